Source: an optimization exercise on an open RTL-to-GDS flow (aim: small area and a short achievable clock period). Production flows keep margins and buffers that such runs may drop. Only simulation tests tie the RTL to the original design; equivalence was not proved. Order is by start time. A run may have started before the one above it ended, and the first run may already hold edits. Some runs may be left out. An edit can pass the tests and still lose a function that they never use. The clock port is modelled as an ideal driver; clocking choices that lean on that would not hold on a real chip. No activity file was given, so power comes from the tool's default toggle rates.

==> design/flow/design.v <==
module dle_rx #(
    parameter MAX_LEN = 32
) (
    input  wire                       clk,
    input  wire                       rst,
    input  wire                       in_valid,
    input  wire [7:0]                 in_byte,
    output reg                        pkt_valid,
    output reg                        pkt_ok,
    output reg  [7:0]                 pkt_id,
    output reg  [5:0]                 pkt_data_len,
    output reg  [8*(MAX_LEN-4)-1:0]   pkt_data,
    output reg  [5:0]                 pkt_raw_len,
    output wire [8*MAX_LEN-1:0]       pkt_raw,
    output reg                        too_long
);
    localparam [7:0] DLE = 8'h10;
    localparam [7:0] ETX = 8'h03;
    localparam DMAX = MAX_LEN - 4;
    reg [7:0] buffer [0:MAX_LEN-1];
    reg [5:0] len;
    reg       parity;      
    reg [5:0] frame_len;   
    wire [5:0] next_len = len + 6'd1;
    wire       complete = (in_byte == ETX) && (next_len >= 6'd5) && parity;
    always @(posedge clk) begin
        if (rst) begin
            len       <= 6'd0;
            parity    <= 1'b0;
            pkt_valid <= 1'b0;
            too_long  <= 1'b0;
            frame_len <= 6'd0;
        end else begin
            pkt_valid <= 1'b0;
            too_long  <= 1'b0;
            if (in_valid) begin
                if (len == 6'd0) begin
                    if (in_byte == DLE) begin
                        buffer[0] <= in_byte;
                        len       <= 6'd1;
                        parity    <= 1'b0;
                    end
                end else begin
                    buffer[len] <= in_byte;
                    if (complete) begin
                        frame_len <= next_len;
                        pkt_valid <= 1'b1;
                        len       <= 6'd0;
                    end else if (next_len >= MAX_LEN) begin
                        too_long  <= 1'b1;
                        len       <= 6'd0;
                    end else begin
                        len <= next_len;
                        if (in_byte == DLE && len >= 6'd2)
                            parity <= ~parity;
                    end
                end
            end
        end
    end
    genvar g;
    generate
        for (g = 0; g < MAX_LEN; g = g + 1) begin : g_raw
            assign pkt_raw[8*g +: 8] = buffer[g];
        end
    endgenerate
    integer   k;
    reg [5:0] out_idx;
    reg       pend;
    reg       failed;
    reg [7:0] c;
    always @* begin
        out_idx  = 6'd0;
        pend     = 1'b0;
        failed   = 1'b0;
        pkt_data = {8*DMAX{1'b0}};
        for (k = 2; k < MAX_LEN - 2; k = k + 1) begin
            if (k < frame_len - 6'd2 && !failed) begin
                c = buffer[k];
                if (c != DLE) begin
                    if (pend) begin
                        failed = 1'b1;
                    end else begin
                        pkt_data[8*out_idx +: 8] = c;
                        out_idx = out_idx + 6'd1;
                    end
                end else begin
                    if (pend) begin
                        pend = 1'b0;
                    end else begin
                        pkt_data[8*out_idx +: 8] = c;
                        out_idx = out_idx + 6'd1;
                        pend    = 1'b1;
                    end
                end
            end
        end
        pkt_ok = !failed;
        if (failed) begin
            pkt_id       = 8'h00;
            pkt_data_len = 6'd0;
            pkt_raw_len  = 6'd0;
        end else begin
            pkt_id       = buffer[1];
            pkt_data_len = out_idx;
            pkt_raw_len  = frame_len;
        end
    end
endmodule
==> design/flow/run.sh <==
#!/bin/bash
# synth_recipe.tcl (not shown) runs the flow's synth.tcl, then flattens the netlist and writes it again
# the make line also repeats each setting of config.mk as NAME=value (left out here)
make -C /OpenROAD-flow-scripts/flow DESIGN_CONFIG=/design/flow/config.mk WORK_HOME=/design/flow/orfs CLKGATE_MAP_FILE= SYNTH_SCRIPT=/design/flow/synth_recipe.tcl finish
==> design/flow/config.mk <==
export PLATFORM = sky130hd
export DESIGN_NAME = dle_rx
export DESIGN_NICKNAME = dle_rx
export VERILOG_FILES = /design/flow/design.v
export SDC_FILE = /design/flow/constraint.sdc
export NUM_CORES = 4
export LEC_CHECK = 0
export CAP_MARGIN = 20
export CORE_MARGIN = 2
export CORE_UTILIZATION = 25
export PLACE_DENSITY = 0.45
export SLEW_MARGIN = 20
==> design/flow/constraint.sdc <==
create_clock -name core_clock -period 30.0 [get_ports {clk}]
set_input_delay 6.0000 -clock core_clock [delete_from_list [all_inputs] [get_ports {clk}]]
set_output_delay 6.0000 -clock core_clock [all_outputs]
set_load 0.01 [all_outputs]
==> results.yml, run 1 <==
run_status:
  outcome: "complete, no violations"
clock_network:
  clk_path_buf_depth: 3
  cts_max_level: 1
  clock_sinks: 271
  cts-root-buf: "clkbuf_16"
  cts-buffers-inserted: 28
  tritoncts: "built"
  worstSkewPairLatency_ns: 0.65
  clk_pin_slew_worst_paths_ns: 0.06
worst_setup_path:
  cp-start-kind: "flip-flop"
  max_stage_delay_ns: 0.95
  path_buf_inv: 8
  crit_fanout: 16
  path_class: "flip-flop to output pin"
  cp.arrival_ns: 23.00
  crit_family: "adder cells"
  cp_data_required_time_ns: 24.00
  critPathCaptureType: "output pin"
  slowest_stage: "nand4_1"
  crit_path_frequent_cell: "ha_1"
global_route:
  globalRouteOverflowTotal: 0
  grt_pass1_wl_um: 984000
  grt_max_degree: 35
  antenna_found_initial: 43
  track_usage_pct: 43.8
  grt_pass1_vias: 103000
sta:
  setup_viol: 0
  finalHoldViolations: 0
  fin_worst_skew_ns: 0.0730
  max_slew.worst_pin.slew_ns: 1.31
  whs_ns: 0.502
  relSlewSlack_pct: 11.9
  slew_viol_final: 0
  fin_crit_ns: 29.00
  setup_ws_ns: 0.998
  fin_crit_sh_pct: 96.7
  clock.fmax_ghz: 0.0345
  rsz0062_at_grt: "no"
run:
  drv_cap: 0
die:
  num_rows: 207
  coreArea_um2: 319000
  die_w_um: 570
  die_y_um: 570
  io_pins: 514
  dieArea_um2: 325000
  initial_core_util_pct: 25.2
routing:
  dr_total_vias: 115000
  antenna_left: 0
  drt-initial-drc-count: 19400
  viasPerCell: 6.92
  drc: 0
  avgRoutedWirePerCell_um: 44.9
  wl_um: 748000
  drt_pass1_iterations: 9
yosys:
  synth.most_common_cell: "nand2_1"
  synth_common_cells: "1528 x nand2_1, 1360 x nor2_1, 1088 x clkbuf_1"
  synth-edff-count: 256
  synth_area_leaders: "edfxtp_1 9.6%, o211ai_1 8.7%, nand2_1 7.2%"
  ys_types: 139
  synth_top_area_share_pct: 9.59
  ys_seq_elements: 271
  async_reset_ff_share_pct: 0
  yosys_warnings: 1
  synth_area_um2: 80200
  synth_top_area_cell: "edfxtp_1"
  ys.flop_type: "edfxtp_1"
  synth_seq_area_share_pct: 9.97
  synthCells: 12200
  syn_area_per_cell_um2: 6.55
placed_design:
  dp_hpwl_um: 598000
  preCtsSetupSlack_ns: -0.259
  gp_congestion: 1.12
  io_buffers: 513
final_layout:
  syn_to_final_growth_pct: 18.4
  final_core_util_pct: 29.8
  nFillCells: 35500
  nets: 12500
  drive_gt1_share_pct: 12.3
hold_path:
  hold_path.class: "flip-flop to flip-flop"
## registers in the layout, indices dropped and copies added (netlist names)
register and cells:
too_long 1, buffer 256, pkt_valid 1, len 6, parity 1, frame_len 6
## tightest hold or removal path: stages, from the launching register on
cell	delay [ns]
dfxtp_1	0.31
inv_1	0.07
a211oi_1	0.07
## routing by layer
layer,global-route usage (%),part of all wire (%)
met1,49.6,36
met2,64.3,41
met3,11.8,10
met4,45.9,13
met5,0.0297,0.014
## path summary, 6_finish.rpt
path | start | to | slack, ns | cells past startpoint
worst max-delay path | frame_len[1] | pkt_data[135] | 1.0 | 84
worst min-delay path | frame_len[2] | frame_len[2] | 0.50 | 2
worst max register to register | len[4] | buffer[28][0] | 26.47 | 8
worst min register to register | frame_len[2] | frame_len[2] | 0.50 | 2
## per-stage QoR
step,setup TNS (ns),instance area (um^2),instances
3_3_place_gp,-9.48,92500,16500
5_1_grt,0,94800,16600
2_1_floorplan,0,80200,12200
4_1_cts,-0.0321,93900,16600
6_report,0,94900,16700
3_5_place_dp,-2.61,92700,16500
## logic make-up after synthesis
| kind of cell | share of synthesized area (%) |
|---|---|
| AOI/OAI and AO/OA | 41.9 |
| xor gates and xnor gates | 3.43 |
| adders and majority gates | 1.28 |
| buffers and inverters | 6.92 |
| DFF | 9.97 |
| muxes | 8.03 |
| other | 0.00468 |
| and+or+nand+nor | 28.5 |
## timing repair
| item | 4_1_cts | 5_1_grt |
|---|---|---|
| cloned | 0 | 1 |
| resized for setup | 34 | 81 |
| setup buffers | 7 | 24 |
| hold buffers | 0 | 0 |
| setup endpoints to repair | 218 | 226 |
| pin swaps | 7 | 17 |
## cells in the final DEF (no fill, tap or decap), types with 400 or more instances in the layout
cell type,instances
clkdlybuf4s50_1,496
o21ai_0,581
a21oi_1,661
a211oi_1,565
nor3_1,400
mux2i_1,462
nor2_1,1349
nand3_1,514
o211ai_1,928
buf_4,832
nand2_1,1519
## area by class of cell
class	count	area (um^2)	area share, %
clock inverters	21	234	0.247
flip-flops and latches	271	7990	8.42
clock buffers	30	708	0.746
well taps	4180	5230	5.51
repair buffers	1373	11700	12.4
multi-input cells	10500	68100	71.7
inverters	225	845	0.890
diodes	27	67.6	0.0712
Power of run 1 is not shown: the default activity estimate is doubtful for this run.
==> run 2: changes to the inputs <==
==> design/flow/design.v (replaced) <==
module dle_rx #(
    parameter MAX_LEN = 32
) (
    input  wire                       clk,
    input  wire                       rst,
    input  wire                       in_valid,
    input  wire [7:0]                 in_byte,
    output reg                        pkt_valid,
    output wire                       pkt_ok,
    output wire [7:0]                 pkt_id,
    output wire [5:0]                 pkt_data_len,
    output wire [8*(MAX_LEN-4)-1:0]   pkt_data,
    output wire [5:0]                 pkt_raw_len,
    output wire [8*MAX_LEN-1:0]       pkt_raw,
    output reg                        too_long
);
    localparam [7:0] DLE = 8'h10;
    localparam [7:0] ETX = 8'h03;
    localparam DMAX = MAX_LEN - 4;
    reg       inframe;
    reg [5:0] len;
    reg       par;         
    reg [7:0] d1, d2;
    reg       k1, f1, k2, f2;
    reg       failed;      
    reg [4:0] cnt;         
    wire is_dle  = (in_byte == DLE);
    wire is_etx  = (in_byte == ETX);
    wire idx2    = (len >= 6'd2);
    wire complete = inframe && is_etx && (len >= 6'd4) && par;
    always @(posedge clk) begin
        if (rst) begin
            inframe   <= 1'b0;
            pkt_valid <= 1'b0;
            too_long  <= 1'b0;
        end else begin
            pkt_valid <= 1'b0;
            too_long  <= 1'b0;
            if (in_valid) begin
                if (!inframe) begin
                    if (is_dle) begin
                        inframe <= 1'b1;
                        len     <= 6'd1;
                        par     <= 1'b0;
                        failed  <= 1'b0;
                        cnt     <= 5'd0;
                        k1      <= 1'b0;
                        f1      <= 1'b0;
                        k2      <= 1'b0;
                        f2      <= 1'b0;
                    end
                end else begin
                    d1     <= in_byte;
                    k1     <= idx2 && !par;
                    f1     <= idx2 && par && !is_dle;
                    d2     <= d1;
                    k2     <= k1;
                    f2     <= f1;
                    failed <= failed | f2;
                    cnt    <= cnt + {4'd0, k2};
                    len    <= len + 6'd1;
                    if (complete) begin
                        pkt_valid <= 1'b1;
                        inframe   <= 1'b0;
                    end else if (len == MAX_LEN - 1) begin
                        too_long  <= 1'b1;
                        inframe   <= 1'b0;
                    end else if (is_dle && idx2) begin
                        par <= ~par;
                    end
                end
            end
        end
    end
    reg [7:0] raw [1:MAX_LEN-2];
    genvar g;
    generate
        for (g = 1; g < MAX_LEN - 1; g = g + 1) begin : g_raw
            always @(posedge clk)
                if (len == g)
                    raw[g] <= in_byte;
            assign pkt_raw[8*g +: 8] = raw[g];
        end
    endgenerate
    assign pkt_raw[7:0] = DLE;
    assign pkt_raw[8*MAX_LEN-1 -: 8] = ETX;
    reg [7:0] data [0:DMAX-2];
    wire [7:0] wbus = d2 & {8{inframe}};
    generate
        for (g = 0; g < DMAX - 1; g = g + 1) begin : g_data
            always @(posedge clk)
                if (!inframe || (k2 && cnt == g))
                    data[g] <= wbus;
            assign pkt_data[8*g +: 8] = data[g];
        end
    endgenerate
    assign pkt_data[8*DMAX-1 -: 8] = raw[DMAX+1] & {8{cnt[4] & cnt[3] & cnt[2]}};
    assign pkt_ok       = !failed;
    assign pkt_id       = raw[1] & {8{!failed}};
    assign pkt_data_len = {1'b0, cnt} & {6{!failed}};
    assign pkt_raw_len  = len & {6{!failed}};
endmodule
==> results.yml, run 2 <==
worst_setup_path:
  path_class: "flip-flop to output pin"
  crit_fanout: 9
  reg2reg_from: "len[2]"
  r2r_cells: 2
  critPathCaptureType: "output pin"
  cp_data_required_time_ns: 24.00
  r2r-end: "raw[28][0]"
  crit_start: "cnt[2]"
  worst-r2r-setup-slack_ns: 27.67
  cp-start-kind: "flip-flop"
  cp-endpoint: "pkt_data[218]"
  cp.arrival_ns: 2.23
routing:
  wl_met3_um: 6010
  top_layer: "met5"
  dr_wl_met2_um: 23000
  drc: 0
  wl_um: 49900
  antenna_left: 0
  viasPerCell: 4.03
  drt-initial-drc-count: 473
  dr_total_vias: 8781
  drt_pass1_iterations: 4
  avgRoutedWirePerCell_um: 22.9
  wl_met1_um: 20100
yosys:
  yosys.area_share.adder_pct: 0.468
  synthCells: 715
  synth_top_area_share_pct: 91.6
  synth.most_common_cell: "edfxtp_1"
  synthXorXnorAreaFrac_pct: 0.328
  syn_area_per_cell_um2: 22.4
  synth_area_um2: 16000
  async_reset_ff_share_pct: 0
  yosys_warnings: 3
  synth-compound-area-share_pct: 1.19
  synth_area_leaders: "edfxtp_1 92%, and2_1 1.0%, buf_4 0.89%"
  synth_common_cells: "489 x edfxtp_1, 37 x nor2_1, 28 x o21ai_0"
  synthMuxAreaShare_pct: 0
  synthSimpleGateAreaFrac_pct: 4.68
  ys_seq_elements: 492
  synth-edff-count: 489
  synth_top_area_cell: "edfxtp_1"
  ys.flop_type: "edfxtp_1"
  ys_types: 36
  synth_comb_area_leader: "simple AND/OR/NAND/NOR gates"
  synth_seq_area_share_pct: 92.0
final_layout:
  syn_to_final_growth_pct: 48.8
  largest_register: "raw"
  largest_reg_flops: 240
  nets: 1306
  reg_top3: "raw: 240 flops, data: 216 flops"
  drive_gt1_share_pct: 9.60
  final_cell_mix: "489 x edfxtp_1, 488 x clkdlybuf4s50_1, 55 x clkbuf_16"
  final_common_cell: "edfxtp_1"
die:
  die_y_um: 257
  coreArea_um2: 63200
  dieArea_um2: 66200
  num_rows: 92
  io_pins: 514
  die_w_um: 257
  initial_core_util_pct: 25.4
global_route:
  grt_pass1_vias: 9269
  grt_pass1_wl_um: 69600
  antenna_found_initial: 4
  grt_max_degree: 40
  track_usage_pct: 14.6
  globalRouteOverflowTotal: 0
power_and_ir_drop:
  p_leak_nw: 8.37
  power.density_nw_per_um2: 58.8
  peakVddDrop_mv: 0.0420
sta:
  setup_ws_ns: 21.77
  tns_ns: 0
  max_slew.worst_pin.slew_ns: 0.900
  relSlewSlack_pct: 39.8
  rsz0062_at_grt: "no"
  slew_viol_final: 0
  fin_worst_skew_ns: 0.0149
  setup_viol: 0
  fin_crit_ns: 8.23
  finalHoldViolations: 0
  fin_crit_sh_pct: 27.4
  clock.fmax_ghz: 0.122
clock_network:
  cts_max_level: 2
  worstSkewPairLatency_ns: 0.59
  clock_sinks: 492
  cts-buffers-inserted: 54
  clk_path_buf_depth: 3
  post-cts-setup-buffer-count: 0
  cts_resized: 0
  cts-root-buf: "clkbuf_16"
  clk_pin_slew_worst_paths_ns: 0.06
  tritoncts: "built"
  postCtsHoldBufs: 0
hold_path:
  hold_path.class: "flip-flop to flip-flop"
  min-delay-start: "d1[1]"
placed_design:
  dp_hpwl_um: 33700
  gp_congestion: 0.745
  preCtsSetupSlack_ns: 21.67
  io_buffers: 496
run:
  drv_cap: 0
run_status:
  outcome: "complete, no violations"
run 2: worst min path at each step:
stage               cells past startpoint  slack, ns  endpoint
floorplan                               0       0.40     d2[0]
global placement                        0       0.40     d2[3]
detailed placement                      0       0.41     d2[3]
CTS                                     0       0.42     d2[1]
global route                            0       0.43     d2[1]
finish                                  0       0.42     d2[1]
run 2: cells by family (layout without fill, tap and decap cells):
| kind of cell | count (synthesis) | after routing |
|---|---|---|
| and+or+nand+nor | 138 | 138 |
| AOI/OAI and AO/OA | 34 | 34 |
| DFF | 492 | 492 |
| other | 2 | 18 |
| buffers and inverters | 37 | 640 |
| xor gates and xnor gates | 6 | 6 |
| adders and majority gates | 6 | 6 |
run 2: worst max-delay path: stages (launching register included):
cell and delay, ns:
edfxtp_1 0.50, and3_1 0.41, and2_1 0.18, clkdlybuf4s50_1 0.54
run 2: final cells by class:
type | instances | area [um^2]
Antenna cell | 1 | 2.50
Sequential cell | 492 | 14700
Multi-Input combinational cell | 201 | 1140
Clock buffer | 69 | 1430
Tap cell | 846 | 1060
Inverter | 4 | 15.0
Clock inverter | 31 | 245
Timing Repair Buffer | 536 | 5220
Fill cell | 5836 | 39300
run 2: per-layer routing:
metal / GRT usage [%] / vias to the layer above
met4: 3.63 / 4
li1: - / 3884
met1: 17.4 / 4402
met2: 23.5 / 433
met3: 7.33 / 58
met5: 0 / -
run 2: stage by stage:
step	total power, mW	hold slack, ns	area (um^2)	instances	util [%]
2_1_floorplan	0.774	0.400	16100	730	-
3_3_place_gp	0.788	0.404	22200	2078	35.1
3_5_place_dp	0.788	0.408	22200	2079	35.1
4_1_cts	1.42	0.423	23900	2179	37.7
5_1_grt	1.45	0.426	23900	2179	37.7
6_report	1.40	0.422	23900	2180	37.8
run 2: report_power, final:
group	switching (mW)	internal, mW	total (mW)
sequential	0.000825	0.753	0.754
combinational	0.0130	0.00586	0.0188
clock	0.267	0.363	0.630
total	0.281	1.12	1.40
==> run 3: changes to the inputs <==
==> design/flow/design.v (replaced) <==
module dle_rx #(
    parameter MAX_LEN = 32
) (
    input  wire                       clk,
    input  wire                       rst,
    input  wire                       in_valid,
    input  wire [7:0]                 in_byte,
    output reg                        pkt_valid,
    output reg                        pkt_ok,
    output wire [7:0]                 pkt_id,
    output reg  [5:0]                 pkt_data_len,
    output wire [8*(MAX_LEN-4)-1:0]   pkt_data,
    output reg  [5:0]                 pkt_raw_len,
    output wire [8*MAX_LEN-1:0]       pkt_raw,
    output reg                        too_long
);
    localparam [7:0] DLE = 8'h10;
    localparam [7:0] ETX = 8'h03;
    localparam DMAX = MAX_LEN - 4;
    reg       inframe;
    reg [5:0] len;
    reg       par;         
    reg [7:0] d1;          
    reg       w1;          
    reg       kd1, kd2;    
    reg       k1;          
    reg       f1, f2;      
    reg [4:0] wp;          
    wire is_dle   = (in_byte == DLE);
    wire is_etx   = (in_byte == ETX);
    wire idx2     = (len >= 6'd2);
    wire keep     = idx2 && !par;
    wire complete = inframe && is_etx && (len >= 6'd4) && par;
    wire full     = inframe && (len == MAX_LEN - 1);
    wire fail_now = !pkt_ok || f2;
    always @(posedge clk) begin
        if (rst) begin
            inframe   <= 1'b0;
            pkt_valid <= 1'b0;
            too_long  <= 1'b0;
        end else begin
            pkt_valid <= in_valid && complete;
            too_long  <= in_valid && full && !complete;
            if (in_valid) begin
                if (!inframe)
                    inframe <= is_dle;
                else if (complete || full)
                    inframe <= 1'b0;
            end
        end
    end
    always @(posedge clk) begin
        if (!inframe) begin
            len <= 6'd1;
            par <= 1'b0;
            w1  <= 1'b0;
            kd1 <= 1'b0;
            kd2 <= 1'b0;
            k1  <= 1'b0;
            f1  <= 1'b0;
            f2  <= 1'b0;
            wp  <= 5'h1f;
        end else if (in_valid) begin
            len <= len + 6'd1;
            par <= par ^ (is_dle && idx2);
            w1  <= keep && !is_dle;
            kd1 <= keep && is_dle;
            kd2 <= kd1;
            k1  <= keep;
            f1  <= idx2 && par && !is_dle;
            f2  <= f1;
            wp  <= wp + {4'd0, keep};
        end
    end
    always @(posedge clk)
        if (in_valid)
            d1 <= in_byte;
    always @(posedge clk) begin
        pkt_ok       <= !inframe || !fail_now;
        pkt_data_len <= fail_now ? 6'd0 : {1'b0, wp + {4'd0, !k1}};
        pkt_raw_len  <= fail_now ? 6'd0 : len + 6'd1;
    end
    reg [7:0] raw [1:MAX_LEN-2];
    always @(posedge clk)
        if (inframe && fail_now)
            raw[1] <= 8'h00;
        else if (len == 6'd1)
            raw[1] <= in_byte;
    genvar g;
    generate
        for (g = 2; g < MAX_LEN - 1; g = g + 1) begin : g_raw
            always @(posedge clk)
                if (len == g)
                    raw[g] <= in_byte;
        end
        for (g = 1; g < MAX_LEN - 1; g = g + 1) begin : g_rawo
            assign pkt_raw[8*g +: 8] = raw[g];
        end
    endgenerate
    assign pkt_raw[7:0] = DLE;
    assign pkt_raw[8*MAX_LEN-1 -: 8] = ETX;
    assign pkt_id = raw[1];
    reg [7:0] data [1:DMAX-1];
    wire [7:0] wbus = (kd2 ? DLE : d1) & {8{inframe}};
    wire       wr   = w1 || kd2;
    generate
        for (g = 1; g < DMAX; g = g + 1) begin : g_data
            always @(posedge clk)
                if (!inframe || (wr && wp == g))
                    data[g] <= wbus;
            assign pkt_data[8*g +: 8] = data[g];
        end
    endgenerate
    assign pkt_data[7:0] = raw[2];
endmodule
==> design/flow/flow/run.sh (new file) <==
#!/bin/bash
# The standard layout (standard.sh, standard synthesis unchanged),
# with every port buffered by a sky130_fd_sc_hd__buf_1 instead of the
# resizer's default choice (a clkdlybuf4s50_1 delay cell, which is larger
# and slower). All of make's output goes to flow_make.log.
set -euo pipefail
bash standard.sh "BUFFER_PORTS_ARGS=-buffer_cell sky130_fd_sc_hd__buf_1" finish > flow_make.log 2>&1
==> design/flow/standard.sh (new file) <==
#!/bin/bash
# synth_recipe.tcl (not shown) runs the flow's synth.tcl, then flattens the netlist and writes it again
# the make line also repeats each setting of config.mk as NAME=value (left out here)
make -C /OpenROAD-flow-scripts/flow DESIGN_CONFIG=/design/flow/config.mk WORK_HOME=/design/flow/orfs CLKGATE_MAP_FILE= SYNTH_SCRIPT=/design/flow/synth_recipe.tcl "${@:-finish}"
--- a/design/flow/config.mk
+++ b/design/flow/config.mk
@@ -7,6 +7,6 @@
 export LEC_CHECK = 0
 export CAP_MARGIN = 20
 export CORE_MARGIN = 2
-export CORE_UTILIZATION = 25
-export PLACE_DENSITY = 0.45
-export SLEW_MARGIN = 20
+export CORE_UTILIZATION = 50
+export PLACE_DENSITY = 0.65
+export SLEW_MARGIN = 60
removed: design/flow/run.sh
==> results.yml, run 3 <==
placed_design:
  io_buffers: 496
  dpl_cell_area_um2: 18600
  gp_congestion: 0.795
  dp_hpwl_um: 28400
worst_setup_path:
  cp_cell_sequence: "buf_1"
  r2r_cells: 3
  crit_family: "flip-flops"
  worst-path-stages: 1
  critPathCaptureType: "output pin"
  cp.arrival_ns: 1.21
  cp-start-kind: "flip-flop"
  max_stage_delay_ns: 0.42
  path_buf_inv: 1
  slowest_stage: "edfxtp_1"
  path_class: "flip-flop to output pin"
  cp_data_required_time_ns: 24.00
  crit_fanout: 2
final_layout:
  antenna_cells: 0
  largest_register: "raw"
  nets: 1341
  largest_reg_flops: 240
  syn_to_final_growth_pct: 23.9
  reg_top3: "raw: 240 flops, data: 216 flops, d1: 8 flops"
  final_common_cell: "buf_1"
  final_core_util_pct: 63.2
  final_area_um2: 20100
  final_cell_mix: "493 x buf_1, 456 x edfxtp_1, 47 x clkbuf_16"
  drive_gt1_share_pct: 11.2
  nFillCells: 2318
yosys:
  synth_area_leaders: "edfxtp_1 85%, dfxtp_1 5.1%, buf_4 1.5%"
  async_reset_ff_share_pct: 0
  synthCells: 786
  ys.flop_type: "edfxtp_1"
  synth_area_um2: 16200
  synth_top_area_cell: "edfxtp_1"
  synth_seq_area_share_pct: 89.7
  synth-edff-count: 456
  synth.most_common_cell: "edfxtp_1"
  yosys_warnings: 3
  syn_area_per_cell_um2: 20.6
  ys_seq_elements: 497
  synth_common_cells: "456 x edfxtp_1, 52 x nor2_1, 41 x dfxtp_1"
  ys_types: 42
  synth_top_area_share_pct: 84.6
die:
  die_y_um: 184
  coreArea_um2: 31700
  die_w_um: 184
  initial_core_util_pct: 51.0
  io_pins: 514
  num_rows: 65
  dieArea_um2: 33800
sta:
  fin_crit_sh_pct: 24.0
  slew_viol_final: 0
  setup_viol: 0
  relSlewSlack_pct: 61.8
  clock.fmax_ghz: 0.139
  whs_ns: 0.459
  max_slew.worst_pin.slew_ns: 0.572
  rsz0062_at_grt: "no"
  tns_ns: 0
  finalHoldViolations: 0
  fin_worst_skew_ns: 0.0119
  fin_crit_ns: 7.21
clock_network:
  postCtsHoldBufs: 0
  clk_path_buf_depth: 3
  cts_resized: 0
  worstSkewPairLatency_ns: 0.55
  tritoncts: "built"
  post-cts-setup-buffer-count: 0
  clk_pin_slew_worst_paths_ns: 0.06
  cts_max_level: 2
  cts-root-buf: "clkbuf_16"
  cts-buffers-inserted: 47
  clock_sinks: 497
global_route:
  grt_pass1_vias: 8643
  antenna_found_initial: 0
  track_usage_pct: 23.7
  grt_max_degree: 41
  globalRouteOverflowTotal: 0
  grt_pass1_wl_um: 57800
power_and_ir_drop:
  power.density_nw_per_um2: 65.5
  total_power_mw: 1.31
  peakVddDrop_mv: 0.0550
  switchingPower_mw: 0.257
  seqPwrFrac_pct: 57.6
  p_leak_nw: 7.13
  switching_share_pct: 19.5
  pwr-share-comb_pct: 1.4
  power_frac_clock_pct: 41.1
  internal_power_mw: 1.06
hold_path:
  min_path_cells: 2
  hold_path.class: "flip-flop to flip-flop"
routing:
  wl_um: 41300
  avgRoutedWirePerCell_um: 23.5
  dr_total_vias: 9064
  antenna_left: 0
  viasPerCell: 5.15
  drt_pass1_iterations: 5
  drt-initial-drc-count: 688
  drc: 0
run_status:
  outcome: "complete, no violations"
run:
  drv_cap: 0
==> run 3: cell types whose count changed in the layout (fill, tap and decap cells not counted), moves of 18 or more <==
cell / before / now
buf_1: 0 / 493
clkdlybuf4s50_1: 488 / 0
dfxtp_1: 3 / 40
edfxtp_1: 489 / 456
nor2_2: 0 / 24
nand2_1: 14 / 32
==> run 3: worst min-delay path: cells and delay by family (launching register included) <==
| family | cells | cell delay [ns] |
|---|---|---|
| flops | 1 | 0.31 |
| simple gates | 1 | 0.05 |
| compound gates | 1 | 0.06 |
==> run 3: final timing paths <==
check | startpoint | to | slack, ns
setup reg to reg | len[0] | raw[5][3] | 27.61
setup / recovery | raw[2][6] | pkt_raw[22] | 22.79
hold reg to reg | k1 | k1 | 0.46
hold / removal | k1 | k1 | 0.46
==> run 3: power by group through the flow <==
stage               logic, mW  registers (mW)  clock network [mW]
finish                 0.0178           0.757               0.539
global route           0.0194           0.757               0.573
CTS                    0.0180           0.757               0.548
detailed placement     0.0180           0.771                   0
global placement       0.0175           0.771                   0
floorplan             0.00638           0.773                   0
==> run 3: routing by layer <==
layer | global-route usage [%] | up-vias | wire [um]
met5 | 0 | - | 0
met2 | 40.5 | 464 | 21000
met1 | 29.0 | 4494 | 15100
met4 | 9.38 | 0 | 1600
met3 | 6.18 | 96 | 3600
li1 | - | 4010 | -
==> run 3: logic make-up (layout without fill, tap and decap cells) <==
group	count (synthesis)	in the layout	synth area share, %
AOI/OAI and AO/OA	44	44	1.48
xor gates and xnor gates	14	14	0.758
adders and majority gates	8	8	0.618
buffers and inverters	61	618	2.26
DFF	497	497	89.7
muxes	5	5	0.309
other	2	17	0.0464
and+or+nand+nor	155	155	4.85
==> run 3: stage by stage <==
stage / instances / setup slack [ns]
floorplan: 801 / 23.01
global placement: 1672 / 22.40
detailed placement: 1675 / 22.50
CTS: 1760 / 22.77
global route: 1760 / 22.77
finish: 1760 / 22.79
==> run 3: layout make-up <==
| cell class | instances | area, um^2 | area share, % |
|---|---|---|---|
| sequential | 497 | 14500 | 72.4 |
| timing repair buffer | 525 | 2080 | 10.4 |
| inverter | 8 | 30.0 | 0.150 |
| clock buffer | 54 | 1210 | 6.05 |
| multi-input combinational | 243 | 1530 | 7.61 |
| tap | 402 | 503 | 2.51 |
| clock inverter | 31 | 186 | 0.930 |
==> run 4: changes to the inputs <==
--- a/design/flow/design.v
+++ b/design/flow/design.v
@@ -72,44 +72,55 @@
             wp  <= wp + {4'd0, keep};
         end
     end
+    wire [7:0] d1_nx;
+    dle_rx_hold u_d1 (.s(in_valid), .sn(!in_valid), .d(in_byte), .q(d1), .y(d1_nx));
     always @(posedge clk)
-        if (in_valid)
-            d1 <= in_byte;
+        d1 <= d1_nx;
     always @(posedge clk) begin
         pkt_ok       <= !inframe || !fail_now;
         pkt_data_len <= fail_now ? 6'd0 : {1'b0, wp + {4'd0, !k1}};
         pkt_raw_len  <= fail_now ? 6'd0 : len + 6'd1;
     end
-    reg [7:0] raw [1:MAX_LEN-2];
-    always @(posedge clk)
-        if (inframe && fail_now)
-            raw[1] <= 8'h00;
-        else if (len == 6'd1)
-            raw[1] <= in_byte;
+    wire [7:0] raw [1:MAX_LEN-2];
+    wire       raw1_clr = inframe && fail_now;
     genvar g;
     generate
-        for (g = 2; g < MAX_LEN - 1; g = g + 1) begin : g_raw
+        for (g = 1; g < MAX_LEN - 1; g = g + 1) begin : g_raw
+            reg  [7:0] q;
+            wire       we = (g == 1) ? (raw1_clr || len == 6'd1) : (len == g);
+            wire [7:0] wd = (g == 1) ? (in_byte & {8{!raw1_clr}}) : in_byte;
+            wire [7:0] nx;
+            dle_rx_hold u_hold (.s(we), .sn(!we), .d(wd), .q(q), .y(nx));
             always @(posedge clk)
-                if (len == g)
-                    raw[g] <= in_byte;
-        end
-        for (g = 1; g < MAX_LEN - 1; g = g + 1) begin : g_rawo
-            assign pkt_raw[8*g +: 8] = raw[g];
+                q <= nx;
+            assign raw[g] = q;
+            assign pkt_raw[8*g +: 8] = q;
         end
     endgenerate
     assign pkt_raw[7:0] = DLE;
     assign pkt_raw[8*MAX_LEN-1 -: 8] = ETX;
     assign pkt_id = raw[1];
-    reg [7:0] data [1:DMAX-1];
     wire [7:0] wbus = (kd2 ? DLE : d1) & {8{inframe}};
     wire       wr   = w1 || kd2;
     generate
         for (g = 1; g < DMAX; g = g + 1) begin : g_data
+            reg  [7:0] q;
+            wire       we = !inframe || (wr && wp == g);
+            wire [7:0] nx;
+            dle_rx_hold u_hold (.s(we), .sn(!we), .d(wbus), .q(q), .y(nx));
             always @(posedge clk)
-                if (!inframe || (wr && wp == g))
-                    data[g] <= wbus;
-            assign pkt_data[8*g +: 8] = data[g];
+                q <= nx;
+            assign pkt_data[8*g +: 8] = q;
         end
     endgenerate
     assign pkt_data[7:0] = raw[2];
 endmodule
+module dle_rx_hold (
+    input  wire       s,
+    input  wire       sn,
+    input  wire [7:0] d,
+    input  wire [7:0] q,
+    output wire [7:0] y
+);
+    assign y = (d & {8{s}}) | (q & {8{sn}});
+endmodule
--- a/design/flow/config.mk
+++ b/design/flow/config.mk
@@ -7,6 +7,10 @@
 export LEC_CHECK = 0
 export CAP_MARGIN = 20
 export CORE_MARGIN = 2
-export CORE_UTILIZATION = 50
-export PLACE_DENSITY = 0.65
+export CORE_UTILIZATION = 60
+export CTS_CLUSTER_DIAMETER = 100
+export CTS_CLUSTER_SIZE = 30
+export PLACE_DENSITY = 0.75
 export SLEW_MARGIN = 60
+export SYNTH_HIERARCHICAL = 1
+export SYNTH_MINIMUM_KEEP_SIZE = 0
==> results.yml, run 4 <==
run_status:
  outcome: "complete, no violations"
yosys:
  synthMuxAreaShare_pct: 0.289
  synth_area_leaders: "dfxtp_1 57%, a22o_1 23%, buf_6 7.7%"
  synth_top_area_share_pct: 57.4
  syn_area_per_cell_um2: 12.3
  synth_top_area_cell: "dfxtp_1"
  yosys.area_share.adder_pct: 0.578
  synth-edff-count: 0
  synth-compound-area-share_pct: 25.7
  synthSimpleGateAreaFrac_pct: 4.39
  synth_seq_area_share_pct: 57.4
  ys.flop_type: "dfxtp_1"
  synth_comb_area_leader: "compound AO/OA/AOI/OAI gates"
  synth_common_cells: "497 x dfxtp_1, 464 x a22o_1, 118 x buf_6"
  synth_area_um2: 17300
  yosys_warnings: 7
  synthXorXnorAreaFrac_pct: 0.708
  ys_types: 47
  synthCells: 1407
  synth.most_common_cell: "dfxtp_1"
  ys_seq_elements: 497
  async_reset_ff_share_pct: 0
clock_network:
  cts_resized: 0
  cts-buffers-inserted: 20
  clock_sinks: 497
  post-cts-setup-buffer-count: 0
  clk_pin_slew_worst_paths_ns: 0.11
  clk_path_buf_depth: 3
  cts-root-buf: "clkbuf_16"
  tritoncts: "built"
  postCtsHoldBufs: 0
  cts_max_level: 1
  worstSkewPairLatency_ns: 0.55
global_route:
  use_met1_pct: 38.2
  grt_busiest_layer: "met2"
  track_usage_pct: 29.3
  grt_pass1_vias: 11600
  use_met3_pct: 6.69
  antenna_found_initial: 1
  grt_max_degree: 71
  globalRouteOverflowTotal: 0
  grt_util_met2_pct: 48.5
  grt_pass1_wl_um: 70600
final_layout:
  largest_register: "g_raw.q"
  final_cell_mix: "496 x dfxtp_1, 488 x buf_1, 464 x a22o_1"
  syn_to_final_growth_pct: 8.27
  reg_top3: "g_raw.q: 240 flops, g_data.q: 216 flops, d1: 8 flops"
  drive_gt1_share_pct: 5.39
  largest_reg_flops: 240
  nFillCells: 2306
  final_common_cell: "dfxtp_1"
  nets: 1799
sta:
  slew_viol_final: 0
  fin_crit_sh_pct: 24.1
  rsz0062_at_grt: "no"
  relSlewSlack_pct: 61.6
  fin_crit_ns: 7.23
  max_slew.worst_pin.slew_ns: 0.572
  clock.fmax_ghz: 0.138
  setup_viol: 0
  fin_worst_skew_ns: 0.0185
  whs_ns: 0.477
  tns_ns: 0
  finalHoldViolations: 0
placed_design:
  dp_hpwl_um: 31700
  gp_congestion: 0.846
  io_buffers: 496
hold_path:
  hold_path.class: "flip-flop to flip-flop"
  min_path_cells: 1
  min-delay-start: "g_data[26].q[1]"
  hold_path_end: "g_data[26].q[1]"
worst_setup_path:
  r2r-end: "wp[4]"
  reg2reg_from: "len[0]"
  path_class: "flip-flop to output pin"
  cp_data_required_time_ns: 24.00
  path_buf_inv: 1
  cp.arrival_ns: 1.23
  r2r_cells: 9
  cp-start-kind: "flip-flop"
  critPathCaptureType: "output pin"
  slowest_stage: "dfxtp_1"
  worst-r2r-setup-slack_ns: 27.78
  crit_family: "flip-flops"
  cp_cell_sequence: "buf_1"
  crit_fanout: 3
  max_stage_delay_ns: 0.43
die:
  die_y_um: 174
  initial_core_util_pct: 60.7
  die_w_um: 174
  num_rows: 62
  io_pins: 514
  dieArea_um2: 30300
  coreArea_um2: 28500
routing:
  dr_total_vias: 12700
  viasPerCell: 5.85
  drc: 0
  drt-initial-drc-count: 809
  drt_pass1_iterations: 5
  avgRoutedWirePerCell_um: 21.7
  wl_um: 47000
  antenna_left: 0
power_and_ir_drop:
  p_leak_nw: 7.43
  peakVddDrop_mv: 0.0489
  power.density_nw_per_um2: 53.8
run:
  drv_cap: 0
==> run 4: cell count changes after synthesis, moves of 9 or more <==
cell      change
dfxtp_1     +456
inv_2        +10
inv_1        +29
nor2_1       -36
edfxtp_1    -456
buf_6       +117
and2_1       +12
a22o_1      +463
o21ai_0      -11
o21a_1       +16
nand3_1      +10
buf_2         +9
o21ai_2      +13
==> run 4: cell families (layout without fill, tap and decap cells) <==
group,Yosys count,after routing
other,2,18
AOI/OAI and AO/OA,520,520
buffers and inverters,225,583
muxes,5,5
adders and majority gates,8,8
DFF,497,497
xor gates and xnor gates,14,14
and+or+nand+nor,136,136
==> run 4: how the worst max path moves through the flow <==
stage	depth (start not counted)	end	from
2_1_floorplan	4	f1	in_byte[2]
3_3_place_gp	5	f1	in_byte[7]
3_5_place_dp	6	pkt_valid	in_byte[5]
4_1_cts	1	pkt_id[3]	g_raw[1].q[3]
5_1_grt	1	pkt_id[3]	g_raw[1].q[3]
6_report	1	pkt_id[7]	g_raw[1].q[7]
==> run 4: layout make-up <==
type	instances	area [um^2]	share of cell area, %
clock inverters	1	16.3	0.0867
multi-input cells	700	5600	29.8
inverters	48	180	0.960
diodes	1	2.50	0.0133
well taps	384	480	2.56
flip-flops and latches	497	9950	53.0
repair buffers	513	2010	10.7
clock buffers	21	526	2.80
==> run 4: per-module statistics from Yosys (local to each module, per instance) <==
| module | copies in the design | cells | cell area, um^2 |
|---|---|---|---|
| dle_rx | 1 | 827 | 12000 |
| dle_rx_hold | 58 | 10 | 92.6 |
==> run 4: routing by layer <==
| layer | share of wire [%] | vias up | wire length (um) |
|---|---|---|---|
| li1 | - | 5857 | - |
| met1 | 42 | 6212 | 19700 |
| met2 | 47 | 515 | 22000 |
| met3 | 8.0 | 84 | 3750 |
| met4 | 3.4 | 0 | 1590 |
| met5 | 0 | - | 0 |
==> run 4: power by group <==
group	switching, mW	internal, mW
Combinational	0.0146	0.00532
Sequential	0.00226	0.663
Clock	0.197	0.128
Total	0.213	0.796
==> run 4: metrics by stage <==
step | utilization (%) | std cells | cell area, um^2 | total power [mW] | worst slack [ns]
2_1_floorplan | - | 1422 | 17400 | 0.690 | 23.16
3_3_place_gp | 63.6 | 2142 | 18200 | 0.699 | 22.51
3_5_place_dp | 63.7 | 2142 | 18200 | 0.700 | 22.63
4_1_cts | 65.6 | 2164 | 18700 | 1.01 | 22.76
5_1_grt | 65.7 | 2165 | 18800 | 1.04 | 22.74
6_report | 65.7 | 2165 | 18800 | 1.01 | 22.77
==> run 4: worst register-to-register path: cells and delay by family (launching register included) <==
family | cells | cell delay (ns)
fa+ha+maj | 3 | 0.76
flops | 1 | 0.52
simple gates | 3 | 0.40
compound gates | 1 | 0.14
xor+xnor | 1 | 0.14
buf+inv | 1 | 0.13
==> run 5: changes to the inputs <==
==> design/flow/flow/run.sh (replaced) <==
#!/bin/bash
# The standard layout (standard.sh, standard synthesis unchanged),
# with two changes to how it is placed:
# - every port is buffered by a sky130_fd_sc_hd__buf_1 instead of the
#   resizer's default choice (a clkdlybuf4s50_1 delay cell, which is larger
#   and slower);
# - after global placement, flow/upsize.tcl gives the port buffers on the
#   slowest output paths (and the flip-flops driving them) the next drive
#   strength.
# All of make's output goes to flow_make.log.
set -euo pipefail
bash standard.sh \
  "BUFFER_PORTS_ARGS=-buffer_cell sky130_fd_sc_hd__buf_1" \
  "POST_GLOBAL_PLACE_TCL=$PWD/flow/upsize.tcl" \
  "UPSIZE_OUT_NS=0.53" \
  finish > flow_make.log 2>&1
==> design/flow/flow/upsize.tcl (new file) <==
set thr $::env(UPSIZE_OUT_NS)
set block [ord::get_db_block]
set nbuf 0
set nff 0
foreach p [get_ports -filter "direction==output"] {
  set s [get_property $p slack_max]
  if {$s == "INF" || $s == "inf"} continue
  set arr [expr {30.0 - 6.0 - $s}]
  if {$arr <= $thr} continue
  set bterm [$block findBTerm [get_property $p name]]
  set net [$bterm getNet]
  foreach it [$net getITerms] {
    if {![$it isOutputSignal]} continue
    set inst [$it getInst]
    set m [[$inst getMaster] getName]
    if {$m == "sky130_fd_sc_hd__buf_1"} {
      replace_cell [$inst getName] sky130_fd_sc_hd__buf_2
      incr nbuf
      # the buffer's driver
      set in [$inst findITerm A]
      set n2 [$in getNet]
      foreach it2 [$n2 getITerms] {
        if {![$it2 isOutputSignal]} continue
        set i2 [$it2 getInst]
        if {[[$i2 getMaster] getName] == "sky130_fd_sc_hd__dfxtp_1"} {
          replace_cell [$i2 getName] sky130_fd_sc_hd__dfxtp_2
          incr nff
        }
      }
    }
  }
}
puts "upsize.tcl: $nbuf output buffers and $nff flip-flops upsized (threshold $thr ns)"
estimate_parasitics -placement
--- a/design/flow/config.mk
+++ b/design/flow/config.mk
@@ -7,10 +7,10 @@
 export LEC_CHECK = 0
 export CAP_MARGIN = 20
 export CORE_MARGIN = 2
-export CORE_UTILIZATION = 60
+export CORE_UTILIZATION = 70
 export CTS_CLUSTER_DIAMETER = 100
 export CTS_CLUSTER_SIZE = 30
-export PLACE_DENSITY = 0.75
+export PLACE_DENSITY = 0.85
 export SLEW_MARGIN = 60
 export SYNTH_HIERARCHICAL = 1
 export SYNTH_MINIMUM_KEEP_SIZE = 0
==> results.yml, run 5 <==
run:
  drv_cap: 0
yosys:
  synth.most_common_cell: "dfxtp_1"
  synth-edff-count: 0
  synth_seq_area_share_pct: 57.4
  ys.flop_type: "dfxtp_1"
  synth_top_area_cell: "dfxtp_1"
  synth_top_area_share_pct: 57.4
  synth_common_cells: "497 x dfxtp_1, 464 x a22o_1, 118 x buf_6"
  ys_seq_elements: 497
  yosys_warnings: 7
  synthCells: 1407
  synth_area_leaders: "dfxtp_1 57%, a22o_1 23%, buf_6 7.7%"
  syn_area_per_cell_um2: 12.3
  synth_area_um2: 17300
  ys_types: 47
  async_reset_ff_share_pct: 0
final_layout:
  syn_to_final_growth_pct: 8.18
  final_cell_mix: "464 x a22o_1, 463 x dfxtp_1, 455 x buf_1"
  largest_register: "g_raw.q"
  drive_gt1_share_pct: 9.00
  largest_reg_flops: 240
  reg_top3: "g_raw.q: 240 flops, g_data.q: 216 flops, d1: 8 flops"
  final_common_cell: "a22o_1"
  final_core_util_pct: 77.1
  nets: 1797
  layout.cells.non_filler: 2103
  nFillCells: 1659
die:
  die_y_um: 161
  dieArea_um2: 26000
  io_pins: 514
  coreArea_um2: 24300
  num_rows: 57
  die_w_um: 161
  initial_core_util_pct: 71.3
clock_network:
  cts_max_level: 1
  clock_sinks: 497
  cts-root-buf: "clkbuf_16"
  tritoncts: "built"
  worstSkewPairLatency_ns: 0.54
  post-cts-setup-buffer-count: 0
  clk_pin_slew_worst_paths_ns: 0.11
  postCtsHoldBufs: 0
  cts-buffers-inserted: 20
  cts_resized: 0
  clk_path_buf_depth: 3
worst_setup_path:
  cp_cell_sequence: "buf_1"
  reg2reg_from: "len[0]"
  r2r_cells: 9
  slowest_stage: "dfxtp_1"
  crit_fanout: 2
  cp.arrival_ns: 1.12
  crit_family: "flip-flops"
  max_stage_delay_ns: 0.35
  cp-start-kind: "flip-flop"
  crit_start: "g_data[3].q[5]"
  critPathCaptureType: "output pin"
  worst-path-stages: 1
  worst-r2r-setup-slack_ns: 27.77
  cp_data_required_time_ns: 24.00
  path_class: "flip-flop to output pin"
  path_buf_inv: 1
routing:
  avgRoutedWirePerCell_um: 22.4
  drc: 0
  dr_total_vias: 12900
  antenna_left: 0
  drt_pass1_iterations: 5
  wl_um: 47100
  drt-initial-drc-count: 1089
  viasPerCell: 6.14
sta:
  finalHoldViolations: 0
  setup_viol: 0
  slew_viol_final: 0
  fin_crit_ns: 7.12
  max_slew.worst_pin.slew_ns: 0.575
  fin_worst_skew_ns: 0.0134
  tns_ns: 0
  rsz0062_at_grt: "no"
  clock.fmax_ghz: 0.140
  fin_crit_sh_pct: 23.7
  relSlewSlack_pct: 61.7
  whs_ns: 0.469
hold_path:
  min_path_cells: 1
  hold_path.class: "flip-flop to flip-flop"
  min-delay-start: "g_raw[19].q[4]"
power_and_ir_drop:
  total_power_mw: 1.01
  peakVddDrop_mv: 0.0463
  power.density_nw_per_um2: 53.7
  p_leak_nw: 7.57
run_status:
  outcome: "complete, no violations"
global_route:
  grt_pass1_wl_um: 70500
  globalRouteOverflowTotal: 0
  grt_pass1_vias: 12200
  track_usage_pct: 33.9
  antenna_found_initial: 1
  grt_max_degree: 71
placed_design:
  io_buffers: 496
  placed_cells: 2080
  dp_hpwl_um: 31600
-- run 5: path summary, 6_finish.rpt --
path | end
worst max register to register | wp[4]
worst min-delay path | g_raw[19].q[4]
worst min register to register | g_raw[19].q[4]
worst max-delay path | pkt_data[29]
-- run 5: layer usage --
layer | part of all wire (%) | global-route usage, % | routed length [um]
met4 | 3.5 | 11.9 | 1630
met5 | 0 | 0 | 0
met3 | 8.8 | 7.11 | 4160
met1 | 39 | 42.6 | 18400
met2 | 49 | 58.2 | 23000
-- run 5: kinds of logic after synthesis --
logic type,after synthesis,synth area share [%]
buffers and inverters,225,10.9
muxes,5,0.289
xor gates and xnor gates,14,0.708
adders and majority gates,8,0.578
other,2,0.0433
and+or+nand+nor,136,4.39
DFF,497,57.4
AOI/OAI and AO/OA,520,25.7
-- run 5: layout make-up --
| type | instances | area (um^2) | share of cell area [%] |
|---|---|---|---|
| sequential | 497 | 9990 | 53.3 |
| multi-input combinational | 700 | 5590 | 29.8 |
| timing repair buffer | 511 | 2030 | 10.8 |
| clock buffer | 21 | 526 | 2.80 |
| tap | 324 | 405 | 2.16 |
| inverter | 48 | 180 | 0.961 |
| clock inverter | 1 | 16.3 | 0.0868 |
| antenna | 1 | 2.50 | 0.0133 |
-- run 5: Yosys stat by module, one instance, submodules excluded --
module / cells / copies in the design / cell area [um^2]
dle_rx: 827 / 1 / 12000
dle_rx_hold: 10 / 58 / 92.6
-- run 5: power breakdown --
part	switching, mW	internal (mW)	leakage [nW]
logic	0.0151	0.00544	3.28
clock network	0.194	0.128	0.266
registers	0.00222	0.663	4.02
-- run 5: metrics by stage --
step	instance area, um^2	setup WS [ns]
after floorplan	17400	23.16
after global placement	18100	22.52
after detailed placement	18200	22.59
after CTS	18700	22.86
after global routing	18700	22.84
final	18700	22.88
==> run 6: changes to the inputs <==
--- a/design/flow/design.v
+++ b/design/flow/design.v
@@ -105,9 +105,9 @@
     generate
         for (g = 1; g < DMAX; g = g + 1) begin : g_data
             reg  [7:0] q;
-            wire       we = !inframe || (wr && wp == g);
+            wire       we = wr && wp == g;
             wire [7:0] nx;
-            dle_rx_hold u_hold (.s(we), .sn(!we), .d(wbus), .q(q), .y(nx));
+            dle_rx_hold u_hold (.s(we), .sn(inframe), .d(wbus), .q(q), .y(nx));
             always @(posedge clk)
                 q <= nx;
             assign pkt_data[8*g +: 8] = q;
==> results.yml, run 6 <==
run_status:
  outcome: "complete, no violations"
placed_design:
  dp_hpwl_um: 31300
  io_buffers: 496
  dpl_cell_area_um2: 18000
  preCtsSetupSlack_ns: 22.37
final_layout:
  nFillCells: 1661
  nets: 1782
  antenna_cells: 0
  syn_to_final_growth_pct: 9.24
  largest_reg_flops: 240
  final_area_um2: 18600
  reg_top3: "g_raw.q: 240 flops, g_data.q: 216 flops, d1: 8 flops"
  largest_register: "g_raw.q"
  final_common_cell: "dfxtp_1"
  drive_gt1_share_pct: 6.75
  final_cell_mix: "476 x dfxtp_1, 469 x buf_1, 465 x a22o_1"
sta:
  finalHoldViolations: 0
  setup_ws_ns: 22.88
  clock.fmax_ghz: 0.140
  fin_worst_skew_ns: 0.0145
  slew_viol_final: 0
  max_slew.worst_pin.slew_ns: 0.593
  relSlewSlack_pct: 60.4
  tns_ns: 0
  setup_viol: 0
  fin_crit_ns: 7.12
  rsz0062_at_grt: "no"
  fin_crit_sh_pct: 23.7
die:
  die_y_um: 160
  dieArea_um2: 25500
  initial_core_util_pct: 70.5
  die_w_um: 160
  io_pins: 514
  coreArea_um2: 24100
  num_rows: 57
yosys:
  synth_seq_area_share_pct: 58.5
  synth_top_area_share_pct: 58.5
  ys.flop_type: "dfxtp_1"
  synth_area_um2: 17000
  ys_seq_elements: 497
  yosys_warnings: 7
  ys_types: 40
  synth_area_leaders: "dfxtp_1 59%, a22o_1 24%, buf_6 7.7%"
  synth-edff-count: 0
  async_reset_ff_share_pct: 0
  syn_area_per_cell_um2: 12.4
  synth_common_cells: "497 x dfxtp_1, 465 x a22o_1, 116 x buf_6"
  synth_top_area_cell: "dfxtp_1"
  synthCells: 1375
  synth.most_common_cell: "dfxtp_1"
clock_network:
  cts_max_level: 1
  postCtsHoldBufs: 0
  clock_sinks: 497
  tritoncts: "built"
  cts_resized: 0
  clk_pin_slew_worst_paths_ns: 0.10
  worstSkewPairLatency_ns: 0.54
  post-cts-setup-buffer-count: 0
  clk_path_buf_depth: 3
  cts-buffers-inserted: 20
  cts-root-buf: "clkbuf_16"
worst_setup_path:
  path_buf_inv: 1
  cp_cell_sequence: "buf_1"
  critPathCaptureType: "output pin"
  crit_family: "flip-flops"
  slowest_stage: "dfxtp_1"
  cp_data_required_time_ns: 24.00
  cp-start-kind: "flip-flop"
  max_stage_delay_ns: 0.37
  crit_fanout: 2
  path_class: "flip-flop to output pin"
  cp.arrival_ns: 1.12
routing:
  wl_met3_um: 4270
  drt_pass1_iterations: 7
  dr_total_vias: 12900
  viasPerCell: 6.17
  avgRoutedWirePerCell_um: 22.4
  drt-initial-drc-count: 1206
  wl_um: 46800
  top_layer: "met4"
  wl_met1_um: 18000
  drc: 0
  dr_wl_met2_um: 22600
  antenna_left: 0
hold_path:
  hold_path.class: "flip-flop to flip-flop"
power_and_ir_drop:
  peakVddDrop_mv: 0.0461
  power.density_nw_per_um2: 54.0
  p_leak_nw: 7.40
global_route:
  antenna_found_initial: 0
  grt_pass1_wl_um: 71000
  track_usage_pct: 34.5
  grt_pass1_vias: 12100
  grt_max_degree: 82
  globalRouteOverflowTotal: 0
run:
  drv_cap: 0
==> run 6: worst paths after layout <==
path                                     start  slack [ns]  depth (start not counted)             end
worst max-delay path            g_raw[12].q[4]       22.88                          1    pkt_raw[100]
worst min-delay path            g_data[2].q[5]        0.47                          1  g_data[2].q[5]
worst max register to register          len[0]       27.62                          9           wp[4]
worst min register to register  g_data[2].q[5]        0.47                          1  g_data[2].q[5]
==> run 6: routing by layer <==
metal  track usage [%]  vias up
li1                  -     5750
met1              43.8     6305
met2              58.3      706
met3              7.22      121
met4              13.3        0
met5                 0        -
==> run 6: cells by family after synthesis <==
group                    share of synthesized area, %
flip-flops                                       58.5
multiplexers                                    0.294
adder cells (fa/ha/maj)                         0.589
AND/OR/NAND/NOR                                  5.03
AO/OA/AOI/OAI                                    24.4
other                                          0.0442
XOR/XNOR                                        0.721
buffers and inverters                            10.4
==> run 6: per-module statistics from Yosys (local to each module, per instance) <==
module / cells inside / flip-flops and latches
dle_rx: 795 / 497
dle_rx_hold: 10 / 0
==> run 6: layout make-up <==
type / instances / area, um^2 / area share [%]
clock buffers: 22 / 529 / 2.85
clock inverters: 1 / 16.3 / 0.0876
inverters: 38 / 143 / 0.768
multi-input cells: 688 / 5420 / 29.2
flip-flops and latches: 497 / 9980 / 53.7
well taps: 324 / 405 / 2.18
repair buffers: 518 / 2080 / 11.2
==> run 6: power breakdown <==
part | internal [mW] | switching (mW) | leakage, nW
Combinational | 0.00437 | 0.0137 | 3.12
Sequential | 0.662 | 0.00180 | 4.01
Clock | 0.128 | 0.193 | 0.267
Total | 0.794 | 0.209 | 7.40
==> run 6: per-stage QoR <==
stage | utilization, % | hold slack [ns] | cells | power, mW
2_1_floorplan | - | 0.431 | 1390 | 0.687
3_3_place_gp | 74.1 | 0.448 | 2062 | 0.695
3_5_place_dp | 74.6 | 0.441 | 2065 | 0.696
4_1_cts | 76.9 | 0.468 | 2088 | 1.01
5_1_grt | 77.0 | 0.474 | 2088 | 1.03
6_report | 77.0 | 0.469 | 2088 | 1.00
==> run 7: changes to the inputs <==
--- a/design/flow/design.v
+++ b/design/flow/design.v
@@ -32,7 +32,8 @@
     wire keep     = idx2 && !par;
     wire complete = inframe && is_etx && (len >= 6'd4) && par;
     wire full     = inframe && (len == MAX_LEN - 1);
-    wire fail_now = !pkt_ok || f2;
+    reg  failed;           
+    wire fail_now = failed || f2;
     always @(posedge clk) begin
         if (rst) begin
             inframe   <= 1'b0;
@@ -77,6 +78,7 @@
     always @(posedge clk)
         d1 <= d1_nx;
     always @(posedge clk) begin
+        failed       <= inframe && fail_now;
         pkt_ok       <= !inframe || !fail_now;
         pkt_data_len <= fail_now ? 6'd0 : {1'b0, wp + {4'd0, !k1}};
         pkt_raw_len  <= fail_now ? 6'd0 : len + 6'd1;
--- a/design/flow/config.mk
+++ b/design/flow/config.mk
@@ -11,6 +11,6 @@
 export CTS_CLUSTER_DIAMETER = 100
 export CTS_CLUSTER_SIZE = 30
 export PLACE_DENSITY = 0.85
-export SLEW_MARGIN = 60
+export SLEW_MARGIN = 20
 export SYNTH_HIERARCHICAL = 1
 export SYNTH_MINIMUM_KEEP_SIZE = 0
==> results.yml, run 7 <==
routing:
  antenna_left: 0
  drc: 0
  drt_pass1_iterations: 5
  top_layer: "met4"
  wl_met1_um: 18400
  drt-initial-drc-count: 1322
  wl_met3_um: 4450
  dr_total_vias: 12800
  dr_wl_met2_um: 22000
  viasPerCell: 6.12
  avgRoutedWirePerCell_um: 22.4
  wl_um: 46800
clock_network:
  clk_pin_slew_worst_paths_ns: 0.11
  post-cts-setup-buffer-count: 0
  tritoncts: "built"
  cts-buffers-inserted: 20
  cts-root-buf: "clkbuf_16"
  clock_sinks: 498
  cts_resized: 0
  clk_path_buf_depth: 3
  postCtsHoldBufs: 0
  worstSkewPairLatency_ns: 0.55
  cts_max_level: 1
final_layout:
  nets: 1782
  reg_top3: "g_raw.q: 240 flops, g_data.q: 216 flops, d1: 8 flops"
  largest_reg_flops: 240
  final_common_cell: "dfxtp_1"
  multiInputGateArea_um2: 5370
  nFillCells: 1638
  drive_gt1_share_pct: 6.75
  final_cell_mix: "468 x dfxtp_1, 465 x a22o_1, 459 x buf_1"
  final_area_um2: 18500
  syn_to_final_growth_pct: 8.69
  largest_register: "g_raw.q"
  seqCellArea_um2: 10000
die:
  num_rows: 57
  die_w_um: 160
  io_pins: 514
  die_y_um: 160
  dieArea_um2: 25600
  initial_core_util_pct: 70.7
  coreArea_um2: 24100
sta:
  slew_viol_final: 0
  clock.fmax_ghz: 0.140
  setup_ws_ns: 22.86
  setup_viol: 0
  fin_worst_skew_ns: 0.0259
  tns_ns: 0
  finalHoldViolations: 0
  rsz0062_at_grt: "no"
  fin_crit_ns: 7.14
  max_slew.worst_pin.slew_ns: 1.12
  relSlewSlack_pct: 25.7
  fin_crit_sh_pct: 23.8
power_and_ir_drop:
  p_leak_nw: 7.43
  peakVddDrop_mv: 0.0470
  power.density_nw_per_um2: 55.2
run_status:
  outcome: "complete, no violations"
global_route:
  grt_pass1_wl_um: 69700
  grt_pass1_vias: 11800
  antenna_found_initial: 0
  globalRouteOverflowTotal: 0
  track_usage_pct: 34.2
  grt_max_degree: 123
yosys:
  synth_top_area_share_pct: 58.5
  ys_seq_elements: 498
  synth_top_area_cell: "dfxtp_1"
  synth.most_common_cell: "dfxtp_1"
  syn_area_per_cell_um2: 12.3
  synth_common_cells: "498 x dfxtp_1, 465 x a22o_1, 116 x buf_6"
  yosys_warnings: 7
  async_reset_ff_share_pct: 0
  synth_seq_area_share_pct: 58.5
  synth-edff-count: 0
  synth_area_um2: 17000
  ys.flop_type: "dfxtp_1"
  synthCells: 1380
  ys_types: 42
  synth_area_leaders: "dfxtp_1 59%, a22o_1 24%, buf_6 7.7%"
worst_setup_path:
  crit_fanout: 3
  cp_cell_sequence: "buf_1"
  max_stage_delay_ns: 0.40
  path_buf_inv: 1
  crit_family: "flip-flops"
  critPathCaptureType: "output pin"
  slowest_stage: "dfxtp_1"
  cp_data_required_time_ns: 24.00
  cp-start-kind: "flip-flop"
  path_class: "flip-flop to output pin"
  cp.arrival_ns: 1.14
placed_design:
  preCtsSetupSlack_ns: 22.44
  dp_hpwl_um: 31600
  io_buffers: 496
  dpl_cell_area_um2: 18000
run:
  drv_cap: 0
hold_path:
  hold_path.class: "flip-flop to flip-flop"
[run 7: changes by cell type after synthesis, moves of 2 or more]
cell | before | now
nor3_1 | 7 | 10
nor4_1 | 2 | 4
and2_1 | 19 | 22
nand2_1 | 35 | 31
buf_2 | 3 | 5
[run 7: logic make-up after synthesis]
logic type,Yosys count,share of synthesized area (%)
AO/OA/AOI/OAI,473,24.3
XOR/XNOR,14,0.720
adder cells (fa/ha/maj),8,0.587
buffers and inverters,205,10.4
flip-flops,498,58.5
multiplexers,5,0.294
other,2,0.0441
AND/OR/NAND/NOR,175,5.20
[run 7: per-module statistics from Yosys, one instance, submodules excluded]
module	times used	flip-flops and latches	area (um^2)
dle_rx_hold	58	0	92.6
dle_rx	1	498	11700
[run 7: routing by layer]
layer,up-vias,track usage (%)
met3,119,7.97
met2,686,56.2
met4,0,13.1
li1,5759,-
met1,6225,44.2
met5,-,0
[run 7: area by class of cell]
class,count,area share [%]
well taps,324,2.19
multi-input cells,692,29.0
inverters,36,0.730
repair buffers,515,11.1
clock inverters,1,0.0878
flip-flops and latches,498,54.0
clock buffers,22,2.86
diodes,1,0.0135
[run 7: power by group]
part           switching (mW)  internal, mW  total [mW]  leakage, nW
clock                   0.192         0.128       0.321        0.267
sequential            0.00478         0.668       0.672         4.03
combinational          0.0196       0.00913      0.0287         3.14
total                   0.217         0.805        1.02         7.43
[run 7: final timing paths]
| kind | from | end | depth (start not counted) | slack (ns) |
|---|---|---|---|---|
| setup / recovery | g_raw[2].q[1] | pkt_data[1] | 1 | 22.86 |
| setup reg to reg | len[4] | wp[4] | 8 | 27.44 |
| hold / removal | g_data[21].q[1] | g_data[21].q[1] | 1 | 0.46 |
| hold reg to reg | g_data[21].q[1] | g_data[21].q[1] | 1 | 0.46 |
[run 7: metrics by stage]
step / instances / power, mW / hold WS [ns] / utilization, %
2_1_floorplan: 1395 / 0.702 / 0.431 / -
3_3_place_gp: 2065 / 0.714 / 0.450 / 74.2
3_5_place_dp: 2065 / 0.716 / 0.439 / 74.5
4_1_cts: 2088 / 1.02 / 0.467 / 76.8
5_1_grt: 2088 / 1.05 / 0.479 / 76.8
6_report: 2089 / 1.02 / 0.464 / 76.8
==> run 8: changes to the inputs <==
--- a/design/flow/design.v
+++ b/design/flow/design.v
@@ -84,15 +84,18 @@
         pkt_raw_len  <= fail_now ? 6'd0 : len + 6'd1;
     end
     wire [7:0] raw [1:MAX_LEN-2];
-    wire       raw1_clr = inframe && fail_now;
+    wire [7:0] lo_v;
     genvar g;
     generate
+        for (g = 0; g < 8; g = g + 1) begin : g_lo
+            dle_rx_gate u_lo (.a(inframe && len[2:0] == g), .b(in_valid), .y(lo_v[g]));
+        end
         for (g = 1; g < MAX_LEN - 1; g = g + 1) begin : g_raw
             reg  [7:0] q;
-            wire       we = (g == 1) ? (raw1_clr || len == 6'd1) : (len == g);
-            wire [7:0] wd = (g == 1) ? (in_byte & {8{!raw1_clr}}) : in_byte;
+            wire       we = lo_v[g % 8] && (len[5:3] == g / 8);
+            wire       keep = (g == 1) ? (inframe && !fail_now) : inframe;
             wire [7:0] nx;
-            dle_rx_hold u_hold (.s(we), .sn(!we), .d(wd), .q(q), .y(nx));
+            dle_rx_hold u_hold (.s(we), .sn(keep), .d(in_byte), .q(q), .y(nx));
             always @(posedge clk)
                 q <= nx;
             assign raw[g] = q;
@@ -126,3 +129,10 @@
 );
     assign y = (d & {8{s}}) | (q & {8{sn}});
 endmodule
+module dle_rx_gate (
+    input  wire a,
+    input  wire b,
+    output wire y
+);
+    assign y = a & b;
+endmodule
==> results.yml, run 8 <==
sta:
  rsz0062_at_grt: "no"
  fin_crit_ns: 7.28
  slew_viol_final: 0
  clock.fmax_ghz: 0.137
  finalHoldViolations: 0
  tns_ns: 0
  relSlewSlack_pct: 27.6
  whs_ns: 0.465
  fin_worst_skew_ns: 0.0275
  fin_crit_sh_pct: 24.3
  setup_viol: 0
  max_slew.worst_pin.slew_ns: 1.09
routing:
  avgRoutedWirePerCell_um: 22.3
  drt_pass1_iterations: 5
  dr_total_vias: 12800
  drt-initial-drc-count: 1438
  antenna_left: 0
  wl_um: 45800
  viasPerCell: 6.22
  drc: 0
clock_network:
  clk_pin_slew_worst_paths_ns: 0.11
  clk_path_buf_depth: 3
  worstSkewPairLatency_ns: 0.54
  cts-buffers-inserted: 20
  cts-root-buf: "clkbuf_16"
  tritoncts: "built"
  cts_max_level: 1
  cts_resized: 0
  clock_sinks: 498
  post-cts-setup-buffer-count: 0
  postCtsHoldBufs: 0
power_and_ir_drop:
  power.density_nw_per_um2: 54.0
  switchingPower_mw: 0.204
  pwr-share-comb_pct: 1.3
  peakVddDrop_mv: 0.0457
  internal_power_mw: 0.792
  power_frac_clock_pct: 32.2
  total_power_mw: 0.996
  p_leak_nw: 7.15
  seqPwrFrac_pct: 66.5
  switching_share_pct: 20.5
global_route:
  grt_max_degree: 269
  grt_pass1_vias: 11600
  grt_pass1_wl_um: 69000
  globalRouteOverflowTotal: 0
  antenna_found_initial: 0
  track_usage_pct: 33.6
yosys:
  syn_area_per_cell_um2: 12.7
  synth_seq_area_share_pct: 58.6
  ys_seq_elements: 498
  synth_common_cells: "498 x dfxtp_1, 464 x a22o_1, 117 x buf_6"
  synthXorXnorAreaFrac_pct: 0.515
  ys_types: 42
  synth-edff-count: 0
  async_reset_ff_share_pct: 0
  synthSimpleGateAreaFrac_pct: 5.49
  synth.most_common_cell: "dfxtp_1"
  synthMuxAreaShare_pct: 0.353
  synth_top_area_share_pct: 58.6
  ys.flop_type: "dfxtp_1"
  yosys_warnings: 7
  synthCells: 1342
  synth_area_um2: 17000
  synth-compound-area-share_pct: 24.6
  synth_comb_area_leader: "compound AO/OA/AOI/OAI gates"
  synth_area_leaders: "dfxtp_1 59%, a22o_1 24%, buf_6 7.7%"
  yosys.area_share.adder_pct: 0.736
  synth_top_area_cell: "dfxtp_1"
placed_design:
  placed_cells: 2030
  io_buffers: 496
  dp_hpwl_um: 29600
final_layout:
  reg_top3: "g_raw.q: 240 flops, g_data.q: 216 flops, d1: 8 flops"
  nets: 1749
  drive_gt1_share_pct: 6.07
  largest_reg_flops: 240
  syn_to_final_growth_pct: 8.58
  final_core_util_pct: 76.6
  final_common_cell: "dfxtp_1"
  largest_register: "g_raw.q"
  nFillCells: 1631
  antenna_cells: 0
  final_cell_mix: "474 x dfxtp_1, 464 x a22o_1, 464 x buf_1"
  layout.cells.non_filler: 2053
run_status:
  outcome: "complete, no violations"
die:
  die_w_um: 160
  dieArea_um2: 25600
  io_pins: 514
  coreArea_um2: 24100
  initial_core_util_pct: 70.5
  die_y_um: 160
  num_rows: 57
worst_setup_path:
  crit_fanout: 32
  r2r_cells: 6
  cp_data_required_time_ns: 30.45
  cp-start-kind: "primary input"
  critPathCaptureType: "flip-flop"
  cp_cell_sequence: "clkbuf_2, nor3_1, and4_1, a31oi_1, o21a_1"
  cp.arrival_ns: 7.73
  reg2reg_from: "inframe"
  slowest_stage: "nor3_1"
  max_stage_delay_ns: 0.56
  path_class: "primary input to flip-flop"
  crit_start: "in_byte[5]"
run:
  drv_cap: 0
hold_path:
  min-delay-start: "g_raw[11].q[0]"
  min_path_cells: 1
  hold_path.class: "flip-flop to flip-flop"
==> run 8: stage by stage <==
step | cell area, um^2 | setup slack [ns]
after floorplan | 17100 | 22.94
after global placement | 17900 | 22.25
after detailed placement | 17900 | 22.20
after CTS | 18500 | 22.77
after global routing | 18500 | 22.65
final | 18500 | 22.72
==> run 8: critical path, delay by kind of cell <==
family	cells	cell delay [ns]
and+or+nand+nor	2	0.91
buffers and inverters	1	0.48
AOI/OAI and AO/OA	2	0.33
==> run 8: per-module statistics from Yosys (local to each module, per instance) <==
module       times used  cell area, um^2  cells  flops+latches
dle_rx_hold          58             92.6     10              0
dle_rx                1            11600    754            498
dle_rx_gate           8             6.26      1              0
==> run 8: area by class of cell <==
cell class | count | area, um^2 | area share [%]
Timing Repair Buffer | 512 | 2030 | 11.0
Clock buffer | 22 | 529 | 2.87
Multi-Input combinational cell | 689 | 5450 | 29.5
Inverter | 7 | 26.3 | 0.142
Sequential cell | 498 | 10000 | 54.2
Tap cell | 324 | 405 | 2.20
Clock inverter | 1 | 16.3 | 0.0881
==> run 8: final timing paths <==
check	slack, ns	to
min reg2reg	0.46	g_raw[11].q[0]
max reg2reg	26.56	g_raw[27].q[4]
max	22.72	par
min	0.46	g_raw[11].q[0]
==> run 8: routing by layer <==
| metal | part of all wire, % | global-route usage (%) | up-vias |
|---|---|---|---|
| met4 | 3.9 | 12.6 | 0 |
| met2 | 47 | 54.2 | 735 |
| li1 | - | - | 5674 |
| met3 | 9.0 | 6.60 | 111 |
| met5 | 0 | 0 | - |
| met1 | 40 | 45.2 | 6241 |
==> run 8: cell families (layout without fill, tap and decap cells) <==
family / count (synthesis) / count (layout)
xor gates and xnor gates: 10 / 10
DFF: 498 / 498
and+or+nand+nor: 165 / 165
AOI/OAI and AO/OA: 481 / 481
adders and majority gates: 10 / 10
other: 2 / 17
muxes: 6 / 6
buffers and inverters: 170 / 542
==> run 8: power by group through the flow <==
stage / Clock [mW] / Combinational [mW] / Sequential (mW)
after CTS: 0.324 / 0.0125 / 0.662
final: 0.321 / 0.0128 / 0.662
after global placement: 0 / 0.0122 / 0.677
after global routing: 0.345 / 0.0134 / 0.663
after floorplan: 0 / 0.00576 / 0.677
after detailed placement: 0 / 0.0124 / 0.677
==> run 9: changes to the inputs <==
--- a/design/flow/design.v
+++ b/design/flow/design.v
@@ -84,18 +84,15 @@
         pkt_raw_len  <= fail_now ? 6'd0 : len + 6'd1;
     end
     wire [7:0] raw [1:MAX_LEN-2];
-    wire [7:0] lo_v;
+    wire       raw1_clr = inframe && fail_now;
     genvar g;
     generate
-        for (g = 0; g < 8; g = g + 1) begin : g_lo
-            dle_rx_gate u_lo (.a(inframe && len[2:0] == g), .b(in_valid), .y(lo_v[g]));
-        end
         for (g = 1; g < MAX_LEN - 1; g = g + 1) begin : g_raw
             reg  [7:0] q;
-            wire       we = lo_v[g % 8] && (len[5:3] == g / 8);
-            wire       keep = (g == 1) ? (inframe && !fail_now) : inframe;
+            wire       we = (g == 1) ? (raw1_clr || len == 6'd1) : (len == g);
+            wire [7:0] wd = (g == 1) ? (in_byte & {8{!raw1_clr}}) : in_byte;
             wire [7:0] nx;
-            dle_rx_hold u_hold (.s(we), .sn(keep), .d(in_byte), .q(q), .y(nx));
+            dle_rx_hold u_hold (.s(we), .sn(!we), .d(wd), .q(q), .y(nx));
             always @(posedge clk)
                 q <= nx;
             assign raw[g] = q;
@@ -129,10 +126,3 @@
 );
     assign y = (d & {8{s}}) | (q & {8{sn}});
 endmodule
-module dle_rx_gate (
-    input  wire a,
-    input  wire b,
-    output wire y
-);
-    assign y = a & b;
-endmodule
--- a/design/flow/flow/run.sh
+++ b/design/flow/flow/run.sh
@@ -6,7 +6,8 @@
 #   and slower);
 # - after global placement, flow/upsize.tcl gives the port buffers on the
 #   slowest output paths (and the flip-flops driving them) the next drive
-#   strength.
+#   strength, and the data inputs' port buffers a buf_4 (in_byte drives
+#   some 30 loads).
 # All of make's output goes to flow_make.log.
 set -euo pipefail
 bash standard.sh \
--- a/design/flow/flow/upsize.tcl
+++ b/design/flow/flow/upsize.tcl
@@ -30,5 +30,20 @@
     }
   }
 }
+set nin 0
+foreach p [get_ports -filter "direction==input"] {
+  set name [get_property $p name]
+  if {$name == "clk"} continue
+  set bterm [$block findBTerm $name]
+  set net [$bterm getNet]
+  foreach it [$net getITerms] {
+    set inst [$it getInst]
+    if {[[$inst getMaster] getName] == "sky130_fd_sc_hd__buf_1"} {
+      replace_cell [$inst getName] sky130_fd_sc_hd__buf_4
+      incr nin
+    }
+  }
+}
+puts "upsize.tcl: $nin input buffers upsized"
 puts "upsize.tcl: $nbuf output buffers and $nff flip-flops upsized (threshold $thr ns)"
 estimate_parasitics -placement
==> results.yml, run 9 <==
clock_network:
  tritoncts: "built"
  post-cts-setup-buffer-count: 0
  cts_max_level: 1
  cts-root-buf: "clkbuf_16"
  clock_sinks: 498
  worstSkewPairLatency_ns: 0.54
  cts-buffers-inserted: 20
  cts_resized: 0
  clk_pin_slew_worst_paths_ns: 0.11
  postCtsHoldBufs: 0
  clk_path_buf_depth: 3
final_layout:
  final_cell_mix: "468 x dfxtp_1, 465 x a22o_1, 457 x buf_1"
  largest_register: "g_raw.q"
  nets: 1783
  final_common_cell: "dfxtp_1"
  antenna_cells: 0
  drive_gt1_share_pct: 6.86
  reg_top3: "g_raw.q: 240 flops, g_data.q: 216 flops, d1: 8 flops"
  layout.cells.non_filler: 2089
  nFillCells: 1634
  syn_to_final_growth_pct: 8.72
  largest_reg_flops: 240
sta:
  setup_viol: 0
  fin_crit_sh_pct: 23.8
  finalHoldViolations: 0
  clock.fmax_ghz: 0.140
  relSlewSlack_pct: 26.4
  fin_crit_ns: 7.14
  fin_worst_skew_ns: 0.0121
  slew_viol_final: 0
  rsz0062_at_grt: "no"
  max_slew.worst_pin.slew_ns: 1.10
  tns_ns: 0
routing:
  antenna_left: 0
  drt-initial-drc-count: 1254
  avgRoutedWirePerCell_um: 22.4
  wl_um: 46900
  viasPerCell: 6.14
  dr_total_vias: 12800
  drc: 0
  drt_pass1_iterations: 6
power_and_ir_drop:
  power.density_nw_per_um2: 55.3
  seqPwrFrac_pct: 65.6
  peakVddDrop_mv: 0.0473
  internal_power_mw: 0.805
  pwr-share-comb_pct: 2.8
  p_leak_nw: 7.45
  power_frac_clock_pct: 31.6
  total_power_mw: 1.02
  switching_share_pct: 21.4
  switchingPower_mw: 0.220
yosys:
  ys_seq_elements: 498
  synth.most_common_cell: "dfxtp_1"
  synth-edff-count: 0
  ys_types: 42
  synth_seq_area_share_pct: 58.5
  syn_area_per_cell_um2: 12.3
  ys.flop_type: "dfxtp_1"
  synth_common_cells: "498 x dfxtp_1, 465 x a22o_1, 116 x buf_6"
  synth_top_area_cell: "dfxtp_1"
  synth_area_um2: 17000
  synthCells: 1380
  synth_area_leaders: "dfxtp_1 59%, a22o_1 24%, buf_6 7.7%"
  synth_top_area_share_pct: 58.5
  yosys_warnings: 7
  async_reset_ff_share_pct: 0
hold_path:
  min-delay-start: "g_data[21].q[0]"
  min_path_cells: 1
  hold_path_end: "g_data[21].q[0]"
  hold_path.class: "flip-flop to flip-flop"
worst_setup_path:
  cp_cell_sequence: "buf_1"
  path_buf_inv: 1
  crit_fanout: 2
  cp-start-kind: "flip-flop"
  cp.arrival_ns: 1.14
  critPathCaptureType: "output pin"
  r2r-end: "wp[4]"
  worst-r2r-setup-slack_ns: 27.44
  cp_data_required_time_ns: 24.00
  path_class: "flip-flop to output pin"
  crit_family: "flip-flops"
  r2r_cells: 8
  reg2reg_from: "len[4]"
  slowest_stage: "dfxtp_1"
  max_stage_delay_ns: 0.36
placed_design:
  dp_hpwl_um: 31500
  io_buffers: 496
  placed_cells: 2065
global_route:
  grt_pass1_wl_um: 70200
  track_usage_pct: 34.2
  grt_pass1_vias: 11900
  globalRouteOverflowTotal: 0
  grt_max_degree: 123
  antenna_found_initial: 0
die:
  dieArea_um2: 25600
  num_rows: 57
  io_pins: 514
  initial_core_util_pct: 70.7
  coreArea_um2: 24100
  die_w_um: 160
  die_y_um: 160
run:
  drv_cap: 0
run_status:
  outcome: "complete, no violations"
-- run 9: changes by cell type in the layout (fill, tap and decap cells not counted), sizes merged, moves of 5 or more --
cell	previous run	this run
nand3	8	25
nor2	35	53
and2	56	23
nor4	0	5
nand2	17	31
xor2	6	11
inv	7	36
-- run 9: worst max path at each step --
| stage | slack (ns) | endpoint | cells past startpoint | start |
|---|---|---|---|---|
| 2_1_floorplan | 22.99 | par | 4 | in_byte[2] |
| 3_3_place_gp | 22.50 | par | 6 | in_byte[2] |
| 3_5_place_dp | 22.38 | par | 6 | in_byte[2] |
| 4_1_cts | 22.85 | pkt_data[1] | 1 | g_raw[2].q[1] |
| 5_1_grt | 22.82 | par | 6 | in_byte[2] |
| 6_report | 22.86 | pkt_raw[225] | 1 | g_raw[28].q[1] |
-- run 9: layer usage --
| metal | vias to the layer above | GRT usage [%] | part of all wire (%) |
|---|---|---|---|
| met5 | - | 0 | 0 |
| met4 | 0 | 12.4 | 3.3 |
| met3 | 108 | 7.53 | 9.2 |
| met2 | 698 | 56.6 | 48 |
| met1 | 6268 | 44.4 | 40 |
| li1 | 5761 | - | - |
-- run 9: power by group through the flow --
| stage | Combinational, mW | Clock [mW] | Sequential (mW) |
|---|---|---|---|
| 6_report | 0.0289 | 0.324 | 0.672 |
| 5_1_grt | 0.0304 | 0.346 | 0.673 |
| 4_1_cts | 0.0284 | 0.323 | 0.672 |
| 3_5_place_dp | 0.0283 | 0 | 0.687 |
| 3_3_place_gp | 0.0273 | 0 | 0.687 |
| 2_1_floorplan | 0.0134 | 0 | 0.689 |
-- run 9: cells by family after synthesis --
kind of cell | count (synthesis) | synth area share [%]
other cells | 2 | 0.0441
buf+inv | 205 | 10.4
compound gates | 473 | 24.3
flops | 498 | 58.5
fa+ha+maj | 8 | 0.587
simple gates | 175 | 5.20
xor+xnor | 14 | 0.720
mux | 5 | 0.294
-- run 9: per-module statistics from Yosys (local to each module, per instance) --
module       area, um^2  cells
dle_rx_hold        92.6     10
dle_rx            11700    800
-- run 9: final cells by class --
class / count / area (um^2) / area share (%)
Clock buffer: 22 / 529 / 2.86
Clock inverter: 1 / 16.3 / 0.0878
Inverter: 36 / 135 / 0.729
Multi-Input combinational cell: 692 / 5360 / 28.9
Sequential cell: 498 / 10000 / 54.0
Tap cell: 324 / 405 / 2.19
Timing Repair Buffer: 516 / 2070 / 11.2
-- run 9: through the flow --
stage	area, um^2	utilization (%)	hold slack, ns	setup WS [ns]
2_1_floorplan	17100	-	0.431	22.99
3_3_place_gp	17900	74.2	0.450	22.50
3_5_place_dp	18000	74.5	0.440	22.38
4_1_cts	18500	76.8	0.467	22.85
5_1_grt	18500	76.9	0.481	22.82
6_report	18500	76.9	0.466	22.86
==> run 10: changes to the inputs <==
--- a/design/flow/design.v
+++ b/design/flow/design.v
@@ -84,15 +84,18 @@
         pkt_raw_len  <= fail_now ? 6'd0 : len + 6'd1;
     end
     wire [7:0] raw [1:MAX_LEN-2];
-    wire       raw1_clr = inframe && fail_now;
+    wire [7:0] lo_v;
     genvar g;
     generate
+        for (g = 0; g < 8; g = g + 1) begin : g_lo
+            dle_rx_gate u_lo (.a(inframe && len[2:0] == g), .b(in_valid), .y(lo_v[g]));
+        end
         for (g = 1; g < MAX_LEN - 1; g = g + 1) begin : g_raw
             reg  [7:0] q;
-            wire       we = (g == 1) ? (raw1_clr || len == 6'd1) : (len == g);
-            wire [7:0] wd = (g == 1) ? (in_byte & {8{!raw1_clr}}) : in_byte;
+            wire       we = lo_v[g % 8] && (len[5:3] == g / 8);
+            wire       keep = (g == 1) ? (inframe && !fail_now) : inframe;
             wire [7:0] nx;
-            dle_rx_hold u_hold (.s(we), .sn(!we), .d(wd), .q(q), .y(nx));
+            dle_rx_hold u_hold (.s(we), .sn(keep), .d(in_byte), .q(q), .y(nx));
             always @(posedge clk)
                 q <= nx;
             assign raw[g] = q;
@@ -126,3 +129,10 @@
 );
     assign y = (d & {8{s}}) | (q & {8{sn}});
 endmodule
+module dle_rx_gate (
+    input  wire a,
+    input  wire b,
+    output wire y
+);
+    assign y = a & b;
+endmodule
==> results.yml, run 10 <==
run_status:
  outcome: "complete, no violations"
worst_setup_path:
  cp-start-kind: "primary input"
  cp_data_required_time_ns: 30.45
  critPathCaptureType: "flip-flop"
  max_stage_delay_ns: 0.56
  slowest_stage: "nor3_1"
  cp_cell_sequence: "clkbuf_2, nor3_1, and4_1, a31oi_1, o21a_1"
  cp.arrival_ns: 7.74
  path_class: "primary input to flip-flop"
  crit_fanout: 32
power_and_ir_drop:
  p_leak_nw: 7.15
  peakVddDrop_mv: 0.0627
  power.density_nw_per_um2: 54.0
  total_power_mw: 0.998
yosys:
  synthCells: 1342
  async_reset_ff_share_pct: 0
  synth-edff-count: 0
  ys_types: 42
  syn_area_per_cell_um2: 12.7
  synth.most_common_cell: "dfxtp_1"
  synth_area_leaders: "dfxtp_1 59%, a22o_1 24%, buf_6 7.7%"
  synth_area_um2: 17000
  synth_seq_area_share_pct: 58.6
  synth_top_area_cell: "dfxtp_1"
  ys.flop_type: "dfxtp_1"
  yosys_warnings: 7
  synth_top_area_share_pct: 58.6
  synth_common_cells: "498 x dfxtp_1, 464 x a22o_1, 117 x buf_6"
  ys_seq_elements: 498
die:
  die_y_um: 160
  initial_core_util_pct: 70.5
  die_w_um: 160
  coreArea_um2: 24100
  num_rows: 57
  io_pins: 514
  dieArea_um2: 25600
clock_network:
  worstSkewPairLatency_ns: 0.54
  cts_max_level: 1
  clock_sinks: 498
  tritoncts: "built"
  clk_pin_slew_worst_paths_ns: 0.11
  cts-buffers-inserted: 20
  cts-root-buf: "clkbuf_16"
  post-cts-setup-buffer-count: 0
  clk_path_buf_depth: 3
  cts_resized: 0
  postCtsHoldBufs: 0
placed_design:
  dp_hpwl_um: 29700
  io_buffers: 496
final_layout:
  nFillCells: 1614
  nets: 1749
  final_common_cell: "dfxtp_1"
  final_cell_mix: "474 x dfxtp_1, 464 x a22o_1, 463 x buf_1"
  largest_register: "g_raw.q"
  reg_top3: "g_raw.q: 240 flops, g_data.q: 216 flops, d1: 8 flops"
  syn_to_final_growth_pct: 8.60
  antenna_cells: 0
  drive_gt1_share_pct: 6.13
  largest_reg_flops: 240
global_route:
  globalRouteOverflowTotal: 0
  grt_util_met2_pct: 53.4
  antenna_found_initial: 0
  grt_pass1_vias: 11700
  grt_pass1_wl_um: 69200
  use_met1_pct: 46.2
  use_met3_pct: 6.03
  track_usage_pct: 33.8
  grt_max_degree: 269
  grt_busiest_layer: "met2"
routing:
  avgRoutedWirePerCell_um: 22.4
  antenna_left: 0
  wl_um: 46100
  drt_pass1_iterations: 5
  drc: 0
  drt-initial-drc-count: 1265
  dr_total_vias: 12800
  viasPerCell: 6.21
sta:
  clock.fmax_ghz: 0.137
  rsz0062_at_grt: "no"
  relSlewSlack_pct: 28.6
  slew_viol_final: 0
  setup_viol: 0
  fin_worst_skew_ns: 0.0171
  max_slew.worst_pin.slew_ns: 1.07
  finalHoldViolations: 0
  fin_crit_sh_pct: 24.3
  tns_ns: 0
  fin_crit_ns: 7.29
run:
  drv_cap: 0
hold_path:
  hold_path.class: "flip-flop to flip-flop"
[run 10: kinds of logic after synthesis]
kind of cell	after synthesis	share of synthesized area [%]
and+or+nand+nor	165	5.49
other	2	0.0442
adders and majority gates	10	0.736
DFF	498	58.6
muxes	6	0.353
AOI/OAI and AO/OA	481	24.6
xor gates and xnor gates	10	0.515
buffers and inverters	170	9.65
[run 10: metal layers]
metal | wire [um] | share of wire, %
met5 | 0 | 0
met4 | 2150 | 4.7
met3 | 3740 | 8.1
met2 | 21100 | 46
met1 | 19100 | 41
[run 10: area by class of cell]
| cell class | count | area, um^2 | share of cell area [%] |
|---|---|---|---|
| tap | 324 | 405 | 2.19 |
| inverter | 7 | 26.3 | 0.142 |
| multi-input combinational | 689 | 5450 | 29.5 |
| clock inverter | 1 | 16.3 | 0.0881 |
| clock buffer | 22 | 529 | 2.87 |
| sequential | 498 | 10000 | 54.2 |
| timing repair buffer | 512 | 2040 | 11.0 |
[run 10: per-module statistics from Yosys (local to each module, per instance)]
module       cell area, um^2  flip-flops and latches  cells inside  copies in the design
dle_rx                 11600                     498           754                     1
dle_rx_gate             6.26                       0             1                     8
dle_rx_hold             92.6                       0            10                    58
[run 10: per-stage QoR]
step / hold WS, ns / setup slack, ns / std cells / util (%) / area, um^2
after floorplan: 0.431 / 22.94 / 1357 / - / 17100
after global placement: 0.444 / 22.25 / 2030 / 74.1 / 17900
after detailed placement: 0.442 / 22.20 / 2030 / 74.4 / 17900
after CTS: 0.467 / 22.77 / 2053 / 76.6 / 18500
after global routing: 0.477 / 22.67 / 2053 / 76.6 / 18500
final: 0.464 / 22.71 / 2053 / 76.6 / 18500
[run 10: critical path: cells and delay by family]
family                 cells  cell delay, ns
AOI/OAI and AO/OA          2            0.33
buffers and inverters      1            0.48
and+or+nand+nor            2            0.91
[run 10: final timing paths]
check / cells after the start / startpoint / slack [ns] / end
setup / recovery: 5 / in_byte[5] / 22.71 / par
hold / removal: 1 / g_raw[11].q[1] / 0.46 / g_raw[11].q[1]
setup reg to reg: 6 / inframe / 26.52 / g_raw[27].q[4]
hold reg to reg: 1 / g_raw[11].q[1] / 0.46 / g_raw[11].q[1]
[run 10: power by group]
group / total, mW / internal, mW / switching (mW) / leakage [nW]
Clock: 0.323 / 0.128 / 0.194 / 0.267
Sequential: 0.662 / 0.662 / 0.000561 / 4.02
Combinational: 0.0128 / 0.00215 / 0.0107 / 2.86
Total: 0.998 / 0.792 / 0.206 / 7.15
==> run 11: changes to the inputs <==
--- a/design/flow/design.v
+++ b/design/flow/design.v
@@ -84,18 +84,15 @@
         pkt_raw_len  <= fail_now ? 6'd0 : len + 6'd1;
     end
     wire [7:0] raw [1:MAX_LEN-2];
-    wire [7:0] lo_v;
+    wire       raw1_clr = inframe && fail_now;
     genvar g;
     generate
-        for (g = 0; g < 8; g = g + 1) begin : g_lo
-            dle_rx_gate u_lo (.a(inframe && len[2:0] == g), .b(in_valid), .y(lo_v[g]));
-        end
         for (g = 1; g < MAX_LEN - 1; g = g + 1) begin : g_raw
             reg  [7:0] q;
-            wire       we = lo_v[g % 8] && (len[5:3] == g / 8);
-            wire       keep = (g == 1) ? (inframe && !fail_now) : inframe;
+            wire       we = (g == 1) ? (raw1_clr || len == 6'd1) : (len == g);
+            wire [7:0] wd = (g == 1) ? (in_byte & {8{!raw1_clr}}) : in_byte;
             wire [7:0] nx;
-            dle_rx_hold u_hold (.s(we), .sn(keep), .d(in_byte), .q(q), .y(nx));
+            dle_rx_hold u_hold (.s(we), .sn(!we), .d(wd), .q(q), .y(nx));
             always @(posedge clk)
                 q <= nx;
             assign raw[g] = q;
@@ -129,10 +126,3 @@
 );
     assign y = (d & {8{s}}) | (q & {8{sn}});
 endmodule
-module dle_rx_gate (
-    input  wire a,
-    input  wire b,
-    output wire y
-);
-    assign y = a & b;
-endmodule
--- a/design/flow/flow/upsize.tcl
+++ b/design/flow/flow/upsize.tcl
@@ -38,7 +38,8 @@
   set net [$bterm getNet]
   foreach it [$net getITerms] {
     set inst [$it getInst]
-    if {[[$inst getMaster] getName] == "sky130_fd_sc_hd__buf_1"} {
+    set m [[$inst getMaster] getName]
+    if {[lsearch -exact {sky130_fd_sc_hd__buf_1 sky130_fd_sc_hd__buf_2 sky130_fd_sc_hd__clkbuf_1 sky130_fd_sc_hd__clkbuf_2} $m] >= 0} {
       replace_cell [$inst getName] sky130_fd_sc_hd__buf_4
       incr nin
     }
==> results.yml, run 11 <==
final_layout:
  nets: 1782
  largest_register: "g_raw.q"
  antenna_cells: 0
  final_common_cell: "dfxtp_1"
  syn_to_final_growth_pct: 8.81
  final_cell_mix: "468 x dfxtp_1, 465 x a22o_1, 457 x buf_1"
  multiInputGateArea_um2: 5360
  seqCellArea_um2: 10000
  nFillCells: 1628
  drive_gt1_share_pct: 6.80
  final_area_um2: 18500
  layout.cells.non_filler: 2088
  reg_top3: "g_raw.q: 240 flops, g_data.q: 216 flops, d1: 8 flops"
  largest_reg_flops: 240
clock_network:
  cts_max_level: 1
  worstSkewPairLatency_ns: 0.54
  cts_resized: 0
  post-cts-setup-buffer-count: 0
  postCtsHoldBufs: 0
  clk_pin_slew_worst_paths_ns: 0.11
  cts-buffers-inserted: 20
  clock_sinks: 498
  cts-root-buf: "clkbuf_16"
  tritoncts: "built"
  clk_path_buf_depth: 3
global_route:
  antenna_found_initial: 0
  track_usage_pct: 34.3
  grt_max_degree: 123
  grt_pass1_wl_um: 70100
  grt_pass1_vias: 11700
  globalRouteOverflowTotal: 0
yosys:
  synth_seq_area_share_pct: 58.5
  yosys_warnings: 7
  synth-edff-count: 0
  synth.most_common_cell: "dfxtp_1"
  synthCells: 1380
  synth_common_cells: "498 x dfxtp_1, 465 x a22o_1, 116 x buf_6"
  synth_top_area_share_pct: 58.5
  ys_types: 42
  async_reset_ff_share_pct: 0
  syn_area_per_cell_um2: 12.3
  ys.flop_type: "dfxtp_1"
  synth_area_leaders: "dfxtp_1 59%, a22o_1 24%, buf_6 7.7%"
  synth_top_area_cell: "dfxtp_1"
  ys_seq_elements: 498
  synth_area_um2: 17000
die:
  coreArea_um2: 24100
  die_y_um: 160
  initial_core_util_pct: 70.7
  num_rows: 57
  die_w_um: 160
  io_pins: 514
  dieArea_um2: 25600
sta:
  setup_viol: 0
  whs_ns: 0.469
  tns_ns: 0
  fin_crit_ns: 7.14
  max_slew.worst_pin.slew_ns: 1.11
  slew_viol_final: 0
  relSlewSlack_pct: 25.2
  rsz0062_at_grt: "no"
  clock.fmax_ghz: 0.140
  fin_worst_skew_ns: 0.0154
  finalHoldViolations: 0
  fin_crit_sh_pct: 23.8
worst_setup_path:
  path_class: "flip-flop to output pin"
  slowest_stage: "dfxtp_1"
  crit_start: "g_raw[23].q[1]"
  cp-endpoint: "pkt_raw[185]"
  cp_cell_sequence: "buf_1"
  path_buf_inv: 1
  cp.arrival_ns: 1.14
  worst-path-stages: 1
  worst-r2r-setup-slack_ns: 27.42
  critPathCaptureType: "output pin"
  cp_data_required_time_ns: 24.00
  r2r-end: "wp[4]"
  max_stage_delay_ns: 0.39
  r2r_cells: 8
  cp-start-kind: "flip-flop"
  crit_family: "flip-flops"
  crit_fanout: 2
  reg2reg_from: "len[4]"
placed_design:
  dpl_cell_area_um2: 18000
  placed_cells: 2065
  dp_hpwl_um: 31600
  io_buffers: 496
power_and_ir_drop:
  p_leak_nw: 7.45
  peakVddDrop_mv: 0.0426
  power.density_nw_per_um2: 55.2
hold_path:
  min-delay-start: "g_data[21].q[1]"
  hold_path.class: "flip-flop to flip-flop"
routing:
  dr_total_vias: 12900
  drt-initial-drc-count: 1295
  viasPerCell: 6.17
  drc: 0
  drt_pass1_iterations: 5
  avgRoutedWirePerCell_um: 22.5
  antenna_left: 0
  wl_um: 46900
run:
  drv_cap: 0
run_status:
  outcome: "complete, no violations"
## run 11: kinds of logic after synthesis
family	share of synthesized area, %
adder cells (fa/ha/maj)	0.587
flip-flops	58.5
XOR/XNOR	0.720
buffers and inverters	10.4
AND/OR/NAND/NOR	5.20
AO/OA/AOI/OAI	24.3
multiplexers	0.294
other	0.0441
## run 11: worst min path at each step
stage,slack [ns],to,cells past startpoint
finish,0.47,g_data[21].q[1],1
global placement,0.45,d1[7],1
CTS,0.47,g_raw[12].q[7],1
detailed placement,0.44,g_data[21].q[1],1
global route,0.48,g_raw[12].q[7],1
floorplan,0.43,d1[0],1
## run 11: layer usage
layer	part of all wire, %	track usage, %	up-vias
li1	-	-	5759
met1	40	44.5	6311
met2	48	58.2	722
met3	9.3	7.22	91
met4	2.9	10.2	0
met5	0	0	-
## run 11: cell type report
type / instances / area share (%)
Inverter: 36 / 0.729
Multi-Input combinational cell: 692 / 28.9
Timing Repair Buffer: 515 / 11.2
Tap cell: 324 / 2.19
Clock inverter: 1 / 0.0877
Sequential cell: 498 / 54.0
Clock buffer: 22 / 2.85
## run 11: stage by stage
step           setup WS, ns  utilization, %  power (mW)
2_1_floorplan         22.99               -       0.702
3_3_place_gp          22.50            74.2       0.714
3_5_place_dp          22.37            74.6       0.716
4_1_cts               22.86            76.9        1.02
5_1_grt               22.80            76.9        1.05
6_report              22.86            76.9        1.02
## run 11: report_power, final
group	internal, mW	switching (mW)	leakage [nW]
Sequential	0.668	0.00466	4.03
Combinational	0.00953	0.0195	3.15
Clock	0.128	0.193	0.267
Total	0.805	0.218	7.45
## run 11: per-module statistics from Yosys (local to each module, per instance)
module | cells inside | cell area [um^2] | times used | flip-flops and latches
dle_rx | 800 | 11700 | 1 | 498
dle_rx_hold | 10 | 92.6 | 58 | 0
==> run 12: changes to the inputs <==
--- a/design/flow/design.v
+++ b/design/flow/design.v
@@ -84,15 +84,18 @@
         pkt_raw_len  <= fail_now ? 6'd0 : len + 6'd1;
     end
     wire [7:0] raw [1:MAX_LEN-2];
-    wire       raw1_clr = inframe && fail_now;
+    wire [7:0] lo_v;
     genvar g;
     generate
+        for (g = 0; g < 8; g = g + 1) begin : g_lo
+            dle_rx_gate u_lo (.a(inframe && len[2:0] == g), .b(in_valid), .y(lo_v[g]));
+        end
         for (g = 1; g < MAX_LEN - 1; g = g + 1) begin : g_raw
             reg  [7:0] q;
-            wire       we = (g == 1) ? (raw1_clr || len == 6'd1) : (len == g);
-            wire [7:0] wd = (g == 1) ? (in_byte & {8{!raw1_clr}}) : in_byte;
+            wire       we = lo_v[g % 8] && (len[5:3] == g / 8);
+            wire       keep = (g == 1) ? (inframe && !fail_now) : inframe;
             wire [7:0] nx;
-            dle_rx_hold u_hold (.s(we), .sn(!we), .d(wd), .q(q), .y(nx));
+            dle_rx_hold u_hold (.s(we), .sn(keep), .d(in_byte), .q(q), .y(nx));
             always @(posedge clk)
                 q <= nx;
             assign raw[g] = q;
@@ -126,3 +129,10 @@
 );
     assign y = (d & {8{s}}) | (q & {8{sn}});
 endmodule
+module dle_rx_gate (
+    input  wire a,
+    input  wire b,
+    output wire y
+);
+    assign y = a & b;
+endmodule
==> results.yml, run 12 <==
yosys:
  yosys_warnings: 7
  syn_area_per_cell_um2: 12.7
  synth_area_um2: 17000
  async_reset_ff_share_pct: 0
  synth_common_cells: "498 x dfxtp_1, 464 x a22o_1, 117 x buf_6"
  ys.flop_type: "dfxtp_1"
  ys_types: 42
  synth_area_leaders: "dfxtp_1 59%, a22o_1 24%, buf_6 7.7%"
  synth_top_area_cell: "dfxtp_1"
  synthCells: 1342
  synth_seq_area_share_pct: 58.6
  synth_top_area_share_pct: 58.6
  synth-edff-count: 0
  synth.most_common_cell: "dfxtp_1"
  ys_seq_elements: 498
sta:
  fin_crit_sh_pct: 23.8
  tns_ns: 0
  relSlewSlack_pct: 26.6
  clock.fmax_ghz: 0.140
  rsz0062_at_grt: "no"
  slew_viol_final: 0
  finalHoldViolations: 0
  fin_crit_ns: 7.13
  setup_viol: 0
  max_slew.worst_pin.slew_ns: 1.10
  fin_worst_skew_ns: 0.0224
worst_setup_path:
  worst-r2r-setup-slack_ns: 26.54
  cp_data_required_time_ns: 24.00
  r2r_cells: 6
  path_class: "flip-flop to output pin"
  max_stage_delay_ns: 0.36
  reg2reg_from: "inframe"
  cp-start-kind: "flip-flop"
  cp.arrival_ns: 1.13
  path_buf_inv: 1
  crit_fanout: 2
  critPathCaptureType: "output pin"
  slowest_stage: "dfxtp_1"
  cp_cell_sequence: "buf_1"
  r2r-end: "g_raw[27].q[1]"
  crit_family: "flip-flops"
final_layout:
  seqCellArea_um2: 10000
  final_core_util_pct: 76.7
  largest_reg_flops: 240
  final_cell_mix: "474 x dfxtp_1, 464 x a22o_1, 463 x buf_1"
  multiInputGateArea_um2: 5450
  final_common_cell: "dfxtp_1"
  reg_top3: "g_raw.q: 240 flops, g_data.q: 216 flops, d1: 8 flops"
  antenna_cells: 0
  syn_to_final_growth_pct: 8.73
  drive_gt1_share_pct: 6.13
  nFillCells: 1628
  nets: 1749
  largest_register: "g_raw.q"
power_and_ir_drop:
  p_leak_nw: 7.16
  peakVddDrop_mv: 0.0409
  power.density_nw_per_um2: 53.9
  total_power_mw: 0.998
routing:
  drt-initial-drc-count: 1376
  drt_pass1_iterations: 5
  viasPerCell: 6.19
  dr_total_vias: 12700
  drc: 0
  wl_um: 46100
  avgRoutedWirePerCell_um: 22.4
  antenna_left: 0
global_route:
  use_met1_pct: 46.1
  grt_util_met2_pct: 52.9
  grt_pass1_wl_um: 69000
  globalRouteOverflowTotal: 0
  grt_pass1_vias: 11500
  track_usage_pct: 33.8
  grt_busiest_layer: "met2"
  use_met3_pct: 6.13
  antenna_found_initial: 0
  grt_max_degree: 269
clock_network:
  clk_path_buf_depth: 3
  clock_sinks: 498
  tritoncts: "built"
  worstSkewPairLatency_ns: 0.55
  post-cts-setup-buffer-count: 0
  postCtsHoldBufs: 0
  cts-root-buf: "clkbuf_16"
  cts_resized: 0
  cts_max_level: 1
  clk_pin_slew_worst_paths_ns: 0.11
  cts-buffers-inserted: 20
die:
  die_y_um: 160
  dieArea_um2: 25600
  num_rows: 57
  io_pins: 514
  die_w_um: 160
  initial_core_util_pct: 70.5
  coreArea_um2: 24100
placed_design:
  dp_hpwl_um: 29800
  io_buffers: 496
hold_path:
  min_path_cells: 1
  hold_path.class: "flip-flop to flip-flop"
  min-delay-start: "g_raw[11].q[0]"
  hold_path_end: "g_raw[11].q[0]"
run:
  drv_cap: 0
run_status:
  outcome: "complete, no violations"
## run 12: worst max path at each step
stage,cells past startpoint,to,from
2_1_floorplan,4,par,in_byte[3]
3_3_place_gp,5,par,in_byte[5]
3_5_place_dp,6,par,in_byte[2]
4_1_cts,1,pkt_id[6],g_raw[1].q[6]
5_1_grt,1,pkt_data[20],g_data[2].q[4]
6_report,1,pkt_raw[233],g_raw[29].q[1]
## run 12: through the flow
step	instances	worst slack, ns	hold WS, ns	cell area [um^2]
detailed placement	2030	22.44	0.440	17900
CTS	2053	22.85	0.465	18500
global placement	2030	22.25	0.444	17900
global route	2053	22.83	0.476	18500
finish	2053	22.87	0.464	18500
floorplan	1357	22.94	0.431	17100
## run 12: final cells by class
class                   instances  area share (%)
clock buffers                  22            2.86
multi-input cells             689            29.5
clock inverters                 1          0.0880
flip-flops and latches        498            54.1
repair buffers                512            11.1
inverters                       7           0.142
well taps                     324            2.19
## run 12: modules after synthesis, one instance, submodules excluded
module | flops+latches | times used | cells inside | cell area (um^2)
dle_rx_hold | 0 | 58 | 10 | 92.6
dle_rx | 498 | 1 | 754 | 11600
dle_rx_gate | 0 | 8 | 1 | 6.26
## run 12: logic make-up (layout without fill, tap and decap cells)
kind of cell / after synthesis / in the layout / synth area share (%)
AOI/OAI and AO/OA: 481 / 481 / 24.6
and+or+nand+nor: 165 / 165 / 5.49
xor gates and xnor gates: 10 / 10 / 0.515
muxes: 6 / 6 / 0.353
buffers and inverters: 170 / 542 / 9.65
other: 2 / 17 / 0.0442
adders and majority gates: 10 / 10 / 0.736
DFF: 498 / 498 / 58.6
## run 12: power breakdown
part / internal (mW) / total, mW / switching (mW)
clock: 0.128 / 0.322 / 0.194
sequential: 0.662 / 0.662 / 0.000585
combinational: 0.00248 / 0.0132 / 0.0107
total: 0.792 / 0.998 / 0.205
## run 12: layer usage
layer	share of wire (%)	wire, um
met2	46	21200
met3	8.0	3660
met1	41	19000
met5	0	0
met4	4.7	2180

-- re-timing with driven ports --
Ports are ideal in the flow. The routed layouts listed here were re-timed in OpenROAD. Step 1 sets driving cells, clkbuf_16 on the clock port and buf_2 on the other inputs (assumed; they add their load-dependent delay and slew). Step 2, shift: input delay + t, output delay - t, t = (earliest + latest rising clock arrival at the registers) / 2. This alone moves slack from input paths to output paths. Three values: ideal ports, drivers, drivers and shift; two values: the first two.
run | shift t [ns] | slack for setup (ns) | worst hold slack (ns) | worst data-port slew with drivers (ns) | cell pins on the clock port's net
run 1 | 0.713 | 0.998 / 0.904 / 1.617 | 0.502 / 0.502 / 0.502 | 0.07 | 1
run 2 | 0.640 | 21.773 / 21.715 / 21.694 | 0.422 / 0.422 / 0.422 | 0.06 | 1
run 3 | 0.594 | 22.792 / 22.742 / 22.419 | 0.459 / 0.459 / 0.459 | 0.05 | 1
run 4 | 0.590 | 22.768 / 22.716 / 22.589 | 0.477 / 0.477 / 0.477 | 0.08 | 1
run 5 | 0.583 | 22.880 / 22.829 / 22.562 | 0.469 / 0.469 / 0.469 | 0.08 | 1
run 6 | 0.583 | 22.877 / 22.826 / 22.343 | 0.469 / 0.469 / 0.469 | 0.06 | 1
run 7 | 0.589 | 22.856 / 22.804 / 22.401 | 0.464 / 0.464 / 0.464 | 0.08 | 1
run 8 | 0.580 | 22.716 / 22.736 / 22.156 | 0.465 / 0.465 / 0.465 | 0.08 | 1
run 9 | 0.588 | 22.864 / 22.813 / 22.366 | 0.466 / 0.466 / 0.466 | 0.06 | 1
run 10 | 0.590 | 22.706 / 22.730 / 22.140 | 0.464 / 0.464 / 0.464 | 0.07 | 1
run 11 | 0.585 | 22.863 / 22.811 / 22.323 | 0.469 / 0.469 / 0.469 | 0.07 | 1
run 12 | 0.592 | 22.868 / 22.816 / 22.375 | 0.464 / 0.464 / 0.464 | 0.08 | 1
After both steps every run listed still meets setup and hold. The setup slack of run 10, which loses most, moves by +0.024 ns with the drivers and by -0.566 ns with both steps.
